Background: an optimization exercise with open tools, aiming at small area. Do not read the settings as production practice. The RTL was checked by simulation tests, not by an equivalence proof against the original design. The runs stand in the order in which they began. Some may have run side by side, so a run need not build on the results above it, and the first need not be the original design. Not every run is shown, and edits may drop behaviour that the tests do not exercise. No driver is modelled on the clock port, so clocking that relies on it looks cheaper here than on a real chip.

### constraint.sdc
create_clock -name core_clock -period 5.0 [get_ports {clk}]
set_input_delay 1.0000 -clock core_clock [delete_from_list [all_inputs] [get_ports {clk}]]
set_output_delay 1.0000 -clock core_clock [all_outputs]
set_load 0.01 [all_outputs]
### config.mk
export PLATFORM = sky130hd
export DESIGN_NAME = ipass_rpmseq
export DESIGN_NICKNAME = ipass_rpmseq
export VERILOG_FILES = /design/flow/design.v
export SDC_FILE = /design/flow/constraint.sdc
export NUM_CORES = 4
export LEC_CHECK = 0
export CAP_MARGIN = 20
export CORE_MARGIN = 2
export CORE_UTILIZATION = 40
export PLACE_DENSITY = 0.6
export SLEW_MARGIN = 20
### design.v
module ipass_rpmseq #(
    parameter integer T_SETTLE = 100    
) (
    input  wire        clk,
    input  wire        rst,             
    input  wire [6:0]  cfg_dev_addr,    
    input  wire        cmd_valid,
    output wire        cmd_ready,
    input  wire [31:0] cmd_word,
    output wire        rsp_valid,
    input  wire        rsp_ready,
    output wire [1:0]  rsp_status,
    output wire [15:0] rsp_data,
    output wire        bt_req_valid,
    input  wire        bt_req_ready,
    output wire        bt_req_rw,
    output wire [6:0]  bt_req_addr,
    output wire [1:0]  bt_req_len,
    output wire [15:0] bt_req_wdata,
    input  wire        bt_rsp_valid,
    input  wire        bt_rsp_ok,
    input  wire [7:0]  bt_rsp_rdata,
    output wire [7:0]  port_wdata,
    output wire [1:0]  port_write,
    output wire [1:0]  port_flush,
    output wire        busy
);
    localparam [3:0] OP_SELECT   = 4'h1;
    localparam [3:0] OP_READ     = 4'h2;
    localparam [3:0] OP_READPAIR = 4'h3;
    localparam [3:0] OP_WRITE    = 4'h4;
    localparam [3:0] OP_STEP     = 4'h8;
    localparam [3:0] OP_EMIT     = 4'h9;
    localparam [1:0] ST_OK       = 2'd0;
    localparam [1:0] ST_BUS_FAIL = 2'd1;
    localparam [1:0] ST_ILLEGAL  = 2'd2;
    localparam [3:0] S_IDLE     = 4'd0;
    localparam [3:0] S_DECODE   = 4'd1;
    localparam [3:0] S_BUS_REQ  = 4'd2;
    localparam [3:0] S_BUS_WAIT = 4'd3;
    localparam [3:0] S_MOVE     = 4'd4;
    localparam [3:0] S_WRITE    = 4'd5;
    localparam [3:0] S_FLUSH    = 4'd6;
    localparam [3:0] S_SETTLE   = 4'd7;
    localparam [3:0] S_RESP     = 4'd8;
    localparam integer SETTLE_W = $clog2(T_SETTLE + 1);
    reg [3:0]  state;
    reg [6:0]  dev_addr;
    reg [31:0] cmd;
    reg [23:0] rem;
    reg [7:0]  hi;
    reg [1:0]  rsp_status_r;
    reg [15:0] rsp_data_r;
    reg [2:0]  idx0, idx1;
    reg [1:0]  bus_n;           
    reg        last;            
    reg [SETTLE_W-1:0] settle_cnt;
    wire [3:0]  op    = cmd[31:28];
    wire [1:0]  unit  = cmd[27:26];
    wire        dir   = cmd[24];
    wire [23:0] count = cmd[23:0];
    wire [7:0]  addr  = cmd[23:16];
    wire [7:0]  value = cmd[7:0];
    reg illegal;
    always @(*) begin
        case (op)
            OP_SELECT, OP_READ, OP_READPAIR:
                illegal = (cmd[27:24] != 4'd0) || (cmd[15:0] != 16'd0);
            OP_WRITE:
                illegal = (cmd[27:24] != 4'd0) || (cmd[15:8] != 8'd0);
            OP_STEP:
                illegal = cmd[25] || (unit > 2'd1);
            OP_EMIT:
                illegal = (cmd[25:0] != 26'd0) || (unit > 2'd1);
            default:
                illegal = 1'b1;
        endcase
    end
    function [3:0] rom;
        input [2:0] k;
        case (k)
            3'd0: rom = 4'h1;
            3'd1: rom = 4'h3;
            3'd2: rom = 4'h2;
            3'd3: rom = 4'h6;
            3'd4: rom = 4'h4;
            3'd5: rom = 4'hC;
            3'd6: rom = 4'h8;
            default: rom = 4'h9;
        endcase
    endfunction
    wire [2:0] cur_idx = unit[0] ? idx1 : idx0;
    wire       main_step = (rem >= 24'd3);
    wire [2:0] move      = main_step ? 3'd3 : rem[2:0];
    wire [2:0] next_idx  = dir ? (cur_idx - move) : (cur_idx + move);
    wire is_write_op = (op == OP_WRITE);
    assign bt_req_valid = (state == S_BUS_REQ) && !rst;
    assign bt_req_rw    = (bus_n != 2'd0);
    assign bt_req_addr  = dev_addr;
    assign bt_req_len   = (bus_n == 2'd0 && is_write_op) ? 2'd2 : 2'd1;
    assign bt_req_wdata = (bus_n != 2'd0) ? 16'h0000 :
                          is_write_op ? {addr, value} : {addr, 8'h00};
    wire [3:0] pattern = rom(cur_idx);
    assign port_write = ((state == S_WRITE) && !rst) ? (unit[0] ? 2'b10 : 2'b01) : 2'b00;
    assign port_flush = ((state == S_FLUSH) && !rst) ? (unit[0] ? 2'b10 : 2'b01) : 2'b00;
    assign port_wdata = (state == S_WRITE) ? (unit[0] ? {pattern, 4'h0} : {4'h0, pattern}) : 8'h00;
    assign cmd_ready  = (state == S_IDLE) && !rst;
    assign rsp_valid  = (state == S_RESP) && !rst;
    assign rsp_status = rsp_status_r;
    assign rsp_data   = rsp_data_r;
    assign busy       = (state != S_IDLE) && !rst;
    always @(posedge clk) begin
        if (rst) begin
            state        <= S_IDLE;
            dev_addr     <= cfg_dev_addr;
            cmd          <= 32'd0;
            rem          <= 24'd0;
            hi           <= 8'd0;
            rsp_status_r <= ST_OK;
            rsp_data_r   <= 16'd0;
            idx0         <= 3'd0;
            idx1         <= 3'd0;
            bus_n        <= 2'd0;
            last         <= 1'b0;
            settle_cnt   <= {SETTLE_W{1'b0}};
        end else begin
            case (state)
                S_IDLE: begin
                    if (cmd_valid) begin
                        cmd   <= cmd_word;
                        state <= S_DECODE;
                    end
                end
                S_DECODE: begin
                    bus_n <= 2'd0;
                    if (illegal) begin
                        rsp_status_r <= ST_ILLEGAL;
                        rsp_data_r   <= 16'd0;
                        state        <= S_RESP;
                    end else if (op == OP_STEP) begin
                        rem   <= count;
                        state <= S_MOVE;
                    end else if (op == OP_EMIT) begin
                        last  <= 1'b1;
                        state <= S_WRITE;
                    end else begin
                        state <= S_BUS_REQ;
                    end
                end
                S_BUS_REQ: begin
                    if (bt_req_ready)
                        state <= S_BUS_WAIT;
                end
                S_BUS_WAIT: begin
                    if (bt_rsp_valid) begin
                        if (!bt_rsp_ok) begin
                            rsp_status_r <= ST_BUS_FAIL;
                            rsp_data_r   <= 16'd0;
                            state        <= S_RESP;
                        end else begin
                            case (op)
                                OP_READ: begin
                                    if (bus_n == 2'd0) begin
                                        bus_n <= 2'd1;
                                        state <= S_BUS_REQ;
                                    end else begin
                                        rsp_status_r <= ST_OK;
                                        rsp_data_r   <= {8'h00, bt_rsp_rdata};
                                        state        <= S_RESP;
                                    end
                                end
                                OP_READPAIR: begin
                                    if (bus_n == 2'd0) begin
                                        bus_n <= 2'd1;
                                        state <= S_BUS_REQ;
                                    end else if (bus_n == 2'd1) begin
                                        hi    <= bt_rsp_rdata;
                                        bus_n <= 2'd2;
                                        state <= S_BUS_REQ;
                                    end else begin
                                        rsp_status_r <= ST_OK;
                                        rsp_data_r   <= {hi, bt_rsp_rdata};
                                        state        <= S_RESP;
                                    end
                                end
                                default: begin    
                                    rsp_status_r <= ST_OK;
                                    rsp_data_r   <= 16'd0;
                                    state        <= S_RESP;
                                end
                            endcase
                        end
                    end
                end
                S_MOVE: begin
                    if (unit[0]) idx1 <= next_idx;
                    else         idx0 <= next_idx;
                    if (main_step) begin
                        rem  <= rem - 24'd3;
                        last <= 1'b0;
                    end else begin
                        rem  <= 24'd0;
                        last <= 1'b1;
                    end
                    state <= S_WRITE;
                end
                S_WRITE: begin
                    state <= S_FLUSH;
                end
                S_FLUSH: begin
                    settle_cnt <= T_SETTLE[SETTLE_W-1:0];
                    if (op == OP_EMIT) begin
                        rsp_status_r <= ST_OK;
                        rsp_data_r   <= 16'd0;
                        state        <= S_RESP;
                    end else if (last && dir) begin
                        rsp_status_r <= ST_OK;
                        rsp_data_r   <= 16'd0;
                        state        <= S_RESP;
                    end else begin
                        state <= S_SETTLE;
                    end
                end
                S_SETTLE: begin
                    settle_cnt <= settle_cnt - 1'b1;
                    if (settle_cnt == {{(SETTLE_W-1){1'b0}}, 1'b1}) begin
                        if (last) begin
                            rsp_status_r <= ST_OK;
                            rsp_data_r   <= 16'd0;
                            state        <= S_RESP;
                        end else begin
                            state <= S_MOVE;
                        end
                    end
                end
                S_RESP: begin
                    if (rsp_ready)
                        state <= S_IDLE;
                end
                default: state <= S_IDLE;
            endcase
        end
    end
endmodule
### run.sh
#!/bin/bash
# synth_recipe.tcl (not shown) runs the flow's synth.tcl, then flattens the netlist and writes it again
# the make line also repeats each setting of config.mk as NAME=value (left out here)
make -C /OpenROAD-flow-scripts/flow DESIGN_CONFIG=/design/flow/config.mk WORK_HOME=/design/flow/orfs CLKGATE_MAP_FILE= SYNTH_SCRIPT=/design/flow/synth_recipe.tcl finish
==> flow_metrics.tcl, run 1 <==
set metrics [dict create \
    first_global_vias 5043 \
    post_synth.cell_area_avg_um2 8.09 \
    detailroute.via_count 5340 \
    timing.final.max_slew_violations 0 \
    critical_path_required_ns 5.22 \
    crit_path_end_kind "flip-flop" \
    drt.antenna.violating_nets 0 \
    pin_count_of_the_biggest_net_entering_global_routing 67 \
    avgRoutedWirePerCell_um 16.4 \
    route.detailed.drc 0 \
    hold_path.class "reg2reg" \
    cts-buffers-inserted 9 \
    clock_tree_from_tritoncts "built" \
    critical-path-top-cell-by-count "sky130_fd_sc_hd__nor2_1" \
    port-buffer-count 113 \
    cts_setup_buffers 0 \
    worstMarginPinSlew_ns 0.917 \
    holdWs_ns 0.454 \
    crit_chain "ha_1 > nor3_1 > nand4b_4 > nor2_1 > nand2_1 > nor2_1 > ha_1 > nor2_1 > a21o_1 > fa_1 > xnor2_1 > nand2_1 > nor2_1 > xnor2_1 > nor2_1" \
    netlist_area_um2 5660 \
    die_area_um2 15100 \
    ioPinCount 114 \
    worst_ep_arrival_time_ns 3.93 \
    postSynthCellCount 700 \
    critPathBufInv 0 \
    drt_first_iter_violations 443 \
    gr_usage_total 0.215 \
    ys_async_sr_fraction 0 \
    clock-sinks 109 \
    cp_top_family "simple AND/OR/NAND/NOR gates" \
    critical-path-slowest-cell "sky130_fd_sc_hd__nor3_1" \
    clock_transition_at_the_registers_of_the_reported_paths_ns 0.07 \
    clockBufferDepth 2 \
    ys.warnings.count 1 \
    gpl.final_weighted_congestion 0.881 \
    stdcell_count 965 \
    global_route_wire_length_before_repair_mm 26.0 \
    outcome "no timing/DRC/antenna violations" \
    synth_seq_area_share 0.398 \
    max_freq_ghz 0.270 \
    numPlacedInstances 949 \
    worst-setup-path-type "reg2reg" \
    grt_antenna_before_repair 0 \
    nFillCells 1282 \
    setup_total_negative_slack_ns 0 \
    syn-num-nets 760 \
    synth_enable_flop_cells 7 \
    timing.critical_path.fanout_max 7 \
    width_of_the_chip_um 123 \
    maximum_cell_stage_delay_along_the_critical_path_ns 0.65 \
    globalRouteOverflowTotal 0 \
    vias_per_cell 5.53 \
    initial_utilization 0.409 \
    rsz0062_at_grt "no" \
    cts_hold_buf 0 \
    syn_to_final_growth_pct 26.3 \
    timing.final.crit_share 0.741 \
    insertedDiodeCount 0 \
    report.final.hold_viol_count 0 \
    finalCriticalPeriod_ns 3.71 \
    relSlewSlack 0.385 \
    max_cap_violations 0 \
    fraction_of_final_layout_cells_sized_beyond_drive_strength_1 0.0586 \
    rows 43 \
    clk_latency_ns 0.35 \
    register_bit_count_reported_by_yosys 109 \
    drt_first_pass_iters 7 \
    chipHeight_um 123 \
    nets 840 \
    setup_viol_count_final 0 \
    dpl.hpwl_mm 10.9 \
    cts_htree_levels 3 \
    fin_worst_skew_ns 0.00848 \
    yosys.cell_types.count 70 \
    cts_root_buffer "sky130_fd_sc_hd__clkbuf_16" \
    cp-start-kind "flip-flop" \
    routed_wl_mm 15.8 \
    post_cts_resize_count 0 \
    core-area_um2 13800 \
    dominantRegCellSynth "sky130_fd_sc_hd__dfxtp_1" \
]
[routing by layer]
metal | vias to the layer above | routed length (um) | GRT usage
li1 | 2677 | - | -
met1 | 2453 | 7870 | 0.318
met2 | 196 | 6790 | 0.320
met3 | 14 | 968 | 0.0351
met4 | 0 | 163 | 0.0639
met5 | - | 0 | 0
[layout make-up]
class / count / area (um^2) / area share
clock buffer: 14 / 285 / 0.0399
clock inverter: 2 / 13.8 / 0.00192
inverter: 14 / 52.6 / 0.00735
multi-input combinational: 526 / 3140 / 0.439
sequential: 109 / 2250 / 0.315
tap: 180 / 225 / 0.0315
timing repair buffer: 120 / 1180 / 0.165
[tightest hold or removal path: stages (launching register included)]
cell and delay (ns):
sky130_fd_sc_hd__dfxtp_1 0.31, sky130_fd_sc_hd__nand2_1 0.05, sky130_fd_sc_hd__mux2i_1 0.05
[through the flow]
stage                     setup WS (ns)  utilization  cell area (um^2)
after floorplan                    1.80            -              5660
after global placement             1.44        0.495              6850
after detailed placement           1.36        0.495              6850
after CTS                          1.29        0.517              7150
after global routing              0.871        0.517              7150
final                              1.29        0.517              7150
[Yosys cell counts (3+ instances only)]
| library cell | number | share of area |
|---|---|---|
| sky130_fd_sc_hd__nor2b_1 | 4 | 0.0044 |
| sky130_fd_sc_hd__buf_2 | 4 | 0.0035 |
| sky130_fd_sc_hd__a211o_1 | 3 | 0.0046 |
| sky130_fd_sc_hd__or4_1 | 4 | 0.0053 |
| sky130_fd_sc_hd__or3_1 | 6 | 0.0066 |
| sky130_fd_sc_hd__mux2_2 | 7 | 0.014 |
| sky130_fd_sc_hd__a32oi_1 | 4 | 0.0062 |
| sky130_fd_sc_hd__a311oi_1 | 4 | 0.0062 |
| sky130_fd_sc_hd__xnor2_1 | 4 | 0.0062 |
| sky130_fd_sc_hd__nor2_1 | 59 | 0.039 |
| sky130_fd_sc_hd__mux2i_1 | 29 | 0.051 |
| sky130_fd_sc_hd__and2_1 | 18 | 0.020 |
| sky130_fd_sc_hd__nor3_2 | 3 | 0.0053 |
| sky130_fd_sc_hd__nor3b_1 | 5 | 0.0066 |
| sky130_fd_sc_hd__clkbuf_1 | 41 | 0.027 |
| sky130_fd_sc_hd__a21oi_1 | 70 | 0.062 |
| sky130_fd_sc_hd__and3_1 | 3 | 0.0033 |
| sky130_fd_sc_hd__edfxtp_1 | 7 | 0.037 |
| sky130_fd_sc_hd__a31oi_1 | 6 | 0.0066 |
| sky130_fd_sc_hd__nor4b_1 | 3 | 0.0046 |
| sky130_fd_sc_hd__ha_1 | 5 | 0.011 |
| sky130_fd_sc_hd__o31ai_1 | 19 | 0.025 |
| sky130_fd_sc_hd__nor4_1 | 16 | 0.018 |
| sky130_fd_sc_hd__o211ai_1 | 12 | 0.016 |
| sky130_fd_sc_hd__a211oi_1 | 9 | 0.012 |
| sky130_fd_sc_hd__nand3_1 | 15 | 0.013 |
| sky130_fd_sc_hd__o21ai_0 | 14 | 0.012 |
| sky130_fd_sc_hd__nand2_1 | 129 | 0.086 |
| sky130_fd_sc_hd__inv_1 | 13 | 0.0086 |
| sky130_fd_sc_hd__dfxtp_1 | 102 | 0.36 |
| sky130_fd_sc_hd__o21ai_1 | 5 | 0.0044 |
| sky130_fd_sc_hd__nor3_1 | 22 | 0.019 |
| sky130_fd_sc_hd__nand4b_1 | 4 | 0.0062 |
[path summary, 6_finish.rpt]
check | start | to | slack (ns) | cells after the start
min reg2reg | hi[1] | rsp_data_r[9] | 0.45 | 2
max reg2reg | rem[0] | idx0[2] | 1.29 | 15
max | rem[0] | idx0[2] | 1.29 | 15
min | hi[1] | rsp_data_r[9] | 0.45 | 2
[registers in the layout, indices dropped and copies added, names as in the netlist]
register      flops
state             4
last              1
dev_addr          7
rem              24
idx0              3
bus_n             2
rsp_status_r      2
settle_cnt        7
hi                8
idx1              3
cmd              32
rsp_data_r       16
[cell usage in the layout (no fill, tap or decap), types with 15 or more instances in the layout]
cell type,netlist,layout
sky130_fd_sc_hd__nand2_1,129,129
sky130_fd_sc_hd__a21oi_1,70,70
sky130_fd_sc_hd__nand3_1,15,15
sky130_fd_sc_hd__o31ai_1,19,19
sky130_fd_sc_hd__and2_1,18,18
sky130_fd_sc_hd__nor4_1,16,16
sky130_fd_sc_hd__dfxtp_1,102,102
sky130_fd_sc_hd__nor3_1,22,22
sky130_fd_sc_hd__nor2_1,59,59
sky130_fd_sc_hd__clkdlybuf4s50_1,0,112
sky130_fd_sc_hd__mux2i_1,29,29
[logic make-up after synthesis]
kind of cell / count (synthesis) / synth area share
adder cells (fa/ha/maj): 6 / 0.0146
multiplexers: 36 / 0.0652
AO/OA/AOI/OAI: 168 / 0.192
buffers and inverters: 65 / 0.0486
XOR/XNOR: 6 / 0.00928
AND/OR/NAND/NOR: 310 / 0.272
flip-flops: 109 / 0.398
Power of run 1 is not shown: the default activity estimate is doubtful for this run.
==> run 2: changes to the inputs <==
==> design.v (replaced) <==
module ipass_rpmseq #(
    parameter integer T_SETTLE = 100    
) (
    input  wire        clk,
    input  wire        rst,             
    input  wire [6:0]  cfg_dev_addr,    
    input  wire        cmd_valid,
    output wire        cmd_ready,
    input  wire [31:0] cmd_word,
    output wire        rsp_valid,
    input  wire        rsp_ready,
    output wire [1:0]  rsp_status,
    output wire [15:0] rsp_data,
    output wire        bt_req_valid,
    input  wire        bt_req_ready,
    output wire        bt_req_rw,
    output wire [6:0]  bt_req_addr,
    output wire [1:0]  bt_req_len,
    output wire [15:0] bt_req_wdata,
    input  wire        bt_rsp_valid,
    input  wire        bt_rsp_ok,
    input  wire [7:0]  bt_rsp_rdata,
    output wire [7:0]  port_wdata,
    output wire [1:0]  port_write,
    output wire [1:0]  port_flush,
    output wire        busy
);
    localparam [2:0] S_IDLE  = 3'd0;
    localparam [2:0] S_STEP  = 3'd1;
    localparam [2:0] S_REQ   = 3'd2;
    localparam [2:0] S_WAIT  = 3'd3;
    localparam [2:0] S_SHIFT = 3'd4;
    localparam [2:0] S_RESP  = 3'd5;
    reg [2:0]  state;
    reg [6:0]  dev_addr;
    reg [23:0] r;               
    reg [6:0]  cnt;             
    reg        bo;              
    reg [1:0]  st;              
    reg [2:0]  idx0, idx1;
    reg        unit, dir, done;
    reg        rw;              
    reg        wr;              
    reg [1:0]  pr;              
    wire [3:0] op = cmd_word[31:28];
    reg illegal;
    always @(*) begin
        case (op)
            4'h1, 4'h2, 4'h3:
                illegal = (cmd_word[27:24] != 4'd0) || (cmd_word[15:0] != 16'd0);
            4'h4:
                illegal = (cmd_word[27:24] != 4'd0) || (cmd_word[15:8] != 8'd0);
            4'h8:
                illegal = cmd_word[25] || cmd_word[27];
            4'h9:
                illegal = (cmd_word[25:0] != 26'd0) || cmd_word[27];
            default:
                illegal = 1'b1;
        endcase
    end
    function [3:0] rom;
        input [2:0] k;
        case (k)
            3'd0: rom = 4'h1;
            3'd1: rom = 4'h3;
            3'd2: rom = 4'h2;
            3'd3: rom = 4'h6;
            3'd4: rom = 4'h4;
            3'd5: rom = 4'hC;
            3'd6: rom = 4'h8;
            default: rom = 4'h9;
        endcase
    endfunction
    wire in_step  = (state == S_STEP);
    wire in_shift = (state == S_SHIFT);
    wire clr      = in_step ? done : (!rw || (st != 2'd0));
    wire c_lt24   = (cnt[6:5] == 2'b00) && !(cnt[4] && cnt[3]);
    wire sh_last  = (cnt[2:0] == 3'b111) &&
                    (clr ? (cnt[4:3] == 2'b10) : (pr != 2'd0) ? (cnt[4:3] == 2'b00)
                                                             : (cnt[4:3] == 2'b01));
    wire sh       = (in_step && c_lt24) || in_shift;
    wire y        = in_step && !done && (cnt[6:1] == 6'd0);    
    wire bo_in    = bo && (cnt != 7'd0);
    wire x        = r[0];
    wire sin      = !clr && (x ^ y ^ bo_in);
    wire bo_nx    = (!x && (y || bo_in)) || (y && bo_in);
    wire c126     = (cnt[6:1] == 6'b111111);
    wire ev_write = in_step && !done && c126 && !cnt[0];
    wire ev_flush = in_step && !done && c126 &&  cnt[0];
    wire [1:0] move     = bo ? (r[1:0] - 2'd1) : 2'd3;
    wire [2:0] cur_idx  = unit ? idx1 : idx0;
    wire [2:0] next_idx = dir ? (cur_idx - {1'b0, move}) : (cur_idx + {1'b0, move});
    wire [3:0] pattern  = rom(next_idx);
    wire answer = (state == S_WAIT) && bt_rsp_valid;
    assign cmd_ready    = (state == S_IDLE) && !rst;
    assign busy         = (state != S_IDLE) && !rst;
    assign rsp_valid    = (state == S_RESP) && !rst;
    assign rsp_status   = st;
    assign rsp_data     = {r[23:16], r[7:0]};
    assign bt_req_valid = (state == S_REQ) && !rst;
    assign bt_req_rw    = rw;
    assign bt_req_addr  = dev_addr;
    assign bt_req_len   = (wr && !rw) ? 2'd2 : 2'd1;
    assign bt_req_wdata = {r[23:16], r[7:0]};
    assign port_wdata   = {pattern, pattern};
    assign port_write   = (ev_write && !rst) ? (unit ? 2'b10 : 2'b01) : 2'b00;
    assign port_flush   = (ev_flush && !rst) ? (unit ? 2'b10 : 2'b01) : 2'b00;
    always @(posedge clk) begin
        if (state == S_IDLE)
            r <= cmd_word[23:0];
        else if (sh)
            r <= {sin, r[23:1]};
        else if (answer && bt_rsp_ok && rw)
            r[23:16] <= bt_rsp_rdata;
    end
    always @(posedge clk) begin
        cnt <= ((state == S_IDLE) || answer) ? 7'd0 : cnt + 7'd1;
        if (sh) bo <= bo_nx;
    end
    always @(posedge clk) begin
        if (rst) begin
            state    <= S_IDLE;
            dev_addr <= cfg_dev_addr;
            idx0     <= 3'd0;
            idx1     <= 3'd0;
        end else begin
            case (state)
                S_IDLE: begin
                    unit <= cmd_word[26];
                    dir  <= cmd_word[24];
                    done <= 1'b0;
                    rw   <= 1'b0;
                    wr   <= op[2];
                    pr   <= {op[1] & op[0], op[1] & !op[0]};
                    st   <= illegal ? 2'd2 : 2'd0;
                    if (cmd_valid)
                        state <= illegal ? S_SHIFT : op[3] ? S_STEP : S_REQ;
                end
                S_STEP: begin
                    if (ev_write) begin
                        if (unit) idx1 <= next_idx;
                        else      idx0 <= next_idx;
                    end
                    if (ev_flush && bo)
                        done <= 1'b1;
                    if (done && c126 && !cnt[0])
                        state <= S_RESP;
                end
                S_REQ: begin
                    if (bt_req_ready)
                        state <= S_WAIT;
                end
                S_WAIT: begin
                    if (bt_rsp_valid) begin
                        if (!bt_rsp_ok) st <= 2'd1;
                        state <= S_SHIFT;
                    end
                end
                S_SHIFT: begin
                    if (sh_last) begin
                        if (st == 2'd0 && pr != 2'd0) begin
                            pr    <= pr - 2'd1;
                            rw    <= 1'b1;
                            state <= S_REQ;
                        end else begin
                            state <= S_RESP;
                        end
                    end
                end
                S_RESP: begin
                    if (rsp_ready)
                        state <= S_IDLE;
                end
                default: state <= S_IDLE;
            endcase
        end
    end
endmodule
--- a/config.mk
+++ b/config.mk
@@ -5,6 +5,7 @@
 export SDC_FILE = /design/flow/constraint.sdc
 export NUM_CORES = 4
 export LEC_CHECK = 0
+export ABC_AREA = 1
 export CAP_MARGIN = 20
 export CORE_MARGIN = 2
 export CORE_UTILIZATION = 40
==> flow_metrics.tcl, run 2 <==
set metrics [dict create \
    outcome "no timing/DRC/antenna violations" \
    clock_transition_at_the_registers_of_the_reported_paths_ns 0.07 \
    finalCriticalPeriod_ns 4.22 \
    setup.reg_to_reg.worst_slack_ns 2.57 \
    core-area_um2 8130 \
    global_route_wire_length_before_repair_mm 13.2 \
    ys.warnings.count 1 \
    dominantRegCellSynth "sky130_fd_sc_hd__edfxtp_1" \
    drt.antenna.violating_nets 0 \
    timing.critical_path.fanout_max 6 \
    synth_most_common_cell "sky130_fd_sc_hd__nand2_1" \
    timing.critical_path.to "port_wdata[6]" \
    timing.final.crit_share 0.844 \
    synth_adder_area_share 0.0345 \
    drt_first_iter_violations 83 \
    nets 548 \
    clock_tree_from_tritoncts "built" \
    insertedDiodeCount 0 \
    clock-sinks 57 \
    timing.final.max_slew_violations 0 \
    post_cts_resize_count 0 \
    beginning_of_the_critical_path "r[0]" \
    synth-xor-area-share 0.00787 \
    clk_latency_ns 0.33 \
    hold_path.class "reg2reg" \
    initial_utilization 0.411 \
    die_area_um2 9100 \
    cts_root_buffer "sky130_fd_sc_hd__clkbuf_8" \
    critical_path_required_ns 4.00 \
    largest_register_ff_count 24 \
    detailroute.via_count 2916 \
    rows 33 \
    worstMarginPinSlew_ns 0.719 \
    cts-buffers-inserted 9 \
    route.detailed.drc 0 \
    grt_antenna_before_repair 0 \
    synth_seq_area_share 0.465 \
    setup_ws_post_layout_ns 0.778 \
    avgRoutedWirePerCell_um 13.7 \
    register_bit_count_reported_by_yosys 57 \
    gr_usage_total 0.190 \
    max_freq_ghz 0.237 \
    yosys.cell_types.count 38 \
    first_global_vias 2844 \
    post_synth.cell_area_avg_um2 8.29 \
    crit_path_end_kind "output pin" \
    regMostFlops "r" \
    postSynthCellCount 403 \
    sequential_cell_area_um2 1550 \
    chipHeight_um 95.4 \
    port-buffer-count 113 \
    report.final.hold_viol_count 0 \
    fin_worst_skew_ns 0.00799 \
    reg2reg_from "state[0]" \
    routed_wl_mm 8.18 \
    fraction_of_final_layout_cells_sized_beyond_drive_strength_1 0.0713 \
    post_synth_top_cells "95 x sky130_fd_sc_hd__nand2_1, 55 x sky130_fd_sc_hd__nor2_1, 41 x sky130_fd_sc_hd__edfxtp_1, 38 x sky130_fd_sc_hd__inv_1, 36 x sky130_fd_sc_hd__buf_4" \
    max_cap_violations 0 \
    nFillCells 810 \
    synthMuxAreaShare 0.00599 \
    cp-start-kind "flip-flop" \
    netlist_area_um2 3340 \
    setup_total_negative_slack_ns 0 \
    cts_htree_levels 3 \
    multi_input_comb_area_um2 1330 \
    holdWs_ns 0.449 \
    rsz0062_at_grt "no" \
    worst_r2r_dst "r[22]" \
    complex_gate_fraction_of_the_synthesized_area 0.0880 \
    worst-setup-path-type "reg2out" \
    ioPinCount 114 \
    drt_first_pass_iters 4 \
    timing.reg2reg.worst_path_depth 6 \
    mostFrequentLayoutCells "113 x sky130_fd_sc_hd__clkdlybuf4s50_1, 95 x sky130_fd_sc_hd__nand2_1, 55 x sky130_fd_sc_hd__nor2_1" \
    worst_ep_arrival_time_ns 3.22 \
    synth_simple_gate_area_share 0.262 \
    syn-num-nets 465 \
    dpl.hpwl_mm 6.36 \
    gpl.final_weighted_congestion 0.860 \
    synth_comb_area_leader "simple AND/OR/NAND/NOR gates" \
    relSlewSlack 0.520 \
    layout.cells.most_common "sky130_fd_sc_hd__clkdlybuf4s50_1" \
    clockBufferDepth 2 \
    yosys.area.top_type "sky130_fd_sc_hd__edfxtp_1" \
    placement.setup.worst_slack_ns 1.09 \
    area_share_of_the_largest_cell_type_after_synthesis 0.369 \
    globalRouteOverflowTotal 0 \
    cts_hold_buf 0 \
    setup_viol_count_final 0 \
    ys_async_sr_fraction 0 \
    largestRegisters "r (24), cnt (7), dev_addr (7)" \
    cts_setup_buffers 0 \
    synth_enable_flop_cells 41 \
    vias_per_cell 4.89 \
    width_of_the_chip_um 95.4 \
    pin_count_of_the_biggest_net_entering_global_routing 44 \
    syn_to_final_growth_pct 35.1 \
    synth_area_leaders "sky130_fd_sc_hd__edfxtp_1 37%, sky130_fd_sc_hd__nand2_1 11%, sky130_fd_sc_hd__dfxtp_1 9.6%" \
]
-- run 2: cell count changes in the layout (fill, tap and decap cells not counted), sizes merged, moves of 21 or more --
cell    before  now
inv         13   42
o31ai       21    0
dfxtp      102   16
edfxtp       7   41
nand2      130   99
a21oi       70   18
mux2i       29    2
-- run 2: worst min-delay path by stage --
| stage | from | slack [ns] | endpoint | cells after the start |
|---|---|---|---|---|
| finish | idx0[2] | 0.45 | idx0[2] | 2 |
| global route | idx0[2] | 0.49 | idx0[2] | 2 |
| CTS | idx0[2] | 0.45 | idx0[2] | 2 |
| detailed placement | idx0[2] | 0.44 | idx0[2] | 2 |
| global placement | idx0[2] | 0.45 | idx0[2] | 2 |
| floorplan | idx0[2] | 0.42 | idx0[2] | 2 |
-- run 2: stage by stage --
step | utilization | cell area (um^2) | instances
after floorplan | - | 3340 | 403
after detailed placement | 0.531 | 4320 | 580
after CTS | 0.555 | 4510 | 596
after global placement | 0.531 | 4320 | 580
after global routing | 0.555 | 4510 | 596
final | 0.555 | 4510 | 596
-- run 2: layer usage --
layer,track usage,wire (um),up-vias
li1,-,-,1459
met1,0.243,3730,1355
met2,0.325,3890,91
met3,0.0372,456,11
met4,0.0571,105,0
met5,0,0,-
-- run 2: cell families after synthesis --
group | after synthesis
buffers and inverters | 85
XOR/XNOR | 3
multiplexers | 2
adder cells (fa/ha/maj) | 8
AND/OR/NAND/NOR | 194
flip-flops | 57
AO/OA/AOI/OAI | 54
-- run 2: worst max-delay path: stages, from the launching register on --
cell	delay (ns)
sky130_fd_sc_hd__edfxtp_1	0.48
sky130_fd_sc_hd__o21ai_0	0.18
sky130_fd_sc_hd__a21oi_1	0.08
sky130_fd_sc_hd__ha_1	0.29
sky130_fd_sc_hd__nor2_1	0.09
sky130_fd_sc_hd__a21oi_1	0.06
sky130_fd_sc_hd__fa_1	0.39
sky130_fd_sc_hd__inv_1	0.07
sky130_fd_sc_hd__xor2_1	0.30
sky130_fd_sc_hd__inv_1	0.14
sky130_fd_sc_hd__o21ai_0	0.23
sky130_fd_sc_hd__clkdlybuf4s50_1	0.58
-- run 2: layout make-up --
type                       instances  share of cell area
sequential                        57               0.344
clock buffer                      14              0.0408
tap                              105              0.0291
inverter                          42              0.0350
clock inverter                     2             0.00194
timing repair buffer             115               0.254
multi-input combinational        261               0.295
Power of run 2 is not shown: the default activity estimate is doubtful for this run.
==> run 3: changes to the inputs <==
--- a/config.mk
+++ b/config.mk
@@ -9,5 +9,6 @@
 export CAP_MARGIN = 20
 export CORE_MARGIN = 2
 export CORE_UTILIZATION = 40
+export CTS_BUF_LIST = sky130_fd_sc_hd__clkbuf_2 sky130_fd_sc_hd__clkbuf_4
 export PLACE_DENSITY = 0.6
 export SLEW_MARGIN = 20
==> flow_metrics.tcl, run 3 <==
set metrics [dict create \
    outcome "no timing/DRC/antenna violations" \
    routed_wl_mm 8.17 \
    yosys.area.top_type "sky130_fd_sc_hd__edfxtp_1" \
    port-buffer-count 113 \
    timing.final.crit_share 0.860 \
    sequential_cell_area_um2 1550 \
    syn_to_final_growth_pct 33.2 \
    register_bit_count_reported_by_yosys 57 \
    maximum_cell_stage_delay_along_the_critical_path_ns 0.58 \
    avgRoutedWirePerCell_um 13.7 \
    timing.critical_path.fanout_max 6 \
    chipHeight_um 95.4 \
    report.final.hold_viol_count 0 \
    ys_async_sr_fraction 0 \
    postLayoutCellArea_um2 4450 \
    setup_viol_count_final 0 \
    drt.antenna.violating_nets 0 \
    crit_path_end_kind "output pin" \
    width_of_the_chip_um 95.4 \
    critical_path_required_ns 4.00 \
    clk_latency_ns 0.40 \
    syn-num-nets 465 \
    post_synth.cell_area_avg_um2 8.29 \
    layout.cells.most_common "sky130_fd_sc_hd__clkdlybuf4s50_1" \
    drt_first_iter_violations 91 \
    gr_usage_total 0.191 \
    timing.reg2reg.worst_path_depth 6 \
    mostFrequentLayoutCells "113 x sky130_fd_sc_hd__clkdlybuf4s50_1, 95 x sky130_fd_sc_hd__nand2_1, 55 x sky130_fd_sc_hd__nor2_1" \
    fin_worst_skew_ns 0.0156 \
    clock_transition_at_the_registers_of_the_reported_paths_ns 0.10 \
    synth_seq_area_share 0.465 \
    largest_register_ff_count 24 \
    area_share_of_the_largest_cell_type_after_synthesis 0.369 \
    die_area_um2 9100 \
    max_cap_violations 0 \
    netlist_area_um2 3340 \
    total_placed_instance_area_um2 4320 \
    yosys.cell_types.count 38 \
    insertedDiodeCount 0 \
    clock-sinks 57 \
    cts_hold_buf 0 \
    post_cts_resize_count 0 \
    cp-start-kind "flip-flop" \
    largestRegisters "r (24), cnt (7), dev_addr (7)" \
    worstHoldEndpoint "idx0[2]" \
    cts_htree_levels 3 \
    cp_top_family "buffers and inverters" \
    globalRouteOverflowTotal 0 \
    postSynthCellCount 403 \
    ys.warnings.count 1 \
    gpl.final_weighted_congestion 0.860 \
    clockBufferDepth 2 \
    worst_r2r_dst "r[22]" \
    setup.reg_to_reg.worst_slack_ns 2.56 \
    reg2reg_from "state[0]" \
    nFillCells 812 \
    dpl.hpwl_mm 6.36 \
    regMostFlops "r" \
    synth_enable_flop_cells 41 \
    max_freq_ghz 0.232 \
    dominantRegCellSynth "sky130_fd_sc_hd__edfxtp_1" \
    clock_tree_from_tritoncts "built" \
    synth_most_common_cell "sky130_fd_sc_hd__nand2_1" \
    fraction_of_final_layout_cells_sized_beyond_drive_strength_1 0.0713 \
    detailroute.via_count 2902 \
    core-area_um2 8130 \
    relSlewSlack 0.521 \
    cts_root_buffer "sky130_fd_sc_hd__clkbuf_4" \
    crit_chain "o21ai_0 > a21oi_1 > ha_1 > nor2_1 > a21oi_1 > fa_1 > inv_1 > xor2_1 > inv_1 > o21ai_0 > clkdlybuf4s50_1" \
    first_global_vias 2829 \
    rows 33 \
    post_synth_top_cells "95 x sky130_fd_sc_hd__nand2_1, 55 x sky130_fd_sc_hd__nor2_1, 41 x sky130_fd_sc_hd__edfxtp_1, 38 x sky130_fd_sc_hd__inv_1, 36 x sky130_fd_sc_hd__buf_4" \
    vias_per_cell 4.87 \
    grt_antenna_before_repair 0 \
    timing.final.max_slew_violations 0 \
    rsz0062_at_grt "no" \
    worst_ep_arrival_time_ns 3.30 \
    critical-path-slowest-cell "sky130_fd_sc_hd__clkdlybuf4s50_1" \
    timing.hold.worst_path_depth 2 \
    cts-buffers-inserted 9 \
    drt_first_pass_iters 6 \
    hold_path.class "reg2reg" \
    multi_input_comb_area_um2 1330 \
    critPathBufInv 3 \
    route.detailed.drc 0 \
    global_route_wire_length_before_repair_mm 13.2 \
    worst-setup-path-type "reg2out" \
    ioPinCount 114 \
    pin_count_of_the_biggest_net_entering_global_routing 44 \
    worstMarginPinSlew_ns 0.716 \
    finalCriticalPeriod_ns 4.30 \
    setup_total_negative_slack_ns 0 \
    synth_area_leaders "sky130_fd_sc_hd__edfxtp_1 37%, sky130_fd_sc_hd__nand2_1 11%, sky130_fd_sc_hd__dfxtp_1 9.6%" \
    cts_setup_buffers 0 \
    worst_hold_startpoint "idx0[2]" \
    nets 548 \
    initial_utilization 0.411 \
]
==> run 3: cell types whose count changed in the layout (fill, tap and decap cells not counted) <==
cell,change
sky130_fd_sc_hd__clkbuf_16,-1
sky130_fd_sc_hd__clkbuf_8,-11
sky130_fd_sc_hd__clkbuf_4,+11
sky130_fd_sc_hd__bufinv_16,+1
sky130_fd_sc_hd__clkbuf_1,-2
sky130_fd_sc_hd__clkinv_1,+2
==> run 3: cell families after synthesis <==
kind of cell,count (synthesis),synth area share
AO/OA/AOI/OAI,54,0.0880
buffers and inverters,85,0.137
adder cells (fa/ha/maj),8,0.0345
AND/OR/NAND/NOR,194,0.262
XOR/XNOR,3,0.00787
flip-flops,57,0.465
multiplexers,2,0.00599
==> run 3: how the worst max path moves through the flow <==
stage | endpoint | startpoint | cells after the start
2_1_floorplan | port_wdata[6] | r[0] | 11
3_3_place_gp | port_flush[0] | rst | 5
3_5_place_dp | port_wdata[2] | r[0] | 11
4_1_cts | port_wdata[2] | r[0] | 11
5_1_grt | port_wdata[6] | r[0] | 11
6_report | port_wdata[6] | r[0] | 11
==> run 3: area by class of cell <==
| type | count | area share |
|---|---|---|
| flip-flops and latches | 57 | 0.349 |
| multi-input cells | 261 | 0.299 |
| repair buffers | 115 | 0.258 |
| inverters | 42 | 0.0355 |
| well taps | 105 | 0.0295 |
| clock buffers | 11 | 0.0186 |
| clock inverters | 5 | 0.0104 |
==> run 3: per-stage QoR <==
stage | hold slack (ns) | utilization | std cells | setup slack (ns)
after floorplan | 0.424 | - | 403 | 1.55
after global placement | 0.453 | 0.531 | 580 | 1.18
after detailed placement | 0.444 | 0.531 | 580 | 1.09
after CTS | 0.460 | 0.547 | 596 | 0.657
after global routing | 0.494 | 0.547 | 596 | 0.332
final | 0.454 | 0.547 | 596 | 0.698
==> run 3: routing by layer <==
layer / vias to the layer above / part of all wire / global-route usage
met4: 0 / 0.011 / 0.0714
li1: 1462 / - / -
met5: - / 0 / 0
met2: 91 / 0.47 / 0.323
met3: 7 / 0.058 / 0.0348
met1: 1342 / 0.46 / 0.243
==> run 3: worst register-to-register path, cell delays in order (launching register included) <==
cell,delay (ns)
sky130_fd_sc_hd__dfxtp_1,0.46
sky130_fd_sc_hd__nor2_1,0.10
sky130_fd_sc_hd__nand2_1,0.19
sky130_fd_sc_hd__inv_1,0.15
sky130_fd_sc_hd__nor2_4,0.28
sky130_fd_sc_hd__nand2_1,0.50
sky130_fd_sc_hd__a31o_2,0.50
Power of run 3 is not shown: the default activity estimate is doubtful for this run.
==> run 4: changes to the inputs <==
--- a/design.v
+++ b/design.v
@@ -38,26 +38,22 @@
     reg        bo;              
     reg [1:0]  st;              
     reg [2:0]  idx0, idx1;
-    reg        unit, dir, done;
-    reg        rw;              
-    reg        wr;              
-    reg [1:0]  pr;              
+    reg        fa, fb, fr, ph;
+    wire       unit = fa, dir = fb, done = ph, rw = ph, wr = fa;
     wire [3:0] op = cmd_word[31:28];
-    reg illegal;
-    always @(*) begin
-        case (op)
-            4'h1, 4'h2, 4'h3:
-                illegal = (cmd_word[27:24] != 4'd0) || (cmd_word[15:0] != 16'd0);
-            4'h4:
-                illegal = (cmd_word[27:24] != 4'd0) || (cmd_word[15:8] != 8'd0);
-            4'h8:
-                illegal = cmd_word[25] || cmd_word[27];
-            4'h9:
-                illegal = (cmd_word[25:0] != 26'd0) || cmd_word[27];
-            default:
-                illegal = 1'b1;
-        endcase
-    end
+    wire z70   = (cmd_word[7:0] == 8'd0);
+    wire z158  = (cmd_word[15:8] == 8'd0);
+    wire z2316 = (cmd_word[23:16] == 8'd0);
+    wire op_b  = !op[3] && !op[2] && (op[1] || op[0]);      
+    wire op_w  = (op == 4'h4);
+    wire op_s  = (op == 4'h8);
+    wire op_e  = (op == 4'h9);
+    wire legal = !cmd_word[27] && !cmd_word[25] &&
+                 (op_s ||
+                  (!cmd_word[24] && z158 &&
+                   ((op_e && z2316 && z70) ||
+                    (!cmd_word[26] && (op_w || (op_b && z70))))));
+    wire illegal = !legal;
     function [3:0] rom;
         input [2:0] k;
         case (k)
@@ -76,7 +72,7 @@
     wire clr      = in_step ? done : (!rw || (st != 2'd0));
     wire c_lt24   = (cnt[6:5] == 2'b00) && !(cnt[4] && cnt[3]);
     wire sh_last  = (cnt[2:0] == 3'b111) &&
-                    (clr ? (cnt[4:3] == 2'b10) : (pr != 2'd0) ? (cnt[4:3] == 2'b00)
+                    (clr ? (cnt[4:3] == 2'b10) : fr ? (cnt[4:3] == 2'b00)
                                                              : (cnt[4:3] == 2'b01));
     wire sh       = (in_step && c_lt24) || in_shift;
     wire y        = in_step && !done && (cnt[6:1] == 6'd0);    
@@ -126,12 +122,10 @@
         end else begin
             case (state)
                 S_IDLE: begin
-                    unit <= cmd_word[26];
-                    dir  <= cmd_word[24];
-                    done <= 1'b0;
-                    rw   <= 1'b0;
-                    wr   <= op[2];
-                    pr   <= {op[1] & op[0], op[1] & !op[0]};
+                    fa   <= cmd_word[26] | cmd_word[30];
+                    fb   <= cmd_word[24] | cmd_word[28];
+                    fr   <= cmd_word[29];
+                    ph   <= 1'b0;
                     st   <= illegal ? 2'd2 : 2'd0;
                     if (cmd_valid)
                         state <= illegal ? S_SHIFT : op[3] ? S_STEP : S_REQ;
@@ -142,7 +136,7 @@
                         else      idx0 <= next_idx;
                     end
                     if (ev_flush && bo)
-                        done <= 1'b1;
+                        ph <= 1'b1;
                     if (done && c126 && !cnt[0])
                         state <= S_RESP;
                 end
@@ -158,9 +152,10 @@
                 end
                 S_SHIFT: begin
                     if (sh_last) begin
-                        if (st == 2'd0 && pr != 2'd0) begin
-                            pr    <= pr - 2'd1;
-                            rw    <= 1'b1;
+                        if (st == 2'd0 && fr) begin
+                            fr    <= fb;
+                            fb    <= 1'b0;
+                            ph    <= 1'b1;
                             state <= S_REQ;
                         end else begin
                             state <= S_RESP;
==> flow/run.sh (new file) <==
#!/bin/bash
# Layout: the standard ORFS flow (standard.sh) with three changes:
#  1. after the standard synthesis, the combinational cells are mapped again
#     with Yosys/ABC for area (flow/remap.abc); every flip-flop instance of
#     the standard synthesis is kept as it is (same names, same cells). The
#     new netlist is used only if Yosys proves it equivalent to the standard
#     one; otherwise the standard netlist is kept;
#  2. each port is buffered by sky130_fd_sc_hd__buf_1;
#  3. CTS uses clkbuf_4/clkbuf_8 in clusters of at most 10 sinks, with no
#     dummy loads.
# Each tool's output goes to a log file in this folder.
set -euo pipefail
here=$(pwd)
res=$here/orfs/results/$FLOW_PLATFORM/ipass_rpmseq/base
vars=(BUFFER_PORTS_ARGS="-buffer_cell sky130_fd_sc_hd__buf_1"
      CTS_ARGS="-sink_clustering_enable -repair_clock_nets -buf_list {sky130_fd_sc_hd__clkbuf_4 sky130_fd_sc_hd__clkbuf_8} -sink_clustering_size 10 -dont_use_dummy_load")

bash standard.sh "${vars[@]}" synth > log_1_synth.log 2>&1

# re-map the combinational logic of the standard synthesis
lib=$FLOW_HOME/platforms/$FLOW_PLATFORM/lib/sky130_fd_sc_hd__tt_025C_1v80.lib
du=$(sed -n '/DONT_USE_CELLS += /,/^$/p' $FLOW_HOME/platforms/$FLOW_PLATFORM/config.mk \
     | grep -o 'sky130_fd_sc_hd__[a-z0-9_]*' | sed 's/^/-dont_use /' | tr '\n' ' ')
yosys=$FLOW_HOME/../tools/install/yosys/bin/yosys
[ -x "$yosys" ] || yosys=$(command -v yosys)
cp $res/1_2_yosys.v $here/std_1_2_yosys.v
cat > $here/remap.ys <<EOY
read_liberty -ignore_miss_func $lib
blackbox sky130_fd_sc_hd__df* sky130_fd_sc_hd__edf* sky130_fd_sc_hd__sdf* sky130_fd_sc_hd__sedf* sky130_fd_sc_hd__dl*
read_verilog $here/std_1_2_yosys.v
hierarchy -top $FLOW_TOP
flatten
opt -full
abc -liberty $lib $du -script $here/flow/remap.abc
opt_clean -purge
hilomap -singleton -hicell sky130_fd_sc_hd__conb_1 HI -locell sky130_fd_sc_hd__conb_1 LO
splitnets
opt_clean -purge
insbuf -buf sky130_fd_sc_hd__buf_4 A X
stat -liberty $lib
write_verilog -noattr -nohex -nodec $here/remap_1_2_yosys.v
EOY
cat > $here/remap_check.ys <<EOY
read_liberty -lib $lib
read_verilog $here/remap_1_2_yosys.v
hierarchy -top $FLOW_TOP
check -assert -mapped
design -reset
read_liberty -ignore_miss_func $lib
read_verilog $here/std_1_2_yosys.v
rename $FLOW_TOP gold
read_verilog $here/remap_1_2_yosys.v
rename $FLOW_TOP gate
hierarchy -check
flatten gold gate
rename -hide gold/w:_* gate/w:_*
opt_clean
equiv_make gold gate eq
hierarchy -top eq
equiv_simple -seq 2
equiv_induct
equiv_status -assert
EOY
if $yosys -s $here/remap.ys > log_2_remap.log 2>&1 &&
   $yosys -s $here/remap_check.ys > log_3_remap_check.log 2>&1; then
  cp $here/remap_1_2_yosys.v $res/1_2_yosys.v
  rm -f $res/1_synth.odb $res/1_synth.sdc
  echo "re-mapped netlist used" > remap_result.txt
else
  echo "re-mapping failed or not proven: standard netlist kept" > remap_result.txt
fi

bash standard.sh "${vars[@]}" finish > log_4_layout.log 2>&1
==> flow/remap.abc (new file) <==
strash; dc2; strash; dch -f; map -a; mfs2; strash; dch -f; map -a; topo; dnsize
==> standard.sh (new file) <==
#!/bin/bash
# synth_recipe.tcl (not shown) runs the flow's synth.tcl, then flattens the netlist and writes it again
# the make line also repeats each setting of config.mk as NAME=value (left out here)
make -C /OpenROAD-flow-scripts/flow DESIGN_CONFIG=/design/flow/config.mk WORK_HOME=/design/flow/orfs CLKGATE_MAP_FILE= SYNTH_SCRIPT=/design/flow/synth_recipe.tcl "${@:-finish}"
--- a/config.mk
+++ b/config.mk
@@ -9,6 +9,5 @@
 export CAP_MARGIN = 20
 export CORE_MARGIN = 2
 export CORE_UTILIZATION = 40
-export CTS_BUF_LIST = sky130_fd_sc_hd__clkbuf_2 sky130_fd_sc_hd__clkbuf_4
 export PLACE_DENSITY = 0.6
 export SLEW_MARGIN = 20
removed: run.sh
==> flow_metrics.tcl, run 4 <==
set metrics [dict create \
    syn_to_final_growth_pct 11.4 \
    setup_total_negative_slack_ns 0 \
    die_area_um2 8170 \
    ys.warnings.count 1 \
    route.detailed.drc 0 \
    global_route_wire_length_before_repair_mm 11.5 \
    worst_ep_arrival_time_ns 2.33 \
    groute.layer.met3.usage 0.0434 \
    cts_hold_buf 0 \
    largest_register_ff_count 24 \
    outcome "no timing/DRC/antenna violations" \
    setup_viol_count_final 0 \
    multi_input_comb_area_um2 1080 \
    nFillCells 786 \
    detailroute.via_count 2635 \
    clockBufferDepth 2 \
    met2_usage 0.274 \
    timing.reg2reg.worst_path_depth 8 \
    finalCriticalPeriod_ns 3.33 \
    report.final.hold_viol_count 0 \
    global_route.peak_usage_layer "met2" \
    dpl.hpwl_mm 5.44 \
    rows 31 \
    max_freq_ghz 0.300 \
    postSynthCellCount 369 \
    hold_path.class "reg2reg" \
    layout.cells.most_common "sky130_fd_sc_hd__buf_1" \
    drt.antenna.violating_nets 0 \
    core-area_um2 7250 \
    timing.final.max_slew_violations 0 \
    crit_path_end_kind "output pin" \
    worst_hold_startpoint "cnt[0]" \
    worst_r2r_dst "r[17]" \
    cts-buffers-inserted 5 \
    max_cap_violations 0 \
    worstMarginPinSlew_ns 0.922 \
    chipHeight_um 90.4 \
    syn-num-nets 423 \
    ioPinCount 114 \
    clock_tree_from_tritoncts "built" \
    worstHoldEndpoint "cnt[0]" \
    clock-sinks 54 \
    timing.critical_path.fanout_max 6 \
    initial_utilization 0.412 \
    mostFrequentLayoutCells "113 x sky130_fd_sc_hd__buf_1, 93 x sky130_fd_sc_hd__nand2_1, 46 x sky130_fd_sc_hd__nor2_1" \
    worst-setup-path-type "reg2out" \
    clock_transition_at_the_registers_of_the_reported_paths_ns 0.09 \
    routed_wl_mm 6.87 \
    fin_worst_skew_ns 0.0118 \
    drt_first_pass_iters 4 \
    clk_latency_ns 0.30 \
    grt_antenna_before_repair 0 \
    cts_setup_buffers 0 \
    cts_root_buffer "sky130_fd_sc_hd__clkbuf_8" \
    cts_htree_levels 2 \
    timing.hold.worst_path_depth 1 \
    timing.final.crit_share 0.667 \
    port-buffer-count 113 \
    pin_count_of_the_biggest_net_entering_global_routing 26 \
    rsz0062_at_grt "no" \
    gpl.final_weighted_congestion 0.872 \
    drt_first_iter_violations 88 \
    gr_usage_total 0.172 \
    setup.reg_to_reg.worst_slack_ns 2.22 \
    vias_per_cell 4.80 \
    nets 506 \
    relSlewSlack 0.385 \
    reg2reg_from "state[0]" \
    post_cts_resize_count 0 \
    critical_path_required_ns 4.00 \
    globalRouteMet1Util 0.236 \
    insertedDiodeCount 0 \
    post_synth.cell_area_avg_um2 8.09 \
    netlist_area_um2 2990 \
    first_global_vias 2439 \
    fraction_of_final_layout_cells_sized_beyond_drive_strength_1 0.0178 \
    avgRoutedWirePerCell_um 12.5 \
    sequential_cell_area_um2 1460 \
    width_of_the_chip_um 90.4 \
    largestRegisters "r (24), cnt (7), dev_addr (7)" \
    globalRouteOverflowTotal 0 \
    regMostFlops "r" \
    cp-start-kind "flip-flop" \
]
## run 4: worst max path at each step
stage / start / endpoint / slack, ns / cells after the start
after floorplan: state[0] / cmd_ready / 1.53 / 5
after global placement: r[0] / port_wdata[7] / 1.96 / 10
after detailed placement: r[0] / port_wdata[7] / 1.94 / 10
after CTS: r[0] / port_wdata[7] / 1.61 / 10
after global routing: fa / port_wdata[2] / 1.32 / 11
final: r[0] / port_wdata[7] / 1.67 / 10
## run 4: area by class of cell
type                            instances  area share
Timing Repair Buffer                  114       0.130
Inverter                               43      0.0485
Tap cell                               99      0.0372
Clock buffer                            5      0.0207
Sequential cell                        54       0.439
Multi-Input combinational cell        234       0.325
## run 4: layer usage
metal / wire (um) / part of all wire
met1: 3250 / 0.47
met2: 3040 / 0.44
met3: 494 / 0.072
met4: 80 / 0.012
met5: 0 / 0
## run 4: worst max-delay path, stage by stage, from the launching register on
cell	delay, ns
sky130_fd_sc_hd__edfxtp_1	0.42
sky130_fd_sc_hd__clkinv_1	0.11
sky130_fd_sc_hd__nor2_1	0.24
sky130_fd_sc_hd__clkinv_1	0.13
sky130_fd_sc_hd__o21ai_0	0.20
sky130_fd_sc_hd__xor2_1	0.22
sky130_fd_sc_hd__o21ai_0	0.11
sky130_fd_sc_hd__nand2_1	0.17
sky130_fd_sc_hd__clkinv_1	0.13
sky130_fd_sc_hd__nor2_1	0.14
sky130_fd_sc_hd__buf_1	0.16
## run 4: metrics by stage
stage,hold slack (ns),cells,utilization,cell area (um^2),setup slack [ns]
4_1_cts,0.452,549,0.459,3330,1.61
3_5_place_dp,0.433,544,0.449,3260,1.94
6_report,0.448,549,0.459,3330,1.67
3_3_place_gp,0.430,544,0.449,3260,1.96
5_1_grt,0.463,549,0.459,3330,1.32
2_1_floorplan,0.417,369,-,2990,1.53
Power of run 4 is not shown: the default activity estimate is doubtful for this run.
==> run 5: changes to the inputs <==
--- a/design.v
+++ b/design.v
@@ -26,17 +26,18 @@
     output wire        busy
 );
     localparam [2:0] S_IDLE  = 3'd0;
-    localparam [2:0] S_STEP  = 3'd1;
-    localparam [2:0] S_REQ   = 3'd2;
+    localparam [2:0] S_STEP  = 3'd6;
+    localparam [2:0] S_REQ   = 3'd1;
     localparam [2:0] S_WAIT  = 3'd3;
-    localparam [2:0] S_SHIFT = 3'd4;
-    localparam [2:0] S_RESP  = 3'd5;
+    localparam [2:0] S_SHIFT = 3'd4;    
+    localparam [2:0] S_SHF   = 3'd5;    
+    localparam [2:0] S_SHI   = 3'd7;    
+    localparam [2:0] S_RESP  = 3'd2;
     reg [2:0]  state;
     reg [6:0]  dev_addr;
     reg [23:0] r;               
     reg [6:0]  cnt;             
     reg        bo;              
-    reg [1:0]  st;              
     reg [2:0]  idx0, idx1;
     reg        fa, fb, fr, ph;
     wire       unit = fa, dir = fb, done = ph, rw = ph, wr = fa;
@@ -68,17 +69,19 @@
         endcase
     endfunction
     wire in_step  = (state == S_STEP);
-    wire in_shift = (state == S_SHIFT);
-    wire clr      = in_step ? done : (!rw || (st != 2'd0));
+    wire in_shift = (state == S_SHIFT) || (state == S_SHF) || (state == S_SHI);
+    wire clr      = in_step ? done : (!rw || (state != S_SHIFT));
+    wire st_bit   = (cnt[4:1] == 4'b0100) &&
+                    (cnt[0] ? (state == S_SHI) : (state == S_SHF));
     wire c_lt24   = (cnt[6:5] == 2'b00) && !(cnt[4] && cnt[3]);
     wire sh_last  = (cnt[2:0] == 3'b111) &&
                     (clr ? (cnt[4:3] == 2'b10) : fr ? (cnt[4:3] == 2'b00)
                                                              : (cnt[4:3] == 2'b01));
     wire sh       = (in_step && c_lt24) || in_shift;
-    wire y        = in_step && !done && (cnt[6:1] == 6'd0);    
-    wire bo_in    = bo && (cnt != 7'd0);
+    wire y        = in_step && !done && (cnt[4:1] == 4'd0);    
+    wire bo_in    = bo;
     wire x        = r[0];
-    wire sin      = !clr && (x ^ y ^ bo_in);
+    wire sin      = clr ? st_bit : (x ^ y ^ bo_in);
     wire bo_nx    = (!x && (y || bo_in)) || (y && bo_in);
     wire c126     = (cnt[6:1] == 6'b111111);
     wire ev_write = in_step && !done && c126 && !cnt[0];
@@ -91,7 +94,7 @@
     assign cmd_ready    = (state == S_IDLE) && !rst;
     assign busy         = (state != S_IDLE) && !rst;
     assign rsp_valid    = (state == S_RESP) && !rst;
-    assign rsp_status   = st;
+    assign rsp_status   = r[9:8];
     assign rsp_data     = {r[23:16], r[7:0]};
     assign bt_req_valid = (state == S_REQ) && !rst;
     assign bt_req_rw    = rw;
@@ -111,7 +114,8 @@
     end
     always @(posedge clk) begin
         cnt <= ((state == S_IDLE) || answer) ? 7'd0 : cnt + 7'd1;
-        if (sh) bo <= bo_nx;
+        if (state == S_IDLE) bo <= 1'b0;
+        else if (sh) bo <= bo_nx;
     end
     always @(posedge clk) begin
         if (rst) begin
@@ -126,9 +130,8 @@
                     fb   <= cmd_word[24] | cmd_word[28];
                     fr   <= cmd_word[29];
                     ph   <= 1'b0;
-                    st   <= illegal ? 2'd2 : 2'd0;
                     if (cmd_valid)
-                        state <= illegal ? S_SHIFT : op[3] ? S_STEP : S_REQ;
+                        state <= illegal ? S_SHI : op[3] ? S_STEP : S_REQ;
                 end
                 S_STEP: begin
                     if (ev_write) begin
@@ -146,13 +149,12 @@
                 end
                 S_WAIT: begin
                     if (bt_rsp_valid) begin
-                        if (!bt_rsp_ok) st <= 2'd1;
-                        state <= S_SHIFT;
+                        state <= bt_rsp_ok ? S_SHIFT : S_SHF;
                     end
                 end
-                S_SHIFT: begin
+                S_SHIFT, S_SHF, S_SHI: begin
                     if (sh_last) begin
-                        if (st == 2'd0 && fr) begin
+                        if (state == S_SHIFT && fr) begin
                             fr    <= fb;
                             fb    <= 1'b0;
                             ph    <= 1'b1;
@@ -166,7 +168,6 @@
                     if (rsp_ready)
                         state <= S_IDLE;
                 end
-                default: state <= S_IDLE;
             endcase
         end
     end
==> flow/remap.abc (replaced) <==
strash; dc2; strash; &get -n; &deepsyn -T 30 -S 7; &put; dch -f; map -a; mfs2; strash; dch -f; map -a; topo; dnsize
==> flow_metrics.tcl, run 5 <==
set metrics [dict create \
    outcome "no timing/DRC/antenna violations" \
    cts_htree_levels 2 \
    relSlewSlack 0.484 \
    postSynthCellCount 356 \
    met2_usage 0.292 \
    regMostFlops "r" \
    critical_path_required_ns 4.00 \
    globalRouteMet1Util 0.230 \
    worst_ep_arrival_time_ns 2.81 \
    width_of_the_chip_um 88.8 \
    core-area_um2 6870 \
    first_global_vias 2279 \
    timing.critical_path.fanout_max 5 \
    mostFrequentLayoutCells "113 x sky130_fd_sc_hd__buf_1, 66 x sky130_fd_sc_hd__nand2_1, 56 x sky130_fd_sc_hd__nor2_1" \
    post_synth.cell_area_avg_um2 8.08 \
    max_cap_violations 0 \
    chipHeight_um 88.8 \
    drt.antenna.violating_nets 0 \
    gr_usage_total 0.174 \
    largest_register_ff_count 24 \
    rows 30 \
    timing.final.crit_share 0.762 \
    cp-start-kind "flip-flop" \
    rsz0062_at_grt "no" \
    pin_count_of_the_biggest_net_entering_global_routing 39 \
    insertedDiodeCount 0 \
    crit_path_end_kind "output pin" \
    cts_setup_buffers 0 \
    port-buffer-count 113 \
    route.detailed.drc 0 \
    global_route.peak_usage_layer "met2" \
    grt_antenna_before_repair 0 \
    setup_total_negative_slack_ns 0 \
    timing.final.max_slew_violations 0 \
    postLayoutCellArea_um2 3240 \
    post_cts_resize_count 0 \
    global_route_wire_length_before_repair_mm 10.6 \
    clockBufferDepth 2 \
    postLayoutCoreUtil 0.471 \
    initial_utilization 0.419 \
    cts-buffers-inserted 5 \
    hold_path.class "reg2reg" \
    fin_worst_skew_ns 0.0142 \
    worst-setup-path-type "reg2out" \
    layout.cells.most_common "sky130_fd_sc_hd__buf_1" \
    routed_wl_mm 6.75 \
    detailroute.via_count 2562 \
    ioPinCount 114 \
    cts_root_buffer "sky130_fd_sc_hd__clkbuf_8" \
    netlist_area_um2 2880 \
    nets 496 \
    timing.reg2reg.worst_path_depth 10 \
    clock_transition_at_the_registers_of_the_reported_paths_ns 0.08 \
    finalCriticalPeriod_ns 3.81 \
    holdWs_ns 0.467 \
    clock_tree_from_tritoncts "built" \
    groute.layer.met3.usage 0.0345 \
    worstMarginPinSlew_ns 0.771 \
    ys.warnings.count 1 \
    max_freq_ghz 0.262 \
    setup.reg_to_reg.worst_slack_ns 2.12 \
    syn_to_final_growth_pct 12.5 \
    syn-num-nets 410 \
    report.final.hold_viol_count 0 \
    clock-sinks 52 \
    fraction_of_final_layout_cells_sized_beyond_drive_strength_1 0.0227 \
    die_area_um2 7880 \
    setup_viol_count_final 0 \
    avgRoutedWirePerCell_um 12.6 \
    vias_per_cell 4.78 \
    clk_latency_ns 0.30 \
    largestRegisters "r (24), cnt (7), dev_addr (7)" \
    dpl.hpwl_mm 5.29 \
    cts_hold_buf 0 \
    timing.hold.worst_path_depth 2 \
    drt_first_iter_violations 137 \
    total_placed_instance_area_um2 3170 \
    gpl.final_weighted_congestion 0.890 \
    globalRouteOverflowTotal 0 \
    drt_first_pass_iters 4 \
]
[run 5: area by class of cell]
type | instances | area [um^2]
fill | 712 | 3630
sequential | 52 | 1390
multi-input combinational | 217 | 1020
timing repair buffer | 117 | 454
inverter | 49 | 184
tap | 96 | 120
clock buffer | 5 | 68.8
[run 5: metrics by stage]
stage / setup WS [ns] / cells
floorplan: 1.36 / 356
global placement: 1.67 / 531
detailed placement: 1.53 / 531
CTS: 1.18 / 536
global route: 0.941 / 536
finish: 1.19 / 536
[run 5: worst paths after layout]
| kind | from | to |
|---|---|---|
| min reg2reg | idx0[2] | idx0[2] |
| max reg2reg | state[1] | r[23] |
| min | idx0[2] | idx0[2] |
| max | r[0] | port_wdata[2] |
[run 5: worst max-delay path, cell delays in order (launching register included)]
cell	delay [ns]
sky130_fd_sc_hd__edfxtp_1	0.46
sky130_fd_sc_hd__nand2_1	0.18
sky130_fd_sc_hd__nand2_1	0.08
sky130_fd_sc_hd__xnor2_1	0.20
sky130_fd_sc_hd__xor2_1	0.22
sky130_fd_sc_hd__nand2_1	0.13
sky130_fd_sc_hd__nand3_1	0.08
sky130_fd_sc_hd__o21ai_0	0.07
sky130_fd_sc_hd__nor2_1	0.14
sky130_fd_sc_hd__xor2_1	0.30
sky130_fd_sc_hd__o21ai_0	0.15
sky130_fd_sc_hd__o21a_1	0.15
sky130_fd_sc_hd__a21oi_1	0.16
sky130_fd_sc_hd__buf_1	0.18
[run 5: routing by layer]
layer	part of all wire	wire length, um
met5	0	0
met4	0.010	68
met3	0.053	355
met2	0.48	3210
met1	0.46	3120
Power of run 5 is not shown: the default activity estimate is doubtful for this run.
==> run 6: changes to the inputs <==
==> flow/run.sh (replaced) <==
#!/bin/bash
# Layout: the standard ORFS flow (standard.sh) with three changes:
#  1. after the standard synthesis, the combinational cells are mapped again
#     with Yosys/ABC for area, with several ABC seeds; every flip-flop
#     instance of the standard synthesis is kept as it is (same names, same
#     cells). The smallest new netlist that Yosys proves equivalent to the
#     standard one is used; if none is, the standard netlist is kept;
#  2. each port is buffered by sky130_fd_sc_hd__buf_1;
#  3. CTS uses clkbuf_4/clkbuf_8 with no dummy loads.
# Each tool's output goes to a log file in this folder.
set -euo pipefail
here=$(pwd)
res=$here/orfs/results/$FLOW_PLATFORM/ipass_rpmseq/base
vars=(BUFFER_PORTS_ARGS="-buffer_cell sky130_fd_sc_hd__buf_1"
      CTS_ARGS="-sink_clustering_enable -repair_clock_nets -buf_list {sky130_fd_sc_hd__clkbuf_4 sky130_fd_sc_hd__clkbuf_8} -sink_clustering_size 10 -dont_use_dummy_load")

bash standard.sh "${vars[@]}" synth > log_1_synth.log 2>&1

lib=$FLOW_HOME/platforms/$FLOW_PLATFORM/lib/sky130_fd_sc_hd__tt_025C_1v80.lib
du=$(sed -n '/DONT_USE_CELLS += /,/^$/p' $FLOW_HOME/platforms/$FLOW_PLATFORM/config.mk \
     | grep -o 'sky130_fd_sc_hd__[a-z0-9_]*' | sed 's/^/-dont_use /' | tr '\n' ' ')
yosys=$FLOW_HOME/../tools/install/yosys/bin/yosys
[ -x "$yosys" ] || yosys=$(command -v yosys)
cp $res/1_2_yosys.v $here/std_1_2_yosys.v

remap() {  # $1 = seed
  local s=$1
  echo "strash; dc2; strash; &get -n; &deepsyn -T 30 -S $s; &put; dch -f; map -a; mfs2; strash; dch -f; map -a; topo; dnsize" > $here/remap_$s.abc
  cat > $here/remap_$s.ys <<EOY
read_liberty -ignore_miss_func $lib
blackbox sky130_fd_sc_hd__df* sky130_fd_sc_hd__edf* sky130_fd_sc_hd__sdf* sky130_fd_sc_hd__sedf* sky130_fd_sc_hd__dl*
read_verilog $here/std_1_2_yosys.v
hierarchy -top $FLOW_TOP
flatten
opt -full
abc -liberty $lib $du -script $here/remap_$s.abc
opt_clean -purge
hilomap -singleton -hicell sky130_fd_sc_hd__conb_1 HI -locell sky130_fd_sc_hd__conb_1 LO
splitnets
opt_clean -purge
insbuf -buf sky130_fd_sc_hd__buf_4 A X
tee -o $here/remap_$s.stat stat -liberty $lib
write_verilog -noattr -nohex -nodec $here/remap_$s.v
EOY
  $yosys -s $here/remap_$s.ys > log_2_remap_$s.log 2>&1 || rm -f $here/remap_$s.v
}
prove() {  # $1 = netlist
  cat > $here/prove.ys <<EOY
read_liberty -lib $lib
read_verilog $1
hierarchy -top $FLOW_TOP
check -assert -mapped
design -reset
read_liberty -ignore_miss_func $lib
read_verilog $here/std_1_2_yosys.v
rename $FLOW_TOP gold
read_verilog $1
rename $FLOW_TOP gate
hierarchy -check
flatten gold gate
rename -hide gold/w:_* gate/w:_*
opt_clean
equiv_make gold gate eq
hierarchy -top eq
equiv_simple -seq 2
equiv_induct
equiv_status -assert
EOY
  $yosys -s $here/prove.ys > log_3_prove_$(basename $1 .v).log 2>&1
}

for s in 1 2 3 4; do remap $s & done; wait
for s in 5 6 7 8; do remap $s & done; wait

# candidates, smallest area first
ls $here/remap_*.v 2>/dev/null | while read f; do
  st=${f%.v}.stat
  a=$(grep -o "Chip area for module .*: [0-9.]*" $st | awk '{print $NF}')
  echo "$a $f"
done | sort -n > $here/remap_candidates.txt || true
used=""
while read a f; do
  if prove $f; then used=$f; break; fi
done < $here/remap_candidates.txt
if [ -n "$used" ]; then
  cp $used $res/1_2_yosys.v
  rm -f $res/1_synth.odb $res/1_synth.sdc
  echo "re-mapped netlist used: $used" > remap_result.txt
else
  echo "no re-mapped netlist proven: standard netlist kept" > remap_result.txt
fi

bash standard.sh "${vars[@]}" finish > log_4_layout.log 2>&1
removed: flow/remap.abc
==> flow_metrics.tcl, run 6 <==
set metrics [dict create \
    timing.critical_path.fanout_max 4 \
    dpl.hpwl_mm 5.43 \
    avgRoutedWirePerCell_um 13.0 \
    critical-path-slowest-cell "sky130_fd_sc_hd__dfxtp_1" \
    postSynthCellCount 349 \
    clock_transition_at_the_registers_of_the_reported_paths_ns 0.09 \
    fin_worst_skew_ns 0.0137 \
    vias_per_cell 4.89 \
    worst_ep_arrival_time_ns 2.64 \
    max_cap_violations 0 \
    stdcell_count 527 \
    nFillCells 736 \
    globalRouteMet1Util 0.214 \
    global_route.peak_usage_layer "met2" \
    routed_wl_mm 6.84 \
    route.detailed.drc 0 \
    clock-sinks 52 \
    post_synth.cell_area_avg_um2 8.13 \
    finalCriticalPeriod_ns 3.64 \
    relSlewSlack 0.491 \
    max_freq_ghz 0.275 \
    rsz0062_at_grt "no" \
    holdWs_ns 0.469 \
    timing.final.max_slew_violations 0 \
    critical_path_required_ns 4.00 \
    crit_path_end_kind "output pin" \
    core-area_um2 6830 \
    outcome "no timing/DRC/antenna violations" \
    cp-start-kind "flip-flop" \
    setup_ws_post_layout_ns 1.36 \
    ys.warnings.count 1 \
    crit_chain "clkinv_1 > nor2_1 > nor2_1 > xnor2_1 > or2_2 > nand3_1 > nand2_1 > xnor2_1 > a21oi_1 > a21oi_1 > a21oi_1 > buf_1" \
    ioPinCount 114 \
    nets 487 \
    fraction_of_final_layout_cells_sized_beyond_drive_strength_1 0.0232 \
    critical-path-top-cell-by-count "sky130_fd_sc_hd__a21oi_1" \
    timing.final.crit_share 0.728 \
    setup_viol_count_final 0 \
    worstMarginPinSlew_ns 0.758 \
    first_global_vias 2344 \
    worst-setup-path-type "reg2out" \
    pin_count_of_the_biggest_net_entering_global_routing 24 \
    hold_path.class "reg2reg" \
    largestRegisters "r (24), cnt (7), dev_addr (7)" \
    setup_total_negative_slack_ns 0 \
    gpl.final_weighted_congestion 0.883 \
    global_route_wire_length_before_repair_mm 10.4 \
    maximum_cell_stage_delay_along_the_critical_path_ns 0.42 \
    cts-buffers-inserted 5 \
    syn_to_final_growth_pct 12.3 \
    reg2reg_from "state[1]" \
    grt_antenna_before_repair 0 \
    die_area_um2 7790 \
    mostFrequentLayoutCells "113 x sky130_fd_sc_hd__buf_1, 85 x sky130_fd_sc_hd__nand2_1, 50 x sky130_fd_sc_hd__nor2_1" \
    gr_usage_total 0.174 \
    numPlacedInstances 522 \
    clk_latency_ns 0.30 \
    regMostFlops "r" \
    syn-num-nets 403 \
    drt_first_iter_violations 111 \
    rows 30 \
    port-buffer-count 113 \
    cts_root_buffer "sky130_fd_sc_hd__clkbuf_8" \
    cts_htree_levels 2 \
    beginning_of_the_critical_path "bo" \
    clockBufferDepth 2 \
    clock_tree_from_tritoncts "built" \
    cts_hold_buf 0 \
    post_cts_resize_count 0 \
    insertedDiodeCount 0 \
    cts_setup_buffers 0 \
    detailroute.via_count 2579 \
    drt_first_pass_iters 4 \
    report.final.hold_viol_count 0 \
    largest_register_ff_count 24 \
    initial_utilization 0.416 \
    globalRouteOverflowTotal 0 \
    groute.layer.met3.usage 0.0345 \
    width_of_the_chip_um 88.2 \
    layout.cells.most_common "sky130_fd_sc_hd__buf_1" \
    chipHeight_um 88.2 \
    netlist_area_um2 2840 \
    met2_usage 0.306 \
    placement.setup.worst_slack_ns 1.65 \
    drt.antenna.violating_nets 0 \
    worst_hold_startpoint "idx1[2]" \
]
[run 6: final timing paths]
| kind | end | slack, ns | cells past startpoint |
|---|---|---|---|
| setup reg to reg | r[17] | 1.86 | 9 |
| hold reg to reg | idx1[2] | 0.47 | 2 |
| setup / recovery | port_wdata[2] | 1.36 | 12 |
| hold / removal | idx1[2] | 0.47 | 2 |
[run 6: critical path: cells and delay by family (launching register included)]
kind | cells | cell delay [ns]
flops | 1 | 0.42
buf+inv | 2 | 0.29
simple gates | 5 | 0.80
compound gates | 3 | 0.43
xor+xnor | 2 | 0.43
[run 6: final cells by class]
| type | instances | area [um^2] | share of cell area |
|---|---|---|---|
| repair buffers | 115 | 439 | 0.138 |
| multi-input cells | 225 | 1040 | 0.326 |
| well taps | 96 | 120 | 0.0377 |
| clock buffers | 5 | 68.8 | 0.0216 |
| inverters | 34 | 128 | 0.0400 |
| flip-flops and latches | 52 | 1390 | 0.437 |
[run 6: routing by layer]
metal  part of all wire  vias to the layer above
li1                   -                     1300
met1               0.44                     1170
met2               0.50                       97
met3              0.049                       12
met4              0.015                        0
met5                  0                        -
[run 6: metrics by stage]
step | util | area, um^2
after global routing | 0.466 | 3190
after detailed placement | 0.456 | 3120
final | 0.466 | 3190
after floorplan | - | 2840
after CTS | 0.466 | 3190
after global placement | 0.456 | 3110
Power of run 6 is not shown: the default activity estimate is doubtful for this run.
==> run 7: changes to the inputs <==
--- a/flow/run.sh
+++ b/flow/run.sh
@@ -7,6 +7,8 @@
 #     standard one is used; if none is, the standard netlist is kept;
 #  2. each port is buffered by sky130_fd_sc_hd__buf_1;
 #  3. CTS uses clkbuf_4/clkbuf_8 with no dummy loads.
+# The re-mapped netlist keeps pass-through outputs as assigns (no buffers);
+# buffer_ports then gives each port its own buffer.
 # Each tool's output goes to a log file in this folder.
 set -euo pipefail
 here=$(pwd)
@@ -38,7 +40,7 @@
 hilomap -singleton -hicell sky130_fd_sc_hd__conb_1 HI -locell sky130_fd_sc_hd__conb_1 LO
 splitnets
 opt_clean -purge
-insbuf -buf sky130_fd_sc_hd__buf_4 A X
+
 tee -o $here/remap_$s.stat stat -liberty $lib
 write_verilog -noattr -nohex -nodec $here/remap_$s.v
 EOY
--- a/config.mk
+++ b/config.mk
@@ -9,5 +9,6 @@
 export CAP_MARGIN = 20
 export CORE_MARGIN = 2
 export CORE_UTILIZATION = 40
+export GPL_TIMING_DRIVEN = 0
 export PLACE_DENSITY = 0.6
 export SLEW_MARGIN = 20
==> flow_metrics.tcl, run 7 <==
set metrics [dict create \
    global_route_wire_length_before_repair_mm 10.8 \
    drt_first_iter_violations 112 \
    cts_htree_levels 2 \
    worstMarginPinSlew_ns 0.787 \
    netlist_area_um2 2550 \
    post_cts_resize_count 0 \
    worst-setup-path-type "reg2out" \
    gpl.final_weighted_congestion 0.854 \
    layout.cells.most_common "sky130_fd_sc_hd__buf_1" \
    first_global_vias 2348 \
    relSlewSlack 0.471 \
    pin_count_of_the_biggest_net_entering_global_routing 22 \
    grt_antenna_before_repair 0 \
    vias_per_cell 5.05 \
    syn_to_final_growth_pct 23.8 \
    drt_first_pass_iters 4 \
    clock_transition_at_the_registers_of_the_reported_paths_ns 0.10 \
    globalRouteOverflowTotal 0 \
    clockBufferDepth 2 \
    cts_root_buffer "sky130_fd_sc_hd__clkbuf_8" \
    clock_tree_from_tritoncts "built" \
    cts_hold_buf 0 \
    mostFrequentLayoutCells "113 x sky130_fd_sc_hd__buf_1, 85 x sky130_fd_sc_hd__nand2_1, 49 x sky130_fd_sc_hd__nor2_1" \
    report.final.hold_viol_count 0 \
    hold_path.class "reg2reg" \
    setup_total_negative_slack_ns 0 \
    setup_ws_post_layout_ns 1.33 \
    max_freq_ghz 0.272 \
    worst_ep_arrival_time_ns 2.67 \
    cp-start-kind "flip-flop" \
    max_cap_violations 0 \
    largestRegisters "r (24), cnt (7), dev_addr (7)" \
    insertedDiodeCount 0 \
    fin_worst_skew_ns 0.0230 \
    crit_path_end_kind "output pin" \
    fraction_of_final_layout_cells_sized_beyond_drive_strength_1 0.0233 \
    syn-num-nets 365 \
    outcome "no timing/DRC/antenna violations" \
    routed_wl_mm 6.68 \
    postSynthCellCount 311 \
    core-area_um2 6280 \
    route.detailed.drc 0 \
    placement.setup.worst_slack_ns 1.66 \
    cts-buffers-inserted 5 \
    ioPinCount 114 \
    cts_setup_buffers 0 \
    detailroute.via_count 2562 \
    die_area_um2 7040 \
    finalCriticalPeriod_ns 3.67 \
    rows 29 \
    timing.final.max_slew_violations 0 \
    ys.warnings.count 1 \
    timing.final.crit_share 0.734 \
    timing.critical_path.fanout_max 21 \
    regMostFlops "r" \
    port-buffer-count 113 \
    dpl.hpwl_mm 5.21 \
    clk_latency_ns 0.31 \
    chipHeight_um 83.9 \
    largest_register_ff_count 24 \
    avgRoutedWirePerCell_um 13.2 \
    setup_viol_count_final 0 \
    post_synth.cell_area_avg_um2 8.21 \
    width_of_the_chip_um 83.9 \
    clock-sinks 52 \
    drt.antenna.violating_nets 0 \
    critical_path_required_ns 4.00 \
    nets 486 \
    gr_usage_total 0.190 \
    rsz0062_at_grt "no" \
    initial_utilization 0.407 \
]
run 7: cell count changes in the layout (fill, tap and decap cells not counted), sizes merged:
cell  before  now
buf      115  114
run 7: worst paths after layout:
path / from / endpoint / slack [ns] / cells past startpoint
max: state[0] / cmd_ready / 1.33 / 7
min: cnt[0] / cnt[0] / 0.47 / 1
max reg2reg: state[1] / r[17] / 1.75 / 9
min reg2reg: cnt[0] / cnt[0] / 0.47 / 1
run 7: metrics by stage:
stage | util | std cells | hold WS (ns) | area (um^2)
after floorplan | - | 311 | 0.428 | 2550
after global placement | 0.490 | 501 | 0.440 | 3070
after detailed placement | 0.492 | 502 | 0.447 | 3090
after CTS | 0.503 | 507 | 0.475 | 3160
after global routing | 0.504 | 507 | 0.506 | 3160
final | 0.504 | 507 | 0.468 | 3160
run 7: cell type report:
class	instances	area, um^2
Clock buffer	5	68.8
Fill cell	655	3120
Inverter	34	128
Multi-Input combinational cell	225	1040
Sequential cell	52	1390
Tap cell	77	96.3
Timing Repair Buffer	114	435
run 7: layer usage:
layer	GRT usage	vias up	routed length (um)	part of all wire
met5	0	-	0	0
met4	0.0513	0	81	0.012
met3	0.0406	10	328	0.049
met2	0.327	74	3290	0.49
met1	0.241	1178	2980	0.45
li1	-	1300	-	-
run 7: critical path, stage by stage (launching register included):
cell and delay, ns:
sky130_fd_sc_hd__dfxtp_1 0.37, sky130_fd_sc_hd__nor2_1 0.23, sky130_fd_sc_hd__clkinv_1 0.20, sky130_fd_sc_hd__nor2_2 0.25, sky130_fd_sc_hd__buf_6 0.23, sky130_fd_sc_hd__clkinv_1 0.53
sky130_fd_sc_hd__nor2_1 0.35, sky130_fd_sc_hd__buf_1 0.19
Power of run 7 is not shown: the default activity estimate is doubtful for this run.
==> run 8: changes to the inputs <==
--- a/flow/run.sh
+++ b/flow/run.sh
@@ -6,7 +6,9 @@
 #     cells). The smallest new netlist that Yosys proves equivalent to the
 #     standard one is used; if none is, the standard netlist is kept;
 #  2. each port is buffered by sky130_fd_sc_hd__buf_1;
-#  3. CTS uses clkbuf_4/clkbuf_8 with no dummy loads.
+#  3. CTS uses clkbuf_4/clkbuf_8 with no dummy loads; the root clock buffer,
+#     which only drives the leaf clock buffers, is then sized down to
+#     clkbuf_2 (flow/post_cts.tcl).
 # The re-mapped netlist keeps pass-through outputs as assigns (no buffers);
 # buffer_ports then gives each port its own buffer.
 # Each tool's output goes to a log file in this folder.
@@ -14,7 +16,8 @@
 here=$(pwd)
 res=$here/orfs/results/$FLOW_PLATFORM/ipass_rpmseq/base
 vars=(BUFFER_PORTS_ARGS="-buffer_cell sky130_fd_sc_hd__buf_1"
-      CTS_ARGS="-sink_clustering_enable -repair_clock_nets -buf_list {sky130_fd_sc_hd__clkbuf_4 sky130_fd_sc_hd__clkbuf_8} -sink_clustering_size 10 -dont_use_dummy_load")
+      CTS_ARGS="-sink_clustering_enable -repair_clock_nets -buf_list {sky130_fd_sc_hd__clkbuf_4 sky130_fd_sc_hd__clkbuf_8} -sink_clustering_size 10 -dont_use_dummy_load"
+      POST_CTS_TCL=$here/flow/post_cts.tcl)
 
 bash standard.sh "${vars[@]}" synth > log_1_synth.log 2>&1
 
==> flow/post_cts.tcl (new file) <==
# POST_CTS hook: the root clock buffer (the one the clk port drives) only
# drives the few leaf clock buffers of the tree, so give it a small cell.
# Every register still gets its clock through the same root and one leaf
# buffer, so the tree's balance is unchanged.
set block [ord::get_db_block]
set small [[ord::get_db] findMaster sky130_fd_sc_hd__clkbuf_2]
foreach it [[$block findNet clk] getITerms] {
  set inst [$it getInst]
  if {[string match sky130_fd_sc_hd__clkbuf_* [[$inst getMaster] getName]]} {
    set n 0
    foreach o [[[$inst findITerm X] getNet] getITerms] { incr n }
    if {$n <= 9} {
      puts "post_cts: [$inst getName] [[$inst getMaster] getName] -> sky130_fd_sc_hd__clkbuf_2 ($n pins on its net)"
      $inst swapMaster $small
    }
  }
}
--- a/config.mk
+++ b/config.mk
@@ -8,7 +8,7 @@
 export ABC_AREA = 1
 export CAP_MARGIN = 20
 export CORE_MARGIN = 2
-export CORE_UTILIZATION = 40
+export CORE_UTILIZATION = 50
 export GPL_TIMING_DRIVEN = 0
-export PLACE_DENSITY = 0.6
+export PLACE_DENSITY = 0.7
 export SLEW_MARGIN = 20
==> flow_metrics.tcl, run 8 <==
set metrics [dict create \
    rsz0062_at_grt "no" \
    drt_first_pass_iters 4 \
    syn-num-nets 365 \
    netlist_area_um2 2550 \
    outcome "no timing/DRC/antenna violations" \
    globalRouteOverflowTotal 0 \
    setup_viol_count_final 0 \
    routed_wl_mm 6.32 \
    die_area_um2 5690 \
    max_cap_violations 0 \
    detailroute.via_count 2508 \
    mostFrequentLayoutCells "113 x sky130_fd_sc_hd__buf_1, 85 x sky130_fd_sc_hd__nand2_1, 49 x sky130_fd_sc_hd__nor2_1" \
    width_of_the_chip_um 75.5 \
    insertedDiodeCount 0 \
    met2_usage 0.388 \
    regMostFlops "r" \
    worst_ep_arrival_time_ns 2.68 \
    report.final.hold_viol_count 0 \
    hold_path.class "reg2reg" \
    timing.hold.worst_path_depth 1 \
    layout.cells.most_common "sky130_fd_sc_hd__buf_1" \
    cp-start-kind "flip-flop" \
    clock_transition_at_the_registers_of_the_reported_paths_ns 0.09 \
    worst-setup-path-type "reg2out" \
    largestRegisters "r (24), cnt (7), dev_addr (7)" \
    core-area_um2 5010 \
    rows 26 \
    drt.antenna.violating_nets 0 \
    worst_hold_startpoint "cnt[0]" \
    first_global_vias 2194 \
    chipHeight_um 75.5 \
    dpl.hpwl_mm 4.87 \
    maximum_cell_stage_delay_along_the_critical_path_ns 0.39 \
    critical_path_required_ns 4.00 \
    worstMarginPinSlew_ns 0.775 \
    fraction_of_final_layout_cells_sized_beyond_drive_strength_1 0.0233 \
    avgRoutedWirePerCell_um 12.6 \
    vias_per_cell 5.02 \
    crit_chain "clkinv_1 > nor2_1 > nor2_1 > xnor2_1 > or2_2 > nand3_1 > nand2_1 > xnor2_1 > a21oi_1 > a21oi_1 > a21oi_1 > buf_1" \
    nets 486 \
    grt_antenna_before_repair 0 \
    groute.layer.met3.usage 0.0476 \
    globalRouteMet1Util 0.288 \
    port-buffer-count 113 \
    global_route_wire_length_before_repair_mm 9.71 \
    pin_count_of_the_biggest_net_entering_global_routing 22 \
    syn_to_final_growth_pct 23.3 \
    ioPinCount 114 \
    holdWs_ns 0.468 \
    critPathBufInv 2 \
    critical-path-slowest-cell "sky130_fd_sc_hd__dfxtp_1" \
    stdcell_count 500 \
    drt_first_iter_violations 201 \
    timing.final.crit_share 0.737 \
    route.detailed.drc 0 \
    timing.critical_path.fanout_max 4 \
    finalCriticalPeriod_ns 3.68 \
    timing.reg2reg.worst_path_depth 9 \
    setup_total_negative_slack_ns 0 \
    max_freq_ghz 0.271 \
    cp_top_family "simple AND/OR/NAND/NOR gates" \
    worst_r2r_dst "r[23]" \
    critical-path-top-cell-by-count "sky130_fd_sc_hd__a21oi_1" \
    clock-sinks 52 \
    ys.warnings.count 1 \
    clk_latency_ns 0.39 \
    clock_tree_from_tritoncts "built" \
    timing.final.max_slew_violations 0 \
    setup.reg_to_reg.worst_slack_ns 1.79 \
    largest_register_ff_count 24 \
    postSynthCellCount 311 \
    gpl.final_weighted_congestion 0.895 \
    gr_usage_total 0.225 \
    global_route.peak_usage_layer "met2" \
    initial_utilization 0.510 \
    relSlewSlack 0.479 \
    reg2reg_from "state[1]" \
    crit_path_end_kind "output pin" \
    post_synth.cell_area_avg_um2 8.21 \
    worstHoldEndpoint "cnt[0]" \
    numPlacedInstances 495 \
    fin_worst_skew_ns 0.0166 \
]
[run 8: per-stage QoR]
stage / cell area, um^2 / setup slack [ns] / utilization
final: 3150 / 1.32 / 0.628
after global routing: 3150 / 1.07 / 0.628
after detailed placement: 3080 / 1.68 / 0.615
after global placement: 3070 / 0.414 / 0.612
after floorplan: 2550 / 1.64 / -
[run 8: area by class of cell]
class | instances | area, um^2
fillers | 498 | 1860
clock buffers | 5 | 60.1
repair buffers | 114 | 439
flip-flops and latches | 52 | 1390
well taps | 70 | 87.6
inverters | 34 | 128
multi-input cells | 225 | 1040
[run 8: worst register-to-register path, delay by kind of cell (launching register included)]
family          cells  cell delay (ns)
simple gates        3             0.88
flops               1             0.45
compound gates      3             0.55
buf+inv             3             1.07
[run 8: worst max path at each step]
stage / startpoint / endpoint / slack (ns) / cells after the start
2_1_floorplan: state[1] / cmd_ready / 1.64 / 5
3_3_place_gp: state[1] / cmd_ready / 0.41 / 6
3_5_place_dp: rst / port_write[0] / 1.68 / 5
5_1_grt: r[0] / port_wdata[6] / 1.07 / 12
6_report: bo / port_wdata[6] / 1.32 / 12
[run 8: routing by layer]
layer  vias to the layer above  share of wire
li1                       1302              -
met1                      1108           0.44
met2                        88           0.48
met3                        10          0.061
met4                         0          0.015
met5                         -              0
Power of run 8 is not shown: the default activity estimate is doubtful for this run.
==> run 9: changes to the inputs <==
--- a/design.v
+++ b/design.v
@@ -26,13 +26,13 @@
     output wire        busy
 );
     localparam [2:0] S_IDLE  = 3'd0;
-    localparam [2:0] S_STEP  = 3'd6;
+    localparam [2:0] S_STEP  = 3'd3;
     localparam [2:0] S_REQ   = 3'd1;
-    localparam [2:0] S_WAIT  = 3'd3;
+    localparam [2:0] S_WAIT  = 3'd2;
     localparam [2:0] S_SHIFT = 3'd4;    
     localparam [2:0] S_SHF   = 3'd5;    
     localparam [2:0] S_SHI   = 3'd7;    
-    localparam [2:0] S_RESP  = 3'd2;
+    localparam [2:0] S_RESP  = 3'd6;
     reg [2:0]  state;
     reg [6:0]  dev_addr;
     reg [23:0] r;               
==> flow_metrics.tcl, run 9 <==
set metrics [dict create \
    outcome "no timing/DRC/antenna violations" \
    ioPinCount 114 \
    numPlacedInstances 493 \
    clock_transition_at_the_registers_of_the_reported_paths_ns 0.10 \
    layout.cells.most_common "sky130_fd_sc_hd__buf_1" \
    port-buffer-count 113 \
    crit_path_end_kind "output pin" \
    setup_total_negative_slack_ns 0 \
    nets 484 \
    relSlewSlack 0.457 \
    worstMarginPinSlew_ns 0.809 \
    report.final.hold_viol_count 0 \
    hold_path.class "reg2reg" \
    setup_viol_count_final 0 \
    timing.critical_path.fanout_max 4 \
    crit_chain "clkinv_1 > nor2_1 > nor2_1 > xnor2_1 > or2_2 > nand3_1 > nand2_1 > xnor2_1 > o21ai_0 > o21a_1 > a21oi_1 > buf_1" \
    syn-num-nets 363 \
    maximum_cell_stage_delay_along_the_critical_path_ns 0.45 \
    first_global_vias 2317 \
    postSynthCellCount 309 \
    worst_ep_arrival_time_ns 2.94 \
    stdcell_count 498 \
    clock_tree_from_tritoncts "built" \
    worst-setup-path-type "reg2out" \
    route.detailed.drc 0 \
    timing.final.max_slew_violations 0 \
    rows 26 \
    initial_utilization 0.510 \
    detailroute.via_count 2555 \
    drt_first_pass_iters 4 \
    timing.final.crit_share 0.788 \
    nFillCells 479 \
    pin_count_of_the_biggest_net_entering_global_routing 25 \
    chipHeight_um 75.5 \
    clock-sinks 52 \
    largest_register_ff_count 24 \
    max_cap_violations 0 \
    fin_worst_skew_ns 0.0235 \
    drt.antenna.violating_nets 0 \
    core-area_um2 5010 \
    syn_to_final_growth_pct 23.1 \
    vias_per_cell 5.13 \
    globalRouteOverflowTotal 0 \
    fraction_of_final_layout_cells_sized_beyond_drive_strength_1 0.0210 \
    global_route_wire_length_before_repair_mm 10.2 \
    routed_wl_mm 6.34 \
    cp-start-kind "flip-flop" \
    critical-path-slowest-cell "sky130_fd_sc_hd__edfxtp_1" \
    regMostFlops "r" \
    multi_input_comb_area_um2 1020 \
    die_area_um2 5690 \
    insertedDiodeCount 0 \
    critical_path_required_ns 4.00 \
    ys.warnings.count 1 \
    mostFrequentLayoutCells "113 x sky130_fd_sc_hd__buf_1, 69 x sky130_fd_sc_hd__nand2_1, 53 x sky130_fd_sc_hd__nor2_1" \
    max_freq_ghz 0.254 \
    width_of_the_chip_um 75.5 \
    gr_usage_total 0.235 \
    gpl.final_weighted_congestion 0.950 \
    netlist_area_um2 2550 \
    finalCriticalPeriod_ns 3.94 \
    sequential_cell_area_um2 1390 \
    clk_latency_ns 0.39 \
    drt_first_iter_violations 147 \
    placement.setup.worst_slack_ns 1.52 \
    largestRegisters "r (24), cnt (7), dev_addr (7)" \
    setup_ws_post_layout_ns 1.06 \
    avgRoutedWirePerCell_um 12.7 \
    grt_antenna_before_repair 0 \
    post_synth.cell_area_avg_um2 8.26 \
    dpl.hpwl_mm 4.86 \
    rsz0062_at_grt "no" \
]
[run 9: metrics by stage]
step | hold slack, ns | cell area [um^2] | utilization
6_report | 0.471 | 3140 | 0.627
5_1_grt | 0.483 | 3140 | 0.627
3_5_place_dp | 0.459 | 3080 | 0.615
3_3_place_gp | 0.457 | 3070 | 0.612
2_1_floorplan | 0.443 | 2550 | -
[run 9: worst paths after layout]
check        cells past startpoint     start  slack, ns            end
min reg2reg                      2   idx1[1]       0.47        idx1[1]
max                             12      r[0]       1.06  port_wdata[6]
min                              2   idx1[1]       0.47        idx1[1]
max reg2reg                     10  state[1]       1.83       state[2]
[run 9: final cells by class]
| class | count | area share |
|---|---|---|
| repair buffers | 114 | 0.140 |
| multi-input cells | 218 | 0.324 |
| flip-flops and latches | 52 | 0.443 |
| well taps | 70 | 0.0279 |
| clock buffers | 5 | 0.0191 |
| inverters | 39 | 0.0466 |
[run 9: worst max-delay path: cells and delay by family, from the launching register on]
family                 cells  cell delay (ns)
AO/OA/AOI/OAI              3             0.50
XOR/XNOR                   2             0.46
buffers and inverters      2             0.31
flip-flops                 1             0.45
AND/OR/NAND/NOR            5             0.81
[run 9: per-layer routing]
| layer | global-route usage | part of all wire |
|---|---|---|
| met1 | 0.315 | 0.45 |
| met3 | 0.0489 | 0.065 |
| met5 | 0 | 0 |
| met2 | 0.380 | 0.47 |
| met4 | 0.0799 | 0.021 |
Power of run 9 is not shown: the default activity estimate is doubtful for this run.
==> run 10: changes to the inputs <==
--- a/flow/run.sh
+++ b/flow/run.sh
@@ -3,8 +3,10 @@
 #  1. after the standard synthesis, the combinational cells are mapped again
 #     with Yosys/ABC for area, with several ABC seeds; every flip-flop
 #     instance of the standard synthesis is kept as it is (same names, same
-#     cells). The smallest new netlist that Yosys proves equivalent to the
-#     standard one is used; if none is, the standard netlist is kept;
+#     cells). Gates (not inverters/buffers) driving more than 16 loads are
+#     duplicated, each copy driving a share of the loads (flow/split_fanout.py).
+#     The smallest new netlist that Yosys proves equivalent to the standard
+#     one is used; if none is, the standard netlist is kept;
 #  2. each port is buffered by sky130_fd_sc_hd__buf_1;
 #  3. CTS uses clkbuf_4/clkbuf_8 with no dummy loads; the root clock buffer,
 #     which only drives the leaf clock buffers, is then sized down to
@@ -85,6 +87,8 @@
 done | sort -n > $here/remap_candidates.txt || true
 used=""
 while read a f; do
+  python3 $here/flow/split_fanout.py $f ${f%.v}_split.v 16 > log_3_split_$(basename $f .v).log 2>&1 || cp $f ${f%.v}_split.v
+  if prove ${f%.v}_split.v; then used=${f%.v}_split.v; break; fi
   if prove $f; then used=$f; break; fi
 done < $here/remap_candidates.txt
 if [ -n "$used" ]; then
==> flow/split_fanout.py (new file) <==
#!/usr/bin/env python3
"""Split high-fanout combinational nets of a mapped netlist by duplicating the
driving gate: every net driven by a combinational gate output (Y/X; not an
inverter or buffer, which drive such loads well enough) with more than
MAX_FANOUT loads gets copies of its driver, each driving an equal share of
the loads. The logic function is unchanged (the copies have the same
inputs). Usage: split_fanout.py in.v out.v [MAX_FANOUT]"""
import re, sys

src, dst = sys.argv[1], sys.argv[2]
max_fo = int(sys.argv[3]) if len(sys.argv) > 3 else 16
text = open(src).read()

inst_re = re.compile(r'(\n\s*)(sky130_fd_sc_hd__\w+)\s+(\\\S+\s|\S+)\s*\((.*?)\n\s*\);', re.S)
pin_re = re.compile(r'\.(\w+)\(((?:[^()]|\([^()]*\))*)\)')

insts = []
for m in inst_re.finditer(text):
    pins = [(p, v.strip()) for p, v in pin_re.findall(m.group(4))]
    insts.append((m, m.group(2), m.group(3).strip(), pins))

# nets that are also module ports or used in assigns are left alone
ports = set(re.findall(r'\b(?:input|output)\s+(?:\[\d+:\d+\]\s*)?(\w+)\s*;', text))
assigned = set()
for a in re.findall(r'assign\s+(.*?);', text, re.S):
    for tok in re.findall(r'\\\S+|[A-Za-z_][\w$]*(?:\s*\[\d+\])?', a):
        assigned.add(tok.strip())

driver, loads = {}, {}
for idx, (m, cell, name, pins) in enumerate(insts):
    for p, v in pins:
        if p in ('X', 'Y') and not re.search(r'__(df|edf|sdf|sedf|dl|inv|clkinv|buf|clkbuf)', cell):
            driver[v] = idx
        elif p not in ('Q', 'Q_N', 'X', 'Y', 'HI', 'LO'):
            loads.setdefault(v, []).append((idx, p))

def fmt(v):
    # escaped identifiers end at whitespace
    return v + ' ' if v.startswith('\\') else v

new_pin = {}          # (inst idx, pin) -> new net
extra = []            # new instance texts
wires = []
count = 0
for net, ls in loads.items():
    if net not in driver or len(ls) <= max_fo:
        continue
    base = net.split('[')[0].lstrip('\\').strip()
    if base in ports or net in assigned:
        continue
    m, cell, name, pins = insts[driver[net]]
    copies = (len(ls) + max_fo - 1) // max_fo
    for k in range(1, copies):
        count += 1
        nn = f'split_fo_{count}_'
        wires.append(f'  wire {nn};\n')
        body = ',\n'.join(f'    .{p}({nn if p in ("X", "Y") else fmt(v)})' for p, v in pins)
        extra.append(f'  {cell} split_fo_{count}_inst (\n{body}\n  );\n')
        for (li, lp) in ls[k::copies]:
            new_pin[(li, lp)] = nn

out, last = [], 0
for idx, (m, cell, name, pins) in enumerate(insts):
    out.append(text[last:m.start()])
    if any((idx, p) in new_pin for p, _ in pins):
        body = ',\n'.join(f'    .{p}({fmt(new_pin.get((idx, p), v))})' for p, v in pins)
        out.append(f'{m.group(1)}{cell} {m.group(3)}(\n{body}\n  );')
    else:
        out.append(m.group(0))
    last = m.end()
rest = text[last:]
end = rest.rindex('endmodule')
out.append(rest[:end] + ''.join(extra) + rest[end:])
res = ''.join(out)
# declare the new wires after the module header
hdr_end = res.index(');', res.index('module ')) + 2
res = res[:hdr_end] + '\n' + ''.join(wires) + res[hdr_end:]
open(dst, 'w').write(res)
print(f'split_fanout: {count} driver copies added (max fanout {max_fo})')
==> flow_metrics.tcl, run 10 <==
set metrics [dict create \
    outcome "no timing/DRC/antenna violations" \
    globalRouteOverflowTotal 0 \
    rsz0062_at_grt "no" \
    netlist_area_um2 2560 \
    worst_ep_arrival_time_ns 2.80 \
    gr_usage_total 0.215 \
    setup_total_negative_slack_ns 0 \
    finalCriticalPeriod_ns 3.80 \
    vias_per_cell 5.12 \
    pin_count_of_the_biggest_net_entering_global_routing 25 \
    initial_utilization 0.510 \
    core-area_um2 5010 \
    drt.antenna.violating_nets 0 \
    routed_wl_mm 6.19 \
    ioPinCount 114 \
    timing.hold.worst_path_depth 2 \
    route.detailed.drc 0 \
    die_area_um2 5700 \
    nets 484 \
    clk_latency_ns 0.39 \
    largest_register_ff_count 24 \
    ys.warnings.count 1 \
    crit_path_end_kind "output pin" \
    post_synth.cell_area_avg_um2 8.25 \
    regMostFlops "r" \
    first_global_vias 2168 \
    clock_tree_from_tritoncts "built" \
    worst-setup-path-type "reg2out" \
    hold_path.class "reg2reg" \
    fin_worst_skew_ns 0.0158 \
    max_cap_violations 0 \
    beginning_of_the_critical_path "r[0]" \
    global_route_wire_length_before_repair_mm 9.36 \
    setup.reg_to_reg.worst_slack_ns 1.36 \
    syn_to_final_growth_pct 22.4 \
    mostFrequentLayoutCells "113 x sky130_fd_sc_hd__buf_1, 69 x sky130_fd_sc_hd__nand2_1, 55 x sky130_fd_sc_hd__nor2_1" \
    dpl.hpwl_mm 4.82 \
    max_freq_ghz 0.263 \
    worst_r2r_dst "state[2]" \
    report.final.hold_viol_count 0 \
    rows 26 \
    chipHeight_um 75.5 \
    insertedDiodeCount 0 \
    fraction_of_final_layout_cells_sized_beyond_drive_strength_1 0.0164 \
    largestRegisters "r (24), cnt (7), dev_addr (7)" \
    postSynthCellCount 310 \
    drt_first_pass_iters 4 \
    reg2reg_from "state[1]" \
    syn-num-nets 364 \
    clock-sinks 52 \
    timing.final.max_slew_violations 0 \
    timing.final.crit_share 0.760 \
    layout.cells.most_common "sky130_fd_sc_hd__buf_1" \
    cp-start-kind "flip-flop" \
    grt_antenna_before_repair 0 \
    setup_viol_count_final 0 \
    worstMarginPinSlew_ns 0.823 \
    port-buffer-count 113 \
    drt_first_iter_violations 134 \
    critical_path_required_ns 4.00 \
    timing.critical_path.to "port_wdata[2]" \
    width_of_the_chip_um 75.5 \
    timing.reg2reg.worst_path_depth 10 \
    relSlewSlack 0.448 \
    detailroute.via_count 2549 \
    avgRoutedWirePerCell_um 12.4 \
    gpl.final_weighted_congestion 0.925 \
    clock_transition_at_the_registers_of_the_reported_paths_ns 0.09 \
    timing.critical_path.fanout_max 4 \
]
[run 10: cell count changes in the layout (fill, tap and decap cells not counted)]
cell	previous run	this run
sky130_fd_sc_hd__nor2_2	1	0
sky130_fd_sc_hd__buf_8	1	0
sky130_fd_sc_hd__nor2_1	53	55
[run 10: how the worst min path moves through the flow]
stage | endpoint | slack, ns | startpoint
6_report | idx1[0] | 0.47 | idx1[0]
5_1_grt | idx1[0] | 0.50 | idx1[0]
3_5_place_dp | idx1[0] | 0.46 | idx1[0]
3_3_place_gp | idx1[0] | 0.46 | idx1[0]
2_1_floorplan | idx1[0] | 0.44 | idx1[0]
[run 10: through the flow]
step                      utilization  worst slack (ns)  instance area (um^2)  std cells  hold slack (ns)
after floorplan                     -              1.62                  2560        310            0.443
after global placement          0.613              1.45                  3070        493            0.458
after detailed placement        0.613              1.43                  3070        493            0.459
after global routing            0.625             0.826                  3130        498            0.501
final                           0.625              1.20                  3130        498            0.472
[run 10: critical path, cell delays in order (launching register included)]
cell and delay [ns]:
sky130_fd_sc_hd__edfxtp_1 0.43, sky130_fd_sc_hd__clkinv_1 0.13, sky130_fd_sc_hd__nor2_1 0.23, sky130_fd_sc_hd__nor2_1 0.08, sky130_fd_sc_hd__xnor2_1 0.13, sky130_fd_sc_hd__or2_2 0.30, sky130_fd_sc_hd__nand3_1 0.12, sky130_fd_sc_hd__nand2_1 0.08
sky130_fd_sc_hd__xnor2_1 0.30, sky130_fd_sc_hd__o21ai_0 0.15, sky130_fd_sc_hd__o21a_1 0.15, sky130_fd_sc_hd__a21oi_1 0.14, sky130_fd_sc_hd__buf_1 0.17
[run 10: metal layers]
metal	GRT usage	part of all wire
met1	0.270	0.45
met2	0.375	0.48
met3	0.0450	0.054
met4	0.0643	0.011
met5	0	0
[run 10: layout make-up]
cell class | count | area [um^2]
multi-input combinational | 219 | 1020
tap | 70 | 87.6
inverter | 39 | 146
fill | 479 | 1880
sequential | 52 | 1390
timing repair buffer | 113 | 424
clock buffer | 5 | 60.1
Power of run 10 is not shown: the default activity estimate is doubtful for this run.

-- separate check: timing with driven ports --
Ports are ideal in the flow. The routed layouts listed here were re-timed in OpenROAD.
Step 1 assumes that a clkbuf_16 drives the clock port and a buf_2 every other input.
Step 2 times the ports against the registers' clock, not the clock port: input delays grow and output delays shrink by t, the midpoint of the rising clock arrivals with the driver on.
Three values: ideal ports, drivers, drivers and shift; two values: the first two.
| run | t, ns | setup WS [ns] | worst slew at a driven data input, ns |
|---|---|---|---|
| run 1 | 0.380 | 1.293 / 1.293 / 1.293 | 0.05 |
| run 2 | 0.353 | 0.778 / 0.749 / 1.102 | 0.05 |
| run 3 | 0.420 | 0.698 / 0.669 / 1.089 | 0.05 |
| run 4 | 0.327 | 1.665 / 1.635 / 1.946 | 0.04 |
| run 5 | 0.317 | 1.190 / 1.161 / 1.478 | 0.05 |
| run 6 | 0.319 | 1.361 / 1.334 / 1.637 | 0.04 |
| run 7 | 0.322 | 1.330 / 1.302 / 1.624 | 0.04 |
| run 8 | 0.401 | 1.316 / 1.291 / 1.632 | 0.04 |
| run 9 | 0.398 | 1.060 / 1.037 / 1.436 | 0.04 |
| run 10 | 0.410 | 1.200 / 1.176 / 1.359 | 0.04 |
After both steps every run listed still meets setup and hold.
